From an optimization exercise on the open Yosys and OpenROAD flow, aimed at small area, a short achievable clock period and few clock cycles per item; shortcuts taken in it are not production practice.
Only simulation tests tie the RTL to the original design; equivalence was not proved.
Order is by start time. A run may have started before the one above it ended, and the first run may already hold edits.
Not every run is shown, and edits may drop behaviour that the tests do not exercise.
Power is estimated from default activity; no workload was simulated.

**config.mk**
```make
export PLATFORM = sky130hd
export DESIGN_NAME = gt06_rx
export DESIGN_NICKNAME = gt06_rx
export VERILOG_FILES = /design/flow/design.v
export SDC_FILE = /design/flow/constraint.sdc
export NUM_CORES = 4
export LEC_CHECK = 0
export CAP_MARGIN = 20
export CORE_MARGIN = 2
export CORE_UTILIZATION = 40
export SLEW_MARGIN = 20
```
**constraint.sdc**
```tcl
create_clock -name core_clock -period 13.0 [get_ports {clk}]
set_input_delay 2.6000 -clock core_clock [delete_from_list [all_inputs] [get_ports {clk}]]
set_output_delay 2.6000 -clock core_clock [all_outputs]
set_load 0.01 [all_outputs]
```
**design.v**
```verilog
module gt06_rx (
    input  wire        clk,
    input  wire        rst,
    input  wire        lenient,
    input  wire        in_valid,
    output wire        in_ready,
    input  wire [7:0]  in_data,
    output reg         rec_valid,
    input  wire        rec_ready,
    output reg  [2:0]  rec_type,
    output reg  [15:0] rec_data
);
    localparam CAP = 260;
    localparam [2:0] R_NOISE  = 3'd1,
                     R_BADLEN = 3'd2,
                     R_BADEND = 3'd3,
                     R_CRCERR = 3'd4,
                     R_HDR    = 3'd5,
                     R_PAY    = 3'd6,
                     R_END    = 3'd7;
    localparam [3:0] S_IDLE = 4'd0,
                     S_B0   = 4'd1,
                     S_B1   = 4'd2,
                     S_LEN  = 4'd3,
                     S_E0   = 4'd4,
                     S_E1   = 4'd5,
                     S_CRC  = 4'd6,
                     S_K0   = 4'd7,
                     S_K1   = 4'd8,
                     S_CERR = 4'd9,
                     S_HDR  = 4'd10,
                     S_PAY  = 4'd11,
                     S_END  = 4'd12;
    reg [7:0]  mem [0:CAP-1];
    reg [3:0]  state;
    reg [8:0]  head;      
    reg [8:0]  cnt;       
    reg [7:0]  len;       
    reg [8:0]  ptr;       
    reg [15:0] fcs;       
    reg [7:0]  hi;        
    reg [15:0] emb;       
    function [8:0] wrap;
        input [8:0] base;
        input [8:0] off;
        reg   [9:0] s;
        begin
            s = {1'b0, base} + {1'b0, off};
            if (s >= CAP)
                s = s - CAP;
            wrap = s[8:0];
        end
    endfunction
    reg [8:0] roff;
    always @(*) begin
        case (state)
            S_B1:    roff = 9'd1;
            S_LEN:   roff = 9'd2;
            S_E0:    roff = {1'b0, len} + 9'd3;
            S_E1:    roff = {1'b0, len} + 9'd4;
            S_CRC:   roff = ptr;
            S_K0:    roff = {1'b0, len} + 9'd1;
            S_K1:    roff = {1'b0, len} + 9'd2;
            S_HDR:   roff = 9'd3;
            S_PAY:   roff = ptr;
            default: roff = 9'd0;
        endcase
    end
    wire [8:0] raddr = wrap(head, roff);
    wire [7:0] rd    = mem[raddr];
    reg [15:0] fcs_next;
    integer i;
    always @(*) begin
        fcs_next = fcs ^ {8'h00, rd};
        for (i = 0; i < 8; i = i + 1)
            fcs_next = fcs_next[0] ? ((fcs_next >> 1) ^ 16'h8408) : (fcs_next >> 1);
    end
    wire [15:0] computed = ~fcs;
    wire [8:0]  frame_len = {1'b0, len} + 9'd5;
    assign in_ready = (state == S_IDLE);
    always @(*) begin
        rec_valid = 1'b0;
        rec_type  = 3'd0;
        rec_data  = 16'h0000;
        case (state)
            S_B0: if (cnt != 9'd0 && rd != 8'h78) begin
                rec_valid = 1'b1;
                rec_type  = R_NOISE;
                rec_data  = {8'h00, rd};
            end
            S_B1: if (rd != 8'h78) begin
                rec_valid = 1'b1;
                rec_type  = R_NOISE;
                rec_data  = 16'h0078;
            end
            S_LEN: if (rd < 8'd3) begin
                rec_valid = 1'b1;
                rec_type  = R_BADLEN;
                rec_data  = {8'h00, rd};
            end
            S_E1: if ({hi, rd} != 16'h0D0A) begin
                rec_valid = 1'b1;
                rec_type  = R_BADEND;
                rec_data  = {hi, rd};
            end
            S_CERR: begin
                rec_valid = 1'b1;
                rec_type  = R_CRCERR;
                rec_data  = computed;
            end
            S_HDR: begin
                rec_valid = 1'b1;
                rec_type  = R_HDR;
                rec_data  = {len, rd};
            end
            S_PAY: begin
                rec_valid = 1'b1;
                rec_type  = R_PAY;
                rec_data  = {8'h00, rd};
            end
            S_END: begin
                rec_valid = 1'b1;
                rec_type  = R_END;
                rec_data  = emb;
            end
            default: ;
        endcase
    end
    wire fire = rec_valid & rec_ready;
    always @(posedge clk) begin
        if (state == S_IDLE && in_valid)
            mem[wrap(head, cnt)] <= in_data;
    end
    always @(posedge clk) begin
        if (rst) begin
            state <= S_IDLE;
            head  <= 9'd0;
            cnt   <= 9'd0;
        end else begin
            case (state)
                S_IDLE: if (in_valid) begin
                    cnt   <= cnt + 9'd1;
                    state <= S_B0;
                end
                S_B0: begin
                    if (cnt == 9'd0)
                        state <= S_IDLE;
                    else if (rd != 8'h78) begin
                        if (fire) begin
                            head <= wrap(head, 9'd1);
                            cnt  <= cnt - 9'd1;
                        end
                    end else if (cnt == 9'd1)
                        state <= S_IDLE;
                    else
                        state <= S_B1;
                end
                S_B1: begin
                    if (rd != 8'h78) begin
                        if (fire) begin
                            head  <= wrap(head, 9'd1);
                            cnt   <= cnt - 9'd1;
                            state <= S_B0;
                        end
                    end else if (cnt == 9'd2)
                        state <= S_IDLE;
                    else
                        state <= S_LEN;
                end
                S_LEN: begin
                    len <= rd;
                    if (rd < 8'd3) begin
                        if (fire) begin
                            head  <= wrap(head, 9'd2);
                            cnt   <= cnt - 9'd2;
                            state <= S_B0;
                        end
                    end else if (cnt < {1'b0, rd} + 9'd5)
                        state <= S_IDLE;
                    else
                        state <= S_E0;
                end
                S_E0: begin
                    hi    <= rd;
                    state <= S_E1;
                end
                S_E1: begin
                    if ({hi, rd} != 16'h0D0A) begin
                        if (fire) begin
                            head  <= wrap(head, 9'd2);
                            cnt   <= cnt - 9'd2;
                            state <= S_B0;
                        end
                    end else begin
                        fcs   <= 16'hFFFF;
                        ptr   <= 9'd2;
                        state <= S_CRC;
                    end
                end
                S_CRC: begin
                    fcs <= fcs_next;
                    ptr <= ptr + 9'd1;
                    if (ptr == {1'b0, len})
                        state <= S_K0;
                end
                S_K0: begin
                    hi    <= rd;
                    state <= S_K1;
                end
                S_K1: begin
                    emb <= {hi, rd};
                    if (computed == {hi, rd})
                        state <= S_HDR;
                    else
                        state <= S_CERR;
                end
                S_CERR: if (fire) begin
                    if (lenient)
                        state <= S_HDR;
                    else begin
                        head  <= wrap(head, frame_len);
                        cnt   <= cnt - frame_len;
                        state <= S_B0;
                    end
                end
                S_HDR: if (fire) begin
                    ptr <= 9'd4;
                    if (len == 8'd3)
                        state <= S_END;
                    else
                        state <= S_PAY;
                end
                S_PAY: if (fire) begin
                    ptr <= ptr + 9'd1;
                    if (ptr == {1'b0, len})
                        state <= S_END;
                end
                S_END: if (fire) begin
                    head  <= wrap(head, frame_len);
                    cnt   <= cnt - frame_len;
                    state <= S_B0;
                end
                default: state <= S_IDLE;
            endcase
        end
    end
endmodule
```
**run.sh**
```bash
#!/bin/bash
# synth_recipe.tcl (not shown) runs the flow's synth.tcl, then flattens the netlist and writes it again
# the make line also repeats each setting of config.mk as NAME=value (left out here)
make -C /OpenROAD-flow-scripts/flow DESIGN_CONFIG=/design/flow/config.mk WORK_HOME=/design/flow/orfs CLKGATE_MAP_FILE= SYNTH_SCRIPT=/design/flow/synth_recipe.tcl finish
```
==> results of run 1 <==
[cell usage in the layout (no fill, tap or decap), types with 22 or more instances in the layout]
master	instances
nor2_1	415
nand3_1	97
clkdlybuf4s50_1	25
mux2i_1	124
a31oi_1	32
ha_1	70
clkinv_1	55
buf_4	142
dfxtp_1	22
mux4_2	521
o22ai_1	25
or3_1	22
clkbuf_1	38
inv_1	63
o211ai_1	38
clkbuf_16	222
bufinv_16	28
xor2_1	39
a22oi_1	30
clkinv_2	36
nand2_1	392
o21ai_0	65
edfxtp_1	2137
a211oi_1	38
a21oi_1	174
and3_1	35
nor3_1	69
nand4_1	39
xnor2_1	80
[how the worst max path moves through the flow]
stage / end / depth (start not counted)
CTS: rec_data[0] / 37
detailed placement: rec_data[0] / 35
global placement: rec_data[1] / 35
floorplan: rec_data[0] / 40
global route: rec_data[0] / 38
finish: rec_data[0] / 30
[worst max-delay path, delay by kind of cell, from the launching register on]
family	cells	cell delay, ns
AO/OA/AOI/OAI	9	3.98
XOR/XNOR	1	0.19
adder cells (fa/ha/maj)	3	1.01
buffers and inverters	6	1.34
flip-flops	1	0.33
AND/OR/NAND/NOR	11	2.37
[power by group through the flow]
stage                     registers (W)  logic [W]  clock network [W]
final                           0.00787    0.00699            0.00636
after global routing            0.00788    0.00727            0.00670
after CTS                       0.00787    0.00681            0.00644
after detailed placement        0.00802    0.00677                  0
after global placement          0.00802    0.00677                  0
after floorplan                 0.00798    0.00415                  0
[through the flow]
stage | instances | setup slack [ns] | power (W)
after global routing | 8515 | -0.00861 | 0.0218
final | 8516 | 0.287 | 0.0212
after floorplan | 5220 | 1.33 | 0.0121
after detailed placement | 8089 | 0.681 | 0.0148
after CTS | 8485 | 0.0992 | 0.0211
after global placement | 8089 | 0.856 | 0.0148
[flip-flops by register name (all words and copies together) (netlist names)]
register  cells
head          9
len           8
emb          16
mem        2080
fcs          16
state         4
ptr           9
hi            8
cnt           9
[per-layer routing]
metal	global-route usage (%)	wire [um]
met1	32.9	111000
met4	9.34	12500
met2	36.3	128000
met5	0	9
met3	4.57	24000
[logic make-up (layout without fill, tap and decap cells)]
kind of cell / count (synthesis) / in the layout / share of synthesized area (%)
flip-flops: 2159 / 2159 / 70.9
buffers and inverters: 378 / 663 / 1.75
XOR/XNOR: 124 / 125 / 1.21
multiplexers: 661 / 661 / 14.4
adder cells (fa/ha/maj): 78 / 78 / 1.11
AO/OA/AOI/OAI: 625 / 625 / 4.76
AND/OR/NAND/NOR: 1195 / 1195 / 5.88
other: 0 / 1 / 0
[area by class of cell]
type	count	area [um2]	area share [%]
Multi-Input combinational cell	2684	25300	24.5
Clock buffer	258	5650	5.48
Tap cell	3009	3760	3.65
Timing Repair Buffer	201	1930	1.87
Inverter	67	251	0.244
Antenna cell	1	2.50	0.00243
Clock inverter	137	1560	1.52
Sequential cell	2159	64600	62.7
[timing repair]
item	CTS	global route
setup buffers	0	26
endpoints found under the setup margin	6	15
pin swaps	2	10
hold endpoints to repair	0	0
resized for setup	6	25
cloned	1	2
==> impl_metrics.ini, run 1 <==
[synthesis]
postSynth.asyncResetShare_pct = 0
number_of_library_cell_types_mapped_by_synthesis = 103
netlist.top_cell.by_area = edfxtp_1
synth_largest_type_area_fraction_pct = 70.4
synth.top_cells.by_area = edfxtp_1 70%, mux4_2 13%, nor2_1 1.7%, nand2_1 1.6%, mux2i_1 1.4%
synth-edff-count = 2137
synth.yosys.warnings = 1
netlist_instances = 5220
synth_most_common_cell = edfxtp_1
seq_area_frac_synth_pct = 70.9
postSynthNetCount = 5311
ys_dominant_reg_cell = edfxtp_1
syn_avg_cell_area_um2 = 17.5
mappedNetlistArea_um2 = 91200
synth_top_cells_by_count = 2137 x edfxtp_1, 521 x mux4_2, 419 x nor2_1
postSynthRegisterBits = 2159

[worst_hold_path]
hold_path.startpoint = hi[0]$_DFFE_PP_
path_category_of_the_worst_min_delay_check = reg -> reg
timing.hold.worst_path_depth = 0
min_to = emb[8]$_DFFE_PP_

[worst_setup_path]
ws_path_type = reg -> out
timing.reg2reg.worst_path_depth = 37
timing.critical_path.to_type = output pin
crit_path_max_fanout = 17
worstReg2RegStart = state[0]$_SDFFE_PP0P_
critical-path-slowest-cell = o311ai_1
setup.worst_path.start = state[0]$_SDFFE_PP0P_
timing.critical_path.from_type = register
worst_r2r_endpoint = state[2]$_SDFFE_PP0P_
timing.critical_path.arrival_ns = 10.11
crit_required_ns = 10.40
critical-path-top-cell-by-count = nor2_1
cpPeakStageDelay_ns = 1.08
ff2ff_setup_slack_ns = 3.09

[final_layout]
synthToLayoutAreaGrowth_pct = 13.0
finalCoreUtilization_pct = 45.4
fillerInstances = 19300
design_area_um2 = 103000
nNetsFinal = 5420
drive_above_1_share_pct = 20.1

[clock_network]
cts_tree = built
clock_insertion_delay_worst_skew_ns = 0.88
cts_buffer_depth = 3
cts_inserted_buffers = 216
tritoncts_num_sinks = 2159
cts.htree.levels = 4
holdBufCountCts = 0
cts.reportedPaths.clkPinSlew_ns = 0.06
clock_tree.root_cell = clkbuf_16

[route]
via_per_inst = 6.06
via_count = 51600
post_drt_wl_per_cell_um = 32.4
routed_wire_length_mm = 276
drc = 0
detail-route-antenna-nets = 0
drt_iter0_drc = 7054
drt_pre_antenna_iters = 6

[floorplan]
initial_utilization_pct = 40.2
die_area_um2 = 232000
dieHeight_um = 481
core-area_um2 = 227000
top_level_ports = 34
dieWidth_um = 481
row_count = 175

[sta]
slew-limit-headroom_pct = 15.5
min_period_ns = 12.71
finalSetupViolCount = 0
post-route-period-util_pct = 97.8
timing.fmax_mhz = 78.7
clock_skew_ns = 0.0567
hold_ws_ns = 0.503
finalHoldViolCount = 0
fin_tns_setup_ns = 0
slew_at_the_pin_with_the_worst_max_slew_slack_ns = 1.26
finalMaxSlewViolations = 0

[global_routing]
first_global_vias = 49600
grt_start_max_net_pins = 110
global_route_wire_length_before_repair_mm = 386
antenna_found_initial = 2
global_route.overflow_total = 0
globalRouteTotalUtil_pct = 23.5

[pwr]
power_frac_seq_pct = 37.1
combinationalPowerShare_pct = 32.9
power_density_nw_per_um2 = 206
cellLeakagePower_nw = 32.3
clock_power_share_pct = 30.0
vdd_drop_max_v = 0.000172
intPower_w = 0.0139
total_switching_power_w = 0.00728
switching_share_pct = 34.3

[placed_design]
hpwlAfterDp_mm = 175
final_weighted_congestion_of_routability_driven_global_placement = 0.993
dpl-instance-area_um2 = 95300
numPortBuffers = 33

[run]
drv_cap = 0

[run_status]
status = complete, no violations
Testbench counts, summed over its fixed seeds: cycles 62,583, bytes 11,304.
==> run 2, diff against run 1 <==
==> design.v (replaced) <==
module gt06_rx (
    input  wire        clk,
    input  wire        rst,
    input  wire        lenient,
    input  wire        in_valid,
    output wire        in_ready,
    input  wire [7:0]  in_data,
    output reg         rec_valid,
    input  wire        rec_ready,
    output reg  [2:0]  rec_type,
    output reg  [15:0] rec_data
);
    localparam [2:0] R_NOISE  = 3'd1,
                     R_BADLEN = 3'd2,
                     R_BADEND = 3'd3,
                     R_CRCERR = 3'd4,
                     R_HDR    = 3'd5;    
    localparam [2:0] S_SEEK0 = 3'd0,     
                     S_SEEK1 = 3'd1,     
                     S_GETL  = 3'd2,     
                     S_BODY  = 3'd3,     
                     S_E0    = 3'd4,     
                     S_E1    = 3'd5;     
    localparam QD = 4;                   
    reg [7:0] mem [0:255];
    reg [8:0] tail;                      
    reg [8:0] head;                      
    reg [7:0] rp;                        
    reg       rdy;
    reg [7:0] sb;                        
    reg       sb_v;
    reg [7:0] ib;                        
    reg       ib_v;
    assign in_ready = rdy;
    wire acc = in_valid & rdy;
    reg [2:0]  sst;
    reg        resc;                     
    reg [7:0]  rb;                       
    reg        rb_v;
    reg [8:0]  sp;                       
    reg [7:0]  len;
    reg [7:0]  cnt;                      
    reg [15:0] fcs;
    reg [7:0]  c1;
    reg [7:0]  e0;
    reg        crc_ok;
    reg        crc_told;                 
    reg [8:0]  cand;                     
    reg [18:0] q [0:QD-1];
    reg [1:0]  qw, qr;
    reg [2:0]  qn;
    reg [2:0]  fn;                       
    reg        e_act;
    reg        e_first;
    reg [7:0]  e_len;
    reg [7:0]  e_cnt;
    reg [7:0]  e_hi;
    wire [7:0] rd = mem[rp];
    function [15:0] crc_byte;
        input [15:0] f;
        input [7:0]  b;
        integer k;
        begin
            crc_byte = f ^ {8'h00, b};
            for (k = 0; k < 8; k = k + 1)
                crc_byte = crc_byte[0] ? ((crc_byte >> 1) ^ 16'h8408) : (crc_byte >> 1);
        end
    endfunction
    wire [7:0] b   = resc ? rb : sb;
    wire       bv  = resc ? rb_v : sb_v;
    wire full   = (tail[7:0] == head[7:0]) && (tail[8] != head[8]);
    wire q_full = qn[2];
    reg        want_push;
    reg [18:0] push_rec;
    reg        want_store;
    reg        take;                     
    reg        redo;                     
    reg [2:0]  sst_n;
    reg        is_frame;
    wire [15:0] fcs_n = crc_byte((sst == S_GETL) ? 16'hFFFF : fcs, b);
    wire        b78   = (b == 8'h78);
    always @(*) begin
        want_push  = 1'b0;
        push_rec   = {R_NOISE, 8'h00, b};
        want_store = 1'b0;
        take       = 1'b1;
        redo       = 1'b0;
        sst_n      = sst;
        is_frame   = 1'b0;
        case (sst)
            S_SEEK0: begin
                if (b78)
                    sst_n = S_SEEK1;
                else
                    want_push = 1'b1;
            end
            S_SEEK1: begin
                if (b78)
                    sst_n = S_GETL;
                else begin
                    want_push = 1'b1;
                    push_rec  = {R_NOISE, 16'h0078};
                    take      = 1'b0;
                    sst_n     = S_SEEK0;
                end
            end
            S_GETL: begin
                if (b < 8'd3) begin
                    want_push = 1'b1;
                    push_rec  = {R_BADLEN, 8'h00, b};
                    take      = 1'b0;
                    sst_n     = S_SEEK0;
                end else
                    sst_n = S_BODY;
            end
            S_BODY: begin
                want_store = 1'b1;
                if (cnt == 8'd1)
                    sst_n = S_E0;
            end
            S_E0: begin
                want_store = 1'b1;
                sst_n      = S_E1;
            end
            default: begin   
                if (e0 != 8'h0D || b != 8'h0A) begin
                    want_push = 1'b1;
                    push_rec  = {R_BADEND, e0, b};
                    take      = 1'b0;
                    redo      = 1'b1;
                    sst_n     = S_SEEK0;
                end else if (!crc_ok && !crc_told) begin
                    want_push = 1'b1;
                    push_rec  = {R_CRCERR, ~fcs};
                    take      = !lenient;
                    sst_n     = lenient ? S_E1 : S_SEEK0;
                end else begin
                    want_push = 1'b1;
                    push_rec  = {R_HDR, len, cand[7:0]};
                    is_frame  = 1'b1;
                    sst_n     = S_SEEK0;
                end
            end
        endcase
    end
    wire store = want_store & ~resc;
    wire go    = bv & ~(want_push & q_full) & ~(store & full);
    wire push  = go & want_push;
    wire cons  = go & take;              
    wire        oload  = ~rec_valid | rec_ready;
    wire [18:0] qh     = q[qr];
    wire        q_emp  = (qn == 3'd0);
    wire        pop    = ~e_act & ~q_emp & oload;
    wire        pop_fr = pop & (qh[18:16] == R_HDR);
    wire        e_step = e_act & oload;
    wire        e_last = e_step & (e_cnt == 8'd1);
    wire s_need = resc & (~rb_v | (cons & ~redo));
    wire s_more = (sp != tail);
    wire s_load = s_need & s_more & ~e_act;
    always @(posedge clk) begin
        if (!full)
            mem[tail[7:0]] <= sb;
    end
    wire [8:0] qh_pos = {head[8] ^ (qh[7:0] < head[7:0]), qh[7:0]};
    wire [8:0] keep   = (sst == S_BODY || sst == S_E0 || sst == S_E1) ? cand :
                        (resc ? sp : tail);
    always @(posedge clk) begin
        if (rst) begin
            rdy       <= 1'b1;
            sb_v      <= 1'b0;
            ib_v      <= 1'b0;
            sst       <= S_SEEK0;
            resc      <= 1'b0;
            rb_v      <= 1'b0;
            crc_told  <= 1'b0;
            tail      <= 9'd0;
            head      <= 9'd0;
            qw        <= 2'd0;
            qr        <= 2'd0;
            qn        <= 3'd0;
            fn        <= 3'd0;
            e_act     <= 1'b0;
            rec_valid <= 1'b0;
        end else begin
            if (sb_v & ~(cons & ~resc)) begin
                if (acc) begin
                    ib   <= in_data;
                    ib_v <= 1'b1;
                end
            end else if (ib_v) begin
                sb   <= ib;
                sb_v <= 1'b1;
                ib_v <= 1'b0;
            end else begin
                sb   <= in_data;
                sb_v <= acc;
            end
            if (ib_v)
                rdy <= ~ib_v | (cons & ~resc);
            else
                rdy <= ~(acc & sb_v & ~(cons & ~resc));
            if (go) begin
                sst <= sst_n;
                case (sst)
                    S_GETL: begin
                        len  <= b;
                        cnt  <= b;
                        fcs  <= fcs_n;
                        cand <= resc ? sp : tail;
                    end
                    S_BODY: begin
                        cnt <= cnt - 8'd1;
                        if (cnt > 8'd2)
                            fcs <= fcs_n;
                        if (cnt == 8'd2)
                            c1 <= b;
                        if (cnt == 8'd1)
                            crc_ok <= (~fcs == {c1, b});
                    end
                    S_E0: e0 <= b;
                    default: ;
                endcase
                crc_told <= (sst == S_E1) && (sst_n == S_E1);
                if (store)
                    tail <= tail + 9'd1;
            end
            if (go & redo) begin
                resc <= 1'b1;
                rb   <= len;
                rb_v <= 1'b1;
                sp   <= cand;
            end else if (resc) begin
                if (s_load) begin
                    rb   <= rd;
                    rb_v <= 1'b1;
                    sp   <= sp + 9'd1;
                end else if (cons)
                    rb_v <= 1'b0;
                if ((~rb_v | cons) & ~s_more)
                    resc <= 1'b0;
            end
            if (push) begin
                q[qw] <= push_rec;
                qw    <= qw + 2'd1;
            end
            if (pop)
                qr <= qr + 2'd1;
            qn <= qn + {2'd0, push} - {2'd0, pop};
            fn <= fn + {2'd0, push & is_frame} - {2'd0, pop_fr};
            if (pop) begin
                if (pop_fr) begin
                    e_act     <= 1'b1;
                    e_first   <= 1'b1;
                    e_len     <= qh[15:8];
                    e_cnt     <= qh[15:8];
                    rec_valid <= 1'b0;
                end else begin
                    rec_valid <= 1'b1;
                    rec_type  <= qh[18:16];
                    rec_data  <= qh[15:0];
                end
            end else if (e_step) begin
                e_first <= 1'b0;
                e_cnt   <= e_cnt - 8'd1;
                if (e_first) begin
                    rec_valid <= 1'b1;
                    rec_type  <= 3'd5;
                    rec_data  <= {e_len, rd};
                end else if (e_cnt == 8'd2) begin
                    rec_valid <= 1'b0;
                    e_hi      <= rd;
                end else if (e_cnt == 8'd1) begin
                    rec_valid <= 1'b1;
                    rec_type  <= 3'd7;
                    rec_data  <= {e_hi, rd};
                end else begin
                    rec_valid <= 1'b1;
                    rec_type  <= 3'd6;
                    rec_data  <= {8'h00, rd};
                end
                if (e_last)
                    e_act <= 1'b0;
            end else if (oload)
                rec_valid <= 1'b0;
            if (pop_fr)
                rp <= qh[7:0];
            else if (e_act & ~e_last)
                rp <= rp + {7'd0, e_step};
            else if (go & redo)
                rp <= cand[7:0];
            else
                rp <= s_load ? sp[7:0] + 8'd1 : sp[7:0];
            if (pop_fr)
                head <= qh_pos;
            else if (~e_act & (fn == 3'd0) & ~(push & is_frame))
                head <= keep;
        end
    end
endmodule
==> flow/run.sh (new file) <==
#!/bin/bash
# The standard layout, with repair_timing asked for extra setup slack so that
# the layout closes well below the design's clock period (which is unchanged).
set -euo pipefail
bash standard.sh SETUP_SLACK_MARGIN=8.9 finish > make_finish.log 2>&1
==> standard.sh (new file) <==
#!/bin/bash
# synth_recipe.tcl (not shown) runs the flow's synth.tcl, then flattens the netlist and writes it again
# the make line also repeats each setting of config.mk as NAME=value (left out here)
make -C /OpenROAD-flow-scripts/flow DESIGN_CONFIG=/design/flow/config.mk WORK_HOME=/design/flow/orfs CLKGATE_MAP_FILE= SYNTH_SCRIPT=/design/flow/synth_recipe.tcl "${@:-finish}"
removed: run.sh
==> run 2 against run 1 <==
  * Wire length down 19%
  * Worst setup slack better by 8.5 ns
  * Sequential power rose by 9.1%
  * Flip-flop and latch count rose by 157
  * Via count shrank 12%
  * Synthesized cell count decreased by 12%
  * Highest routed layer is now met4
  * Clock power increased by 2%
  * Maximum frequency grew to 3.0 times the previous value
  * Register-to-register slack better by 5.9 ns
  * Final cell count fell by 7.7%
  * Largest power group unchanged
  * Clock skew decreased by 0.015 ns
  * First-iteration DRC count shrank 26%
==> impl_metrics.ini, run 2 <==
[clock_network]
tritoncts_num_sinks = 2316
clock_tree.root_cell = clkbuf_16
holdBufCountCts = 0
clock_insertion_delay_worst_skew_ns = 0.87
cts_buffer_depth = 3
cts_tree = built
cts_inserted_buffers = 226
cts.htree.levels = 4
cts.reportedPaths.clkPinSlew_ns = 0.06

[worst_setup_path]
crit_path_max_fanout = 1
ff2ff_setup_slack_ns = 8.94
timing.reg2reg.worst_path_depth = 7
path_cells = buf_2
cpPeakStageDelay_ns = 0.53
cp.depth = 1
setup.worst_path.start = rec_data[7]$_DFFE_PP_
worst_r2r_endpoint = mem[55][4]$_DFFE_PP_
ws_path_type = reg -> out
setup.worst_path.end = rec_data[7]
timing.critical_path.from_type = register
timing.critical_path.buf_inv = 1
worstReg2RegStart = tail[6]$_SDFFE_PP0P_
critical-path-slowest-cell = edfxtp_1
timing.critical_path.arrival_ns = 1.58
timing.critical_path.to_type = output pin
worst_path_dominant_cell_family = flip-flops
crit_required_ns = 10.40

[final_layout]
nNetsFinal = 4713
final_cell_mix = 2267 x edfxtp_1, 531 x mux4_2, 376 x nor2_1, 235 x clkbuf_16, 156 x a22oi_1
flip_flop_count_of_the_largest_register_all_copies_and_words_added = 2048
drive_above_1_share_pct = 23.2
post_layout_nonfiller_instances = 7859
design_area_um2 = 103000
finalCoreUtilization_pct = 45.6
mostFrequentLayoutCell = edfxtp_1
synthToLayoutAreaGrowth_pct = 13.6
fillerInstances = 19000

[floorplan]
dieWidth_um = 481
row_count = 175
initial_utilization_pct = 40.2
core-area_um2 = 227000
die_area_um2 = 232000
top_level_ports = 34
dieHeight_um = 481

[placed_design]
final_weighted_congestion_of_routability_driven_global_placement = 0.818
dpl-instance-area_um2 = 95200
numPortBuffers = 33
place_inst = 7421
hpwlAfterDp_mm = 130

[sta]
finalHoldViolCount = 0
post-route-period-util_pct = 32.2
timing.fmax_mhz = 239
rsz0062_at_grt = true
slew-limit-headroom_pct = 22.6
finalMaxSlewViolations = 0
hold_ws_ns = 0.471
finalSetupViolCount = 0
slew_at_the_pin_with_the_worst_max_slew_slack_ns = 1.16
fin_tns_setup_ns = 0
min_period_ns = 4.18
clock_skew_ns = 0.0418

[pwr]
power_density_nw_per_um2 = 190
vdd_drop_max_v = 0.000123
cellLeakagePower_nw = 31.8

[synthesis]
netlist.top_cell.by_area = edfxtp_1
netlist_instances = 4582
synth_largest_type_area_fraction_pct = 74.7
postSynth.asyncResetShare_pct = 0
synth-edff-count = 2267
syn_avg_cell_area_um2 = 19.9
synth.yosys.warnings = 1
ys_dominant_reg_cell = edfxtp_1
number_of_library_cell_types_mapped_by_synthesis = 73
postSynthNetCount = 4625
synth.top_cells.by_area = edfxtp_1 75%, mux4_2 13%, nor2_1 1.6%, a22oi_1 1.3%, dfxtp_1 1.1%
postSynthRegisterBits = 2316
synth_top_cells_by_count = 2267 x edfxtp_1, 531 x mux4_2, 390 x nor2_1
mappedNetlistArea_um2 = 91100
seq_area_frac_synth_pct = 75.8
synth_most_common_cell = edfxtp_1

[route]
via_per_inst = 5.80
routed_wire_length_mm = 224
wl_met3_mm = 17.1
drt_pre_antenna_iters = 6
maxUsedRoutingLayer = met4
dr_wl_met2_mm = 107
detail-route-antenna-nets = 0
post_drt_wl_per_cell_um = 28.5
routedLengthMet1_mm = 94.9
drc = 0
via_count = 45600
drt_iter0_drc = 5192

[worst_hold_path]
hold_path.startpoint = crc_told$_SDFFE_PP0N_
path_category_of_the_worst_min_delay_check = reg -> reg

[global_routing]
global_route_wire_length_before_repair_mm = 324
globalRouteTotalUtil_pct = 19.1
global_route.overflow_total = 0
first_global_vias = 45700
grt_start_max_net_pins = 185
antenna_found_initial = 4

[run_status]
status = complete, no violations

[run]
drv_cap = 0
run 2: per-layer routing:
| metal | up-vias | track usage [%] |
|---|---|---|
| met5 | - | 0 |
| met4 | 0 | 5.29 |
| met3 | 309 | 3.27 |
| met2 | 1811 | 30.3 |
| met1 | 24400 | 27.5 |
| li1 | 19100 | - |
run 2: report_power, final:
part           total, W  internal [W]  switching [W]
sequential      0.00859       0.00845       0.000139
combinational   0.00457       0.00186        0.00271
clock           0.00648       0.00371        0.00277
run 2: layout make-up:
class	instances	area (um2)	area share (%)
diodes	1	2.50	0.00242
clock buffers	282	5990	5.79
repair buffers	137	1670	1.61
inverters	54	214	0.207
flip-flops and latches	2316	69100	66.7
well taps	3009	3760	3.64
multi-input cells	1935	21500	20.8
clock inverters	125	1250	1.21
run 2: repair_timing:
action	4_1_cts	5_1_grt
gates cloned	6	5
setup buffers	15	3
pin swaps	3	4
setup endpoints to repair	134	89
gates resized for setup	177	31
run 2: how the worst min path moves through the flow:
stage / endpoint / depth (start not counted) / slack, ns
global route: crc_told$_SDFFE_PP0N_ / 2 / 0.49
detailed placement: crc_told$_SDFFE_PP0N_ / 2 / 0.47
finish: crc_told$_SDFFE_PP0N_ / 2 / 0.47
floorplan: crc_told$_SDFFE_PP0N_ / 2 / 0.44
global placement: crc_told$_SDFFE_PP0N_ / 2 / 0.46
CTS: crc_told$_SDFFE_PP0N_ / 2 / 0.48
run 2: logic make-up after synthesis:
family	count (synthesis)	synth area share [%]
flops	2316	75.8
simple gates	686	3.22
mux	578	13.7
compound gates	530	4.39
buf+inv	333	1.46
xor+xnor	109	1.05
fa+ha+maj	30	0.428
run 2: stage by stage:
step / power (W) / setup WS, ns
2_1_floorplan: 0.0115 / 6.54
3_3_place_gp: 0.0129 / 6.85
3_5_place_dp: 0.0130 / 6.83
4_1_cts: 0.0197 / 8.77
5_1_grt: 0.0203 / 8.78
6_report: 0.0196 / 8.82
Testbench counts for the RTL of run 2, summed over its fixed seeds: cycles 11,599, bytes 11,304.
==> run 3, diff against run 2 <==
--- a/design.v
+++ b/design.v
@@ -43,3 +43,3 @@
     reg [15:0] fcs;
-    reg [7:0]  c1;
+    reg        crc_hi_ok;                
     reg [7:0]  e0;
@@ -54,5 +54,3 @@
     reg        e_first;
-    reg [7:0]  e_len;
     reg [7:0]  e_cnt;
-    reg [7:0]  e_hi;
     wire [7:0] rd = mem[rp];
@@ -215,5 +213,5 @@
                         if (cnt == 8'd2)
-                            c1 <= b;
+                            crc_hi_ok <= (~fcs[15:8] == b);
                         if (cnt == 8'd1)
-                            crc_ok <= (~fcs == {c1, b});
+                            crc_ok <= crc_hi_ok & (~fcs[7:0] == b);
                     end
@@ -253,5 +251,5 @@
                     e_first   <= 1'b1;
-                    e_len     <= qh[15:8];
                     e_cnt     <= qh[15:8];
                     rec_valid <= 1'b0;
+                    rec_data[15:8] <= qh[15:8];      
                 end else begin
@@ -267,6 +265,6 @@
                     rec_type  <= 3'd5;
-                    rec_data  <= {e_len, rd};
+                    rec_data[7:0] <= rd;
                 end else if (e_cnt == 8'd2) begin
                     rec_valid <= 1'b0;
-                    e_hi      <= rd;
+                    rec_data[15:8] <= rd;            
                 end else if (e_cnt == 8'd1) begin
@@ -274,3 +272,3 @@
                     rec_type  <= 3'd7;
-                    rec_data  <= {e_hi, rd};
+                    rec_data[7:0] <= rd;
                 end else begin
--- a/config.mk
+++ b/config.mk
@@ -9,3 +9,5 @@
 export CORE_MARGIN = 2
-export CORE_UTILIZATION = 40
+export CORE_UTILIZATION = 65
+export CTS_CLUSTER_DIAMETER = 60
+export CTS_CLUSTER_SIZE = 30
 export SLEW_MARGIN = 20
==> run 3 against run 2 <==
  * Count of clock-buffer cells in the layout fell by 123
  * Hold slack improved by 0.032 ns
  * Maximum frequency rose by 2.0%
  * Wire length fell by 3.7%
  * Sequential power fell by 2.7%
  * Combinational power fell by about 30%
  * Critical path depth rose by 6
  * Register-to-register slack got worse by 0.02 ns
  * Via count fell by 0.85%
  * Die area fell by 38%
  * Final area fell by 4.0%
==> impl_metrics.ini, run 3 <==
[worst_setup_path]
timing.critical_path.from_type = primary input
crit_path_max_fanout = 5
timing.critical_path.arrival_ns = 4.74
timing.critical_path.to_type = register
ws_path_type = in -> reg
path_cells = clkdlybuf4s50_1, a21oi_2, and2_1, o211ai_1, a211oi_1, o311ai_1, o311ai_1
cpPeakStageDelay_ns = 0.50
critical-path-slowest-cell = clkdlybuf4s50_1
crit_required_ns = 13.64
critical-path-top-cell-by-count = o311ai_1
timing.reg2reg.worst_path_depth = 6

[synthesis]
synth.yosys.warnings = 1
ys_dominant_reg_cell = edfxtp_1
mappedNetlistArea_um2 = 90800
postSynth.asyncResetShare_pct = 0
synth-edff-count = 2244
syn_avg_cell_area_um2 = 19.8
netlist_instances = 4589
synth_top_cells_by_count = 2244 x edfxtp_1, 531 x mux4_2, 361 x nor2_1
number_of_library_cell_types_mapped_by_synthesis = 81
postSynthRegisterBits = 2293
seq_area_frac_synth_pct = 75.3
synth_largest_type_area_fraction_pct = 74.2
synth_most_common_cell = edfxtp_1
synth.top_cells.by_area = edfxtp_1 74%, mux4_2 13%, nor2_1 1.5%, a22oi_1 1.2%, dfxtp_1 1.1%
netlist.top_cell.by_area = edfxtp_1
postSynthNetCount = 4632

[sta]
finalHoldViolCount = 0
finalMaxSlewViolations = 0
layout_setup_ws_ns = 8.90
hold_ws_ns = 0.502
slew-limit-headroom_pct = 19.5
finalSetupViolCount = 0
post-route-period-util_pct = 31.5
clock_skew_ns = 0.0419
rsz0062_at_grt = true
min_period_ns = 4.10
slew_at_the_pin_with_the_worst_max_slew_slack_ns = 1.20
timing.fmax_mhz = 244
fin_tns_setup_ns = 0

[floorplan]
dieWidth_um = 378
row_count = 137
top_level_ports = 34
dieHeight_um = 378
core-area_um2 = 139000
die_area_um2 = 143000
initial_utilization_pct = 65.3

[route]
via_count = 45200
drt_iter0_drc = 5565
drt_pre_antenna_iters = 6
via_per_inst = 6.85
post_drt_wl_per_cell_um = 32.7
routed_wire_length_mm = 216
drc = 0
detail-route-antenna-nets = 0

[global_routing]
global_route_wire_length_before_repair_mm = 312
first_global_vias = 44400
globalRouteTotalUtil_pct = 30.8
grt_start_max_net_pins = 185
global_route.overflow_total = 0
antenna_found_initial = 2

[final_layout]
mostFrequentLayoutCell = edfxtp_1
finalCoreUtilization_pct = 71.5
drive_above_1_share_pct = 23.2
final_cell_mix = 2244 x edfxtp_1, 531 x mux4_2, 356 x nor2_1, 155 x clkbuf_16, 148 x nand2_1
nNetsFinal = 4649
post_layout_nonfiller_instances = 6606
synthToLayoutAreaGrowth_pct = 9.44
flip_flop_count_of_the_largest_register_all_copies_and_words_added = 2048
fillerInstances = 8348

[pwr]
switching_share_pct = 27.5
total_switching_power_w = 0.00459
power_density_nw_per_um2 = 168
power_frac_seq_pct = 50.1
clock_power_share_pct = 30.6
cellLeakagePower_nw = 30.4
combinationalPowerShare_pct = 19.3
intPower_w = 0.0121
vdd_drop_max_v = 0.000168

[run]
drv_cap = 0

[clock_network]
clock_insertion_delay_worst_skew_ns = 0.81
clock_tree.root_cell = clkbuf_16
cts_tree = built
cts_inserted_buffers = 144
cts_buffer_depth = 3
holdBufCountCts = 0
cts.reportedPaths.clkPinSlew_ns = 0.10
cts.htree.levels = 4
tritoncts_num_sinks = 2293

[placed_design]
final_weighted_congestion_of_routability_driven_global_placement = 0.865
hpwlAfterDp_mm = 125
place_inst = 6302
placement.setup.worst_slack_ns = 7.35
numPortBuffers = 33

[worst_hold_path]
timing.hold.worst_path_depth = 2
path_category_of_the_worst_min_delay_check = reg -> reg

[run_status]
status = complete, no violations
-- run 3: cell count changes in the layout (fill, tap and decap cells not counted), moves of 28 or more --
cell	previous run	this run
clkinv_2	35	7
clkbuf_1	48	4
a21oi_1	44	82
clkinv_1	49	7
clkbuf_16	235	155
o21ai_1	4	35
-- run 3: final timing paths --
check | startpoint | end | slack, ns
max | lenient | register | 8.90
min | sb_v$_SDFFE_PP0N_ | ib_v$_SDFFE_PP0P_ | 0.50
max reg2reg | tail[7]$_SDFFE_PP0P_ | mem[151][2]$_DFFE_PP_ | 8.92
min reg2reg | sb_v$_SDFFE_PP0N_ | ib_v$_SDFFE_PP0P_ | 0.50
-- run 3: power groups by stage --
stage	Combinational, W	Sequential (W)	Clock (W)
2_1_floorplan	0.00198	0.00861	0
3_3_place_gp	0.00294	0.00855	0
3_5_place_dp	0.00296	0.00856	0
4_1_cts	0.00316	0.00836	0.00516
5_1_grt	0.00340	0.00837	0.00541
6_report	0.00322	0.00836	0.00510
-- run 3: worst max-delay path, delay by kind of cell --
kind | cells | cell delay, ns
AO/OA/AOI/OAI | 5 | 1.40
buffers and inverters | 1 | 0.50
AND/OR/NAND/NOR | 1 | 0.24
-- run 3: repair_timing --
item / in CTS / in global routing
setup endpoints to repair: 218 / 40
cloned: 6 / 1
gates resized for setup: 126 / 41
setup buffers: 19 / 6
pin swaps: 6 / 5
-- run 3: logic make-up (layout without fill, tap and decap cells) --
kind of cell	count (synthesis)	after routing	share of synthesized area, %
xor+xnor	103	103	0.993
buf+inv	326	461	1.68
flops	2293	2293	75.3
simple gates	698	700	3.36
mux	570	570	13.6
compound gates	569	569	4.61
other cells	0	4	0
fa+ha+maj	30	30	0.430
-- run 3: stage by stage --
step | power, W | area [um2]
after floorplan | 0.0106 | 91200
after global placement | 0.0115 | 93300
after detailed placement | 0.0115 | 93300
after CTS | 0.0167 | 99100
after global routing | 0.0172 | 99400
final | 0.0167 | 99400
-- run 3: final cells by class --
cell class / instances / area (um2) / share of cell area [%]
inverters: 46 / 175 / 0.176
clock buffers: 159 / 3890 / 3.92
diodes: 4 / 10.0 / 0.0101
clock inverters: 107 / 1270 / 1.28
multi-input cells: 1972 / 21600 / 21.8
flip-flops and latches: 2293 / 68400 / 68.8
repair buffers: 149 / 1660 / 1.67
well taps: 1876 / 2350 / 2.36
-- run 3: per-layer routing --
layer / up-vias / track usage [%] / routed length (um)
met5: - / 0 / 13
met4: 2 / 8.79 / 6030
met3: 304 / 5.23 / 17900
met2: 2069 / 48.1 / 105000
met1: 23900 / 45.9 / 87300
li1: 18900 / - / -
Testbench counts for the RTL of run 3, summed over its fixed seeds: cycles 11,599, bytes 11,304.
==> run 4, diff against run 3 <==
--- a/design.v
+++ b/design.v
@@ -147,3 +147,6 @@
     wire cons  = go & take;              
-    wire        oload  = ~rec_valid | rec_ready;
+    reg         o_vn;
+    reg  [2:0]  o_tn;
+    reg  [15:0] o_dn;
+    wire        oload  = o_vn | rec_ready;
     wire [18:0] qh     = q[qr];
@@ -157,2 +160,38 @@
     wire s_load = s_need & s_more & ~e_act;
+    reg         nv;
+    reg  [2:0]  nt;
+    reg  [15:0] nd;
+    always @(*) begin
+        nv = ~o_vn;
+        nt = ~o_tn;
+        nd = ~o_dn;
+        if (pop) begin
+            if (pop_fr) begin
+                nv        = 1'b0;
+                nd[15:8]  = qh[15:8];            
+            end else begin
+                nv        = 1'b1;
+                nt        = qh[18:16];
+                nd        = qh[15:0];
+            end
+        end else if (e_step) begin
+            if (e_first) begin
+                nv        = 1'b1;
+                nt        = 3'd5;
+                nd[7:0]   = rd;
+            end else if (e_cnt == 8'd2) begin
+                nv        = 1'b0;
+                nd[15:8]  = rd;                  
+            end else if (e_cnt == 8'd1) begin
+                nv        = 1'b1;
+                nt        = 3'd7;
+                nd[7:0]   = rd;
+            end else begin
+                nv        = 1'b1;
+                nt        = 3'd6;
+                nd        = {8'h00, rd};
+            end
+        end else if (oload)
+            nv = 1'b0;
+    end
     always @(posedge clk) begin
@@ -165,2 +204,8 @@
     always @(posedge clk) begin
+        o_tn     <= ~nt;
+        o_dn     <= ~nd;
+        rec_type <= nt;
+        rec_data <= nd;
+    end
+    always @(posedge clk) begin
         if (rst) begin
@@ -181,2 +226,3 @@
             rec_valid <= 1'b0;
+            o_vn      <= 1'b1;
         end else begin
@@ -247,14 +293,11 @@
             fn <= fn + {2'd0, push & is_frame} - {2'd0, pop_fr};
-            if (pop) begin
-                if (pop_fr) begin
-                    e_act     <= 1'b1;
-                    e_first   <= 1'b1;
-                    e_cnt     <= qh[15:8];
-                    rec_valid <= 1'b0;
-                    rec_data[15:8] <= qh[15:8];      
-                end else begin
-                    rec_valid <= 1'b1;
-                    rec_type  <= qh[18:16];
-                    rec_data  <= qh[15:0];
-                end
+            o_vn      <= ~nv;
+            rec_valid <= nv;
+            if (e_step & e_last)
+                e_act <= 1'b0;
+            else if (pop_fr)
+                e_act <= 1'b1;
+            if (pop_fr) begin
+                e_first <= 1'b1;
+                e_cnt   <= qh[15:8];
             end else if (e_step) begin
@@ -262,22 +305,3 @@
                 e_cnt   <= e_cnt - 8'd1;
-                if (e_first) begin
-                    rec_valid <= 1'b1;
-                    rec_type  <= 3'd5;
-                    rec_data[7:0] <= rd;
-                end else if (e_cnt == 8'd2) begin
-                    rec_valid <= 1'b0;
-                    rec_data[15:8] <= rd;            
-                end else if (e_cnt == 8'd1) begin
-                    rec_valid <= 1'b1;
-                    rec_type  <= 3'd7;
-                    rec_data[7:0] <= rd;
-                end else begin
-                    rec_valid <= 1'b1;
-                    rec_type  <= 3'd6;
-                    rec_data  <= {8'h00, rd};
-                end
-                if (e_last)
-                    e_act <= 1'b0;
-            end else if (oload)
-                rec_valid <= 1'b0;
+            end
             if (pop_fr)
==> run 4 against run 3 <==
  * Maximum frequency shrank 0.15%
  * Sequential share of layout area shrank 0.82 points
  * Final cell count about the same
  * Clock skew hardly changed
  * Clock power fell by 0.8%
  * Worst setup slack lost 0.0062 ns
  * Via count shrank 0.56%
  * Final area increased by 1.5%
  * Wire length up 0.12%
==> impl_metrics.ini, run 4 <==
[run_status]
status = complete, no violations

[worst_setup_path]
worst_path_dominant_cell_family = multiplexers
path_cells = buf_16, buf_12, buf_16, mux4_2, mux4_2, mux2i_1, o21ai_0, nor3_2, nor3_4, buf_12, mux2_2
cp.depth = 11
crit_path_max_fanout = 34
timing.critical_path.to_type = register
ws_path_type = reg -> reg
cpPeakStageDelay_ns = 0.53
timing.reg2reg.worst_path_depth = 11
timing.critical_path.arrival_ns = 4.65
timing.critical_path.buf_inv = 4
crit_required_ns = 13.54
critical-path-slowest-cell = mux4_2
timing.critical_path.from_type = register

[placed_design]
hpwlAfterDp_mm = 126
numPortBuffers = 33
final_weighted_congestion_of_routability_driven_global_placement = 0.898
dpl-instance-area_um2 = 94700

[route]
drt_iter0_drc = 5600
wl_met3_mm = 17.7
via_per_inst = 6.81
routedLengthMet1_mm = 88.3
drc = 0
maxUsedRoutingLayer = met5
via_count = 45000
detail-route-antenna-nets = 0
post_drt_wl_per_cell_um = 32.7
dr_wl_met2_mm = 103
drt_pre_antenna_iters = 7
routed_wire_length_mm = 216

[worst_hold_path]
hold_path.startpoint = o_tn[0]$_DFF_P_
timing.hold.worst_path_depth = 1
path_category_of_the_worst_min_delay_check = reg -> reg

[final_layout]
drive_above_1_share_pct = 24.3
flip_flop_count_of_the_largest_register_all_copies_and_words_added = 2048
area_occupied_by_registers_um2 = 68600
final_cell_mix = 2225 x edfxtp_1, 611 x mux4_2, 362 x nor2_1, 154 x clkbuf_16, 136 x nand2_1
design_area_um2 = 101000
fillerInstances = 8420
multi_input_area_um2 = 22700
nNetsFinal = 4639
synthToLayoutAreaGrowth_pct = 9.55
mostFrequentLayoutCell = edfxtp_1

[sta]
min_period_ns = 4.11
slew-limit-headroom_pct = 21.7
slew_at_the_pin_with_the_worst_max_slew_slack_ns = 1.17
post-route-period-util_pct = 31.6
fin_tns_setup_ns = 0
finalHoldViolCount = 0
timing.fmax_mhz = 244
hold_ws_ns = 0.441
finalSetupViolCount = 0
rsz0062_at_grt = true
finalMaxSlewViolations = 0
clock_skew_ns = 0.0414

[clock_network]
clock_tree.root_cell = clkbuf_16
cts.reportedPaths.clkPinSlew_ns = 0.08
clock_insertion_delay_worst_skew_ns = 0.82
cts_buffer_depth = 3
cts_inserted_buffers = 144
tritoncts_num_sinks = 2313
cts.htree.levels = 4
cts_tree = built

[synthesis]
synth_largest_type_area_fraction_pct = 72.5
synth_top_cells_by_count = 2225 x edfxtp_1, 611 x mux4_2, 373 x nor2_1
synth_most_common_cell = edfxtp_1
postSynthNetCount = 4593
synth.top_cells.by_area = edfxtp_1 73%, mux4_2 15%, dfxtp_1 1.9%, nor2_1 1.5%, mux2i_1 1.4%
ys_dominant_reg_cell = edfxtp_1
synth.yosys.warnings = 1
synth-edff-count = 2225
number_of_library_cell_types_mapped_by_synthesis = 72
postSynth.asyncResetShare_pct = 0
postSynthRegisterBits = 2313
netlist.top_cell.by_area = edfxtp_1
syn_avg_cell_area_um2 = 20.2
mappedNetlistArea_um2 = 92100
seq_area_frac_synth_pct = 74.5
netlist_instances = 4550

[floorplan]
initial_utilization_pct = 65.3
dieWidth_um = 380
dieHeight_um = 380
row_count = 138
die_area_um2 = 145000
core-area_um2 = 141000
top_level_ports = 34

[global_routing]
global_route_wire_length_before_repair_mm = 315
antenna_found_initial = 6
global_route.overflow_total = 0
grt_start_max_net_pins = 189
first_global_vias = 44600
globalRouteTotalUtil_pct = 30.4

[pwr]
vdd_drop_max_v = 0.000146
power_density_nw_per_um2 = 171
cellLeakagePower_nw = 31.3

[run]
drv_cap = 0
## run 4: cell count changes in the layout (fill, tap and decap cells not counted), moves of 38 or more
cell	delta
a22oi_1	-124
mux2i_1	+117
mux4_2	+80
a22o_1	-66
a221oi_1	-49
dfxtp_1	+38
## run 4: layer usage
metal  up-vias  global-route usage [%]
li1      18700                       -
met1     23800                    45.7
met2      2088                    46.5
met3       344                    5.24
met4        10                    9.98
met5         -                       0
## run 4: layout make-up
class / count / area share [%]
clock buffer: 160 / 3.83
tap: 1890 / 2.34
timing repair inverter: 1 / 0.00868
multi-input combinational: 1927 / 22.5
clock inverter: 104 / 1.21
antenna: 3 / 0.00744
timing repair buffer: 152 / 1.92
sequential: 2313 / 68.0
inverter: 57 / 0.238
## run 4: report_power, final
| part | switching [W] | internal [W] |
|---|---|---|
| clock | 0.00264 | 0.00242 |
| combinational | 0.00208 | 0.00167 |
| sequential | 0.0000955 | 0.00836 |
## run 4: per-stage QoR
stage	util, %	setup WS (ns)	cells	power, W
5_1_grt	71.5	8.87	6604	0.0178
2_1_floorplan	-	7.07	4550	0.0111
6_report	71.5	8.89	6607	0.0173
3_5_place_dp	67.2	7.18	6298	0.0121
3_3_place_gp	67.1	7.16	6297	0.0120
4_1_cts	71.4	8.87	6596	0.0173
## run 4: timing repair
action / in CTS / in global routing
setup endpoints to repair: 821 / 50
hold buffers: 0 / 0
pin swaps: 13 / 11
cloned: 13 / 1
setup buffers: 21 / 7
gates resized for setup: 75 / 15
## run 4: cell families (layout without fill, tap and decap cells)
family / count (synthesis) / after routing / synth area share [%]
DFF: 2313 / 2313 / 74.5
muxes: 766 / 766 / 16.7
and+or+nand+nor: 734 / 734 / 3.67
buffers and inverters: 310 / 474 / 1.67
AOI/OAI and AO/OA: 290 / 290 / 2.09
xor gates and xnor gates: 107 / 107 / 1.02
adders and majority gates: 30 / 30 / 0.424
other: 0 / 3 / 0
## run 4: path summary, 6_finish.rpt
| check | end | slack (ns) |
|---|---|---|
| worst max-delay path | rb[5]$_DFFE_PP_ | 8.89 |
| worst min register to register | rec_type[0]$_DFF_P_ | 0.44 |
| worst max register to register | rb[5]$_DFFE_PP_ | 8.89 |
| worst min-delay path | rec_type[0]$_DFF_P_ | 0.44 |
Testbench counts for the RTL of run 4, summed over its fixed seeds: cycles 11,599, bytes 11,304.
==> run 5, diff against run 4 <==
--- a/design.v
+++ b/design.v
@@ -46,2 +46,3 @@
     reg        crc_ok;
+    reg        len_q;                    
     reg        crc_told;                 
@@ -132,4 +133,4 @@
                     push_rec  = {R_CRCERR, ~fcs};
-                    take      = !lenient;
-                    sst_n     = lenient ? S_E1 : S_SEEK0;
+                    take      = !len_q;
+                    sst_n     = len_q ? S_E1 : S_SEEK0;
                 end else begin
@@ -203,2 +204,4 @@
                         (resc ? sp : tail);
+    always @(posedge clk)
+        len_q <= lenient;
     always @(posedge clk) begin
==> run 5 against run 4 <==
  * Still clean on timing, DRC and antenna
  * Non-clock buffer count is 2 lower
  * Critical path depth is 10 lower
  * Final area is 0.72% lower
  * Area after synthesis is 0.68% lower
  * Critical path type is now reg -> out
  * Critical endpoint is now rec_data[2]
  * Largest power group unchanged
==> impl_metrics.ini, run 5 <==
[placed_design]
hpwlAfterDp_mm = 127
dpl-instance-area_um2 = 94100
final_weighted_congestion_of_routability_driven_global_placement = 0.894
numPortBuffers = 33
place_inst = 6203

[floorplan]
dieWidth_um = 379
top_level_ports = 34
core-area_um2 = 140000
row_count = 137
dieHeight_um = 379
initial_utilization_pct = 65.6
die_area_um2 = 144000

[synthesis]
mappedNetlistArea_um2 = 91500
number_of_library_cell_types_mapped_by_synthesis = 78
netlist.top_cell.by_area = edfxtp_1
synth_most_common_cell = edfxtp_1
synth_top_cells_by_count = 2225 x edfxtp_1, 643 x mux4_2, 397 x nor2_1
ys_dominant_reg_cell = edfxtp_1
netlist_instances = 4468
postSynthNetCount = 4511
synth.top_cells.by_area = edfxtp_1 73%, mux4_2 16%, dfxtp_1 1.9%, nor2_1 1.6%, xnor2_1 0.69%
postSynthRegisterBits = 2314
syn_avg_cell_area_um2 = 20.5
synth.yosys.warnings = 1
seq_area_frac_synth_pct = 75.0
postSynth.asyncResetShare_pct = 0
synth_largest_type_area_fraction_pct = 73.0
synth-edff-count = 2225

[pwr]
power_density_nw_per_um2 = 172
vdd_drop_max_v = 0.000144
cellLeakagePower_nw = 31.0
total_power_w = 0.0172

[final_layout]
mostFrequentLayoutCell = edfxtp_1
fillerInstances = 8342
final_cell_mix = 2225 x edfxtp_1, 643 x mux4_2, 378 x nor2_1, 157 x clkbuf_16, 103 x nand2_1
drive_above_1_share_pct = 25.4
flip_flop_count_of_the_largest_register_all_copies_and_words_added = 2048
nNetsFinal = 4557
design_area_um2 = 100000
post_layout_nonfiller_instances = 6512
synthToLayoutAreaGrowth_pct = 9.51

[sta]
finalHoldViolCount = 0
min_period_ns = 4.05
finalMaxSlewViolations = 0
finalSetupViolCount = 0
fin_tns_setup_ns = 0
clock_skew_ns = 0.0366
slew-limit-headroom_pct = 21.9
timing.fmax_mhz = 247
post-route-period-util_pct = 31.1
slew_at_the_pin_with_the_worst_max_slew_slack_ns = 1.17
rsz0062_at_grt = true

[worst_setup_path]
critical-path-slowest-cell = dfxtp_1
path_cells = dlygate4sd2_1
timing.critical_path.buf_inv = 1
crit_required_ns = 10.40
timing.critical_path.from_type = register
timing.critical_path.to_type = output pin
cpPeakStageDelay_ns = 0.36
crit_path_max_fanout = 1
ws_path_type = reg -> out
timing.critical_path.arrival_ns = 1.45
worst_path_dominant_cell_family = flip-flops

[route]
via_per_inst = 6.82
drt_iter0_drc = 5793
drt_pre_antenna_iters = 8
detail-route-antenna-nets = 0
routed_wire_length_mm = 213
drc = 0
post_drt_wl_per_cell_um = 32.7
via_count = 44400

[clock_network]
cts_inserted_buffers = 144
clock_tree.root_cell = clkbuf_16
cts_tree = built
tritoncts_num_sinks = 2314
cts.htree.levels = 4
holdBufCountCts = 0
cts_buffer_depth = 3
clock_insertion_delay_worst_skew_ns = 0.82
cts.reportedPaths.clkPinSlew_ns = 0.08

[global_routing]
antenna_found_initial = 2
global_route_wire_length_before_repair_mm = 307
grt_start_max_net_pins = 254
globalRouteTotalUtil_pct = 30.3
first_global_vias = 43600
global_route.overflow_total = 0

[worst_hold_path]
path_category_of_the_worst_min_delay_check = reg -> reg

[run]
drv_cap = 0

[run_status]
status = complete, no violations
run 5: cell count changes after synthesis, sizes merged, moves of 21 or more:
cell,previous run,this run
mux4,611,643
nand3,41,63
a22oi,21,68
nand2,139,114
mux2i,131,19
nor2,373,398
o22ai,42,21
clkbuf,109,145
nor3,36,12
buf,144,106
run 5: power breakdown:
group          switching, W  leakage (nW)  internal (W)
Combinational       0.00204          7.73       0.00163
Clock               0.00265          2.46       0.00243
Sequential         0.000117          20.8       0.00838
run 5: layer usage:
layer  track usage, %  share of wire (%)  up-vias
met4             9.49                3.2        2
met1             45.0                 40    23500
met3             5.26                8.6      362
met5                0             0.0080        -
met2             47.0                 49     2050
li1                 -                  -    18400
run 5: final cells by class:
cell class | count | area, um2 | share of cell area [%]
flip-flops and latches | 2314 | 68600 | 68.5
multi-input cells | 1836 | 22000 | 21.9
clock buffers | 160 | 3900 | 3.89
well taps | 1876 | 2350 | 2.34
repair buffers | 150 | 1820 | 1.82
clock inverters | 105 | 1220 | 1.22
inverters | 67 | 275 | 0.275
repair inverters | 1 | 8.76 | 0.00874
diodes | 3 | 7.51 | 0.00749
run 5: what timing repair did:
item	in CTS	in global routing
gates cloned	7	2
pin swaps	7	4
endpoints found under the setup margin	645	441
setup buffers	16	11
gates resized for setup	83	12
endpoints found under the hold margin	0	0
run 5: cells by family (layout without fill, tap and decap cells):
| logic type | after synthesis | in the layout | synth area share, % |
|---|---|---|---|
| buf+inv | 318 | 483 | 1.53 |
| fa+ha+maj | 30 | 30 | 0.427 |
| other cells | 0 | 3 | 0 |
| compound gates | 315 | 315 | 2.36 |
| flops | 2314 | 2314 | 75.0 |
| xor+xnor | 101 | 101 | 0.967 |
| mux | 684 | 684 | 16.3 |
| simple gates | 706 | 706 | 3.40 |
run 5: path summary, 6_finish.rpt:
check	start	endpoint	slack, ns	cells after the start
worst max-delay path	rec_data[2]$_DFF_P_	rec_data[2]	8.95	1
worst min register to register	crc_told$_SDFFE_PP0N_	crc_told$_SDFFE_PP0N_	0.49	2
worst min-delay path	crc_told$_SDFFE_PP0N_	crc_told$_SDFFE_PP0N_	0.49	2
worst max register to register	register	rec_data[15]$_DFF_P_	8.98	11
run 5: per-stage QoR:
stage,worst slack [ns],hold slack [ns],util [%]
detailed placement,7.13,0.473,67.4
CTS,8.89,0.487,71.5
finish,8.95,0.489,71.8
global route,8.89,0.501,71.8
global placement,7.19,0.468,67.4
floorplan,7.18,0.429,-
Testbench counts for the RTL of run 5, summed over its fixed seeds: cycles 11,599, bytes 11,304.
==> run 6, diff against run 5 <==
--- a/flow/run.sh
+++ b/flow/run.sh
@@ -4,2 +4,2 @@
 set -euo pipefail
-bash standard.sh SETUP_SLACK_MARGIN=8.9 finish > make_finish.log 2>&1
+bash standard.sh SETUP_SLACK_MARGIN=9.3 finish > make_finish.log 2>&1
--- a/config.mk
+++ b/config.mk
@@ -10,3 +10,3 @@
 export CORE_UTILIZATION = 65
-export CTS_CLUSTER_DIAMETER = 60
+export CTS_CLUSTER_DIAMETER = 100
 export CTS_CLUSTER_SIZE = 30
==> run 6 against run 5 <==
  * Critical path depth is 2 higher
  * Register-to-register slack better by 0.19 ns
  * Maximum frequency is 5.6% higher
  * Synthesized cell count stayed put
  * Worst setup slack better by 0.21 ns
  * Combinational power is 9.3% higher
  * Flip-flop and latch count stayed put
  * Clock power is 33% lower
  * Sequential power hardly changed
  * Critical endpoint is now mem[229][7]$_DFFE_PP_
  * Largest power group unchanged
==> impl_metrics.ini, run 6 <==
[run_status]
status = complete, no violations

[global_routing]
antenna_found_initial = 3
grt_start_max_net_pins = 245
globalRouteTotalUtil_pct = 30.4
global_route.overflow_total = 0
global_route_wire_length_before_repair_mm = 309
first_global_vias = 43200

[sta]
fin_tns_setup_ns = 0
finalHoldViolCount = 0
slew_at_the_pin_with_the_worst_max_slew_slack_ns = 1.29
finalSetupViolCount = 0
finalMaxSlewViolations = 0
post-route-period-util_pct = 29.5
min_period_ns = 3.83
clock_skew_ns = 0.0412
timing.fmax_mhz = 261
rsz0062_at_grt = true
slew-limit-headroom_pct = 13.5

[route]
post_drt_wl_per_cell_um = 33.7
drc = 0
via_count = 44500
drt_pre_antenna_iters = 6
detail-route-antenna-nets = 0
via_per_inst = 6.95
drt_iter0_drc = 6278
routed_wire_length_mm = 216

[synthesis]
synth-edff-count = 2225
synth.top_cells.by_area = edfxtp_1 73%, mux4_2 16%, dfxtp_1 1.9%, nor2_1 1.6%, xnor2_1 0.69%
synth_most_common_cell = edfxtp_1
seq_area_frac_synth_pct = 75.0
synth_largest_type_area_fraction_pct = 73.0
postSynth.asyncResetShare_pct = 0
number_of_library_cell_types_mapped_by_synthesis = 78
netlist_instances = 4468
postSynthNetCount = 4511
postSynthRegisterBits = 2314
syn_avg_cell_area_um2 = 20.5
netlist.top_cell.by_area = edfxtp_1
mappedNetlistArea_um2 = 91500
synth_top_cells_by_count = 2225 x edfxtp_1, 643 x mux4_2, 397 x nor2_1
ys_dominant_reg_cell = edfxtp_1
synth.yosys.warnings = 1

[final_layout]
nNetsFinal = 4542
design_area_um2 = 98600
mostFrequentLayoutCell = edfxtp_1
flip_flop_count_of_the_largest_register_all_copies_and_words_added = 2048
fillerInstances = 8530
final_cell_mix = 2225 x edfxtp_1, 643 x mux4_2, 342 x nor2_1, 102 x nand2_1, 98 x clkbuf_16
drive_above_1_share_pct = 26.2
synthToLayoutAreaGrowth_pct = 7.76

[worst_hold_path]
min_to = rec_data[6]$_DFF_P_
path_category_of_the_worst_min_delay_check = reg -> reg
hold_path.startpoint = o_dn[6]$_DFF_P_
timing.hold.worst_path_depth = 1

[worst_setup_path]
worstReg2RegStart = tail[5]$_SDFFE_PP0P_
crit_path_max_fanout = 16
timing.critical_path.to_type = register
timing.critical_path.from_type = register
ff2ff_setup_slack_ns = 9.17
timing.critical_path.arrival_ns = 4.21
worst_r2r_endpoint = mem[229][7]$_DFFE_PP_
crit_required_ns = 13.38
ws_path_type = reg -> reg
timing.reg2reg.worst_path_depth = 3

[pwr]
switching_share_pct = 27.9
clock_power_share_pct = 21.4
combinationalPowerShare_pct = 25.3
power_density_nw_per_um2 = 161
intPower_w = 0.0115
power_frac_seq_pct = 53.4
vdd_drop_max_v = 0.000145
total_switching_power_w = 0.00443
cellLeakagePower_nw = 30.1

[clock_network]
cts_buffer_depth = 3
cts_inserted_buffers = 87
tritoncts_num_sinks = 2314
holdBufCountCts = 0
clock_tree.root_cell = clkbuf_16
cts.reportedPaths.clkPinSlew_ns = 0.11
clock_insertion_delay_worst_skew_ns = 0.75
cts_tree = built
cts.htree.levels = 3

[floorplan]
top_level_ports = 34
row_count = 137
core-area_um2 = 140000
die_area_um2 = 144000
initial_utilization_pct = 65.6
dieHeight_um = 379
dieWidth_um = 379

[placed_design]
numPortBuffers = 33
dpl-instance-area_um2 = 94100
hpwlAfterDp_mm = 128
final_weighted_congestion_of_routability_driven_global_placement = 0.879

[run]
drv_cap = 0
-- run 6: cell count changes in the layout (fill, tap and decap cells not counted), sizes merged --
cell           change
clkinv            -31
clkdlybuf4s15      -6
buf               +53
bufbuf             +3
bufinv             -6
inv               -47
clkinvlp          -15
diode              +2
clkbuf            -51
dlygate4sd2       -16
-- run 6: worst max-delay path by stage --
| stage | startpoint | end | cells after the start |
|---|---|---|---|
| 6_report | tail[5]$_SDFFE_PP0P_ | mem[229][7]$_DFFE_PP_ | 3 |
| 3_5_place_dp | register | rec_data[9]$_DFF_P_ | 10 |
| 4_1_cts | rec_data[8]$_DFF_P_ | rec_data[8] | 1 |
| 2_1_floorplan | sb[1]$_DFFE_PP_ | rb[0]$_DFFE_PP_ | 7 |
| 5_1_grt | rec_data[8]$_DFF_P_ | rec_data[8] | 1 |
| 3_3_place_gp | register | rec_data[9]$_DFF_P_ | 10 |
-- run 6: through the flow --
step	cells	setup slack, ns	total power [W]	utilization [%]	hold WS [ns]
2_1_floorplan	4468	7.18	0.0111	-	0.429
3_3_place_gp	6205	7.32	0.0121	67.5	0.473
3_5_place_dp	6205	7.31	0.0122	67.5	0.477
4_1_cts	6369	9.14	0.0158	70.1	0.482
5_1_grt	6393	9.14	0.0163	70.6	0.497
6_report	6398	9.17	0.0159	70.6	0.482
-- run 6: worst max-delay path, stage by stage, from the launching register on --
cell,delay (ns)
dfxtp_1,0.58
nor2b_1,0.96
nand3_1,0.95
nor2_1,0.97
-- run 6: final cells by class --
class                           count  area, um2  share of cell area (%)
Multi-Input combinational cell   1836      22400                    22.7
Inverter                           67        285                   0.289
Clock buffer                      101       2290                    2.33
Timing Repair inverter              1       8.76                 0.00889
Antenna cell                        5       12.5                  0.0127
Sequential cell                  2314      68600                    69.6
Tap cell                         1876       2350                    2.38
Clock inverter                      6       70.1                  0.0711
Timing Repair Buffer              192       2520                    2.56
-- run 6: what timing repair did --
| item | in CTS | in global routing |
|---|---|---|
| setup endpoints to repair | 2122 | 416 |
| pin swaps | 18 | 15 |
| setup buffers | 43 | 11 |
| resized for setup | 239 | 78 |
| cloned | 14 | 9 |
-- run 6: power groups by stage --
stage,sequential [W],clock (W),combinational [W]
after floorplan,0.00873,0,0.00235
after global placement,0.00869,0,0.00345
after detailed placement,0.00869,0,0.00348
after CTS,0.00849,0.00344,0.00389
after global routing,0.00849,0.00366,0.00420
final,0.00848,0.00340,0.00401
-- run 6: cell families (layout without fill, tap and decap cells) --
logic type	Yosys count	in the layout	share of synthesized area [%]
AO/OA/AOI/OAI	315	315	2.36
flip-flops	2314	2314	75.0
XOR/XNOR	101	101	0.967
adder cells (fa/ha/maj)	30	30	0.427
AND/OR/NAND/NOR	706	706	3.40
buffers and inverters	318	367	1.53
other	0	5	0
multiplexers	684	684	16.3
-- run 6: routing by layer --
| metal | part of all wire, % | vias up | wire length, um | GRT usage (%) |
|---|---|---|---|---|
| li1 | - | 18300 | - | - |
| met1 | 39 | 23700 | 85200 | 45.4 |
| met2 | 48 | 2252 | 105000 | 47.6 |
| met3 | 9.2 | 325 | 19800 | 5.38 |
| met4 | 2.9 | 2 | 6290 | 7.87 |
| met5 | 0.032 | - | 69 | 0 |
==> run 7, diff against run 6 <==
--- a/config.mk
+++ b/config.mk
@@ -9,4 +9,4 @@
 export CORE_MARGIN = 2
-export CORE_UTILIZATION = 65
-export CTS_CLUSTER_DIAMETER = 100
+export CORE_UTILIZATION = 70
+export CTS_CLUSTER_DIAMETER = 60
 export CTS_CLUSTER_SIZE = 30
==> run 7 against run 6 <==
  * Area after synthesis unchanged
  * Flip-flop and latch count is the same
  * First-iteration DRC count grew 13%
  * Final cell count rose by 0.16%
  * Clock power increased by 44%
  * Critical path depth fell by 2
  * Die area decreased by 7.1%
  * Register-to-register slack gained 0.03 ns
  * Sequential share of layout area shrank 1.6 points
  * Worst setup slack got worse by 0.023 ns
  * Largest cell class unchanged
  * Non-clock buffer count rose by 3
  * Count of clock-buffer cells in the layout grew 51
==> impl_metrics.ini, run 7 <==
[route]
via_per_inst = 7.16
drc = 0
drt_iter0_drc = 7120
post_drt_wl_per_cell_um = 35.0
detail-route-antenna-nets = 0
drt_pre_antenna_iters = 6
via_count = 45900
routed_wire_length_mm = 224

[final_layout]
nNetsFinal = 4598
synthToLayoutAreaGrowth_pct = 10.3
final_cell_mix = 2225 x edfxtp_1, 643 x mux4_2, 371 x nor2_1, 157 x clkbuf_16, 103 x nand2_1
drive_above_1_share_pct = 27.9
mostFrequentLayoutCell = edfxtp_1
finalCoreUtilization_pct = 77.8
flip_flop_count_of_the_largest_register_all_copies_and_words_added = 2048

[synthesis]
synth_largest_type_area_fraction_pct = 73.0
netlist.top_cell.by_area = edfxtp_1
number_of_library_cell_types_mapped_by_synthesis = 78
mappedNetlistArea_um2 = 91500
netlist_instances = 4468
synth-edff-count = 2225
syn_avg_cell_area_um2 = 20.5
synth_top_cells_by_count = 2225 x edfxtp_1, 643 x mux4_2, 397 x nor2_1
synth.top_cells.by_area = edfxtp_1 73%, mux4_2 16%, dfxtp_1 1.9%, nor2_1 1.6%, xnor2_1 0.69%
postSynthNetCount = 4511
postSynth.asyncResetShare_pct = 0
seq_area_frac_synth_pct = 75.0
synth_most_common_cell = edfxtp_1
postSynthRegisterBits = 2314
ys_dominant_reg_cell = edfxtp_1
synth.yosys.warnings = 1

[pwr]
cellLeakagePower_nw = 31.3
vdd_drop_max_v = 0.000139
power_density_nw_per_um2 = 173

[clock_network]
holdBufCountCts = 0
tritoncts_num_sinks = 2314
cts_inserted_buffers = 140
clock_insertion_delay_worst_skew_ns = 0.82
clock_tree.root_cell = clkbuf_16
cts.htree.levels = 4
cts_tree = built
cts_buffer_depth = 3
cts.reportedPaths.clkPinSlew_ns = 0.08

[sta]
layout_setup_ws_ns = 9.15
post-route-period-util_pct = 29.7
timing.fmax_mhz = 259
slew_at_the_pin_with_the_worst_max_slew_slack_ns = 1.24
hold_ws_ns = 0.482
slew-limit-headroom_pct = 17.0
min_period_ns = 3.85
fin_tns_setup_ns = 0
finalHoldViolCount = 0
finalMaxSlewViolations = 0
finalSetupViolCount = 0
clock_skew_ns = 0.0407
rsz0062_at_grt = true

[worst_setup_path]
crit_required_ns = 10.40
timing.critical_path.buf_inv = 1
timing.critical_path.to_type = output pin
worst_path_dominant_cell_family = flip-flops
timing.critical_path.from_type = register
path_cells = buf_6
timing.critical_path.arrival_ns = 1.25
critical-path-slowest-cell = dfxtp_2
crit_path_max_fanout = 1
ws_path_type = reg -> out
cpPeakStageDelay_ns = 0.36

[worst_hold_path]
path_category_of_the_worst_min_delay_check = reg -> reg

[placed_design]
final_weighted_congestion_of_routability_driven_global_placement = 0.879
placement.setup.worst_slack_ns = 7.27
numPortBuffers = 33
hpwlAfterDp_mm = 128

[run_status]
status = complete, no violations

[global_routing]
grt_start_max_net_pins = 115
global_route.overflow_total = 0
antenna_found_initial = 2
first_global_vias = 44600
globalRouteTotalUtil_pct = 33.8
global_route_wire_length_before_repair_mm = 317

[floorplan]
row_count = 132
dieWidth_um = 365
die_area_um2 = 134000
top_level_ports = 34
core-area_um2 = 130000
initial_utilization_pct = 70.6
dieHeight_um = 365

[run]
drv_cap = 0
[run 7: cell counts after synthesis]
Identical to the previous run, type by type.
[run 7: layout make-up]
cell class / count / area, um2
Sequential cell: 2314 / 68600
Fill cell: 6646 / 28800
Multi-Input combinational cell: 1836 / 22400
Clock buffer: 152 / 3640
Timing Repair Buffer: 195 / 2590
Tap cell: 1742 / 2180
Clock inverter: 98 / 1150
Inverter: 67 / 284
Timing Repair inverter: 1 / 8.76
Antenna cell: 3 / 7.51
[run 7: through the flow]
stage / power (W) / instances / cell area (um2)
after floorplan: 0.0111 / 4468 / 91900
after global placement: 0.0121 / 6071 / 94000
after detailed placement: 0.0121 / 6073 / 94000
after CTS: 0.0172 / 6364 / 100000
after global routing: 0.0179 / 6405 / 101000
final: 0.0174 / 6408 / 101000
[run 7: kinds of logic (layout without fill, tap and decap cells)]
kind of cell / after synthesis / count (layout) / share of synthesized area (%)
xor+xnor: 101 / 101 / 0.967
simple gates: 706 / 706 / 3.40
compound gates: 315 / 315 / 2.36
flops: 2314 / 2314 / 75.0
fa+ha+maj: 30 / 30 / 0.427
other cells: 0 / 3 / 0
buf+inv: 318 / 513 / 1.53
mux: 684 / 684 / 16.3
[run 7: worst paths after layout]
| check | from | to | slack [ns] | depth (start not counted) |
|---|---|---|---|---|
| min reg2reg | o_dn[7]$_DFF_P_ | rec_data[7]$_DFF_P_ | 0.48 | 1 |
| max reg2reg | tail[5]$_SDFFE_PP0P_ | mem[242][7]$_DFFE_PP_ | 9.20 | 3 |
| min | o_dn[7]$_DFF_P_ | rec_data[7]$_DFF_P_ | 0.48 | 1 |
| max | rec_data[1]$_DFF_P_ | rec_data[1] | 9.15 | 1 |
[run 7: what timing repair did]
action	in CTS	in global routing
setup buffers	27	26
hold endpoints to repair	0	0
pin swaps	12	18
gates resized for setup	227	53
setup endpoints to repair	1880	352
gates cloned	14	14
[run 7: power breakdown]
group          internal [W]  switching (W)
clock               0.00229        0.00261
sequential          0.00838       0.000148
combinational       0.00182        0.00220
[run 7: per-layer routing]
metal  vias up  part of all wire [%]  track usage, %  wire, um
li1      18500                     -               -         -
met1     24100                    37            50.3     83700
met2      2847                    49            52.7    109000
met3       408                    10            6.00     23100
met4         4                   3.6            10.7      8110
met5         -                 0.010               0        23
==> run 8, diff against run 7 <==
--- a/config.mk
+++ b/config.mk
@@ -9,5 +9,5 @@
 export CORE_MARGIN = 2
-export CORE_UTILIZATION = 70
-export CTS_CLUSTER_DIAMETER = 60
-export CTS_CLUSTER_SIZE = 30
+export CORE_UTILIZATION = 65
+export CTS_CLUSTER_DIAMETER = 100
+export CTS_CLUSTER_SIZE = 27
 export SLEW_MARGIN = 20
==> run 8 against run 7 <==
  * Area after synthesis stayed put
  * Combinational power about the same
  * Non-clock buffer count rose by 11
  * Worst setup slack lost 0.11 ns
  * Global-route usage shrank 3.3 points
  * Still clean
  * Die area is 7.6% higher
  * Clock skew down 0.011 ns
  * Final cell count up 0.16%
  * Largest cell class unchanged
  * First-iteration DRC count is 14% lower
==> impl_metrics.ini, run 8 <==
[synthesis]
postSynthRegisterBits = 2314
synth.top_cells.by_area = edfxtp_1 73%, mux4_2 16%, dfxtp_1 1.9%, nor2_1 1.6%, xnor2_1 0.69%
netlist_instances = 4468
mappedNetlistArea_um2 = 91500
ys_dominant_reg_cell = edfxtp_1
syn_avg_cell_area_um2 = 20.5
number_of_library_cell_types_mapped_by_synthesis = 78
netlist.top_cell.by_area = edfxtp_1
synth-edff-count = 2225
synth_most_common_cell = edfxtp_1
postSynthNetCount = 4511
synth.yosys.warnings = 1
postSynth.asyncResetShare_pct = 0
synth_largest_type_area_fraction_pct = 73.0
seq_area_frac_synth_pct = 75.0
synth_top_cells_by_count = 2225 x edfxtp_1, 643 x mux4_2, 397 x nor2_1

[pwr]
cellLeakagePower_nw = 30.3
vdd_drop_max_v = 0.000141
clock_power_share_pct = 21.9
total_switching_power_w = 0.00448
power_density_nw_per_um2 = 162
combinationalPowerShare_pct = 25.2
power_frac_seq_pct = 52.9
switching_share_pct = 27.9
intPower_w = 0.0116

[clock_network]
clock_insertion_delay_worst_skew_ns = 0.76
cts_buffer_depth = 3
cts.htree.levels = 3
clock_tree.root_cell = clkbuf_16
tritoncts_num_sinks = 2314
cts.reportedPaths.clkPinSlew_ns = 0.12
cts_inserted_buffers = 95
cts_tree = built

[final_layout]
synthToLayoutAreaGrowth_pct = 8.19
final_cell_mix = 2225 x edfxtp_1, 643 x mux4_2, 341 x nor2_1, 107 x clkbuf_16, 102 x nand2_1
drive_above_1_share_pct = 26.5
finalCoreUtilization_pct = 70.9
nNetsFinal = 4564
fillerInstances = 8508
flip_flop_count_of_the_largest_register_all_copies_and_words_added = 2048
mostFrequentLayoutCell = edfxtp_1
design_area_um2 = 99000

[route]
drt_iter0_drc = 6100
post_drt_wl_per_cell_um = 33.9
drt_pre_antenna_iters = 6
via_per_inst = 6.95
drc = 0
detail-route-antenna-nets = 0
routed_wire_length_mm = 218
via_count = 44600

[worst_setup_path]
cpPeakStageDelay_ns = 1.01
path_cells = nor2b_1, nand3_1, nor2_1
timing.critical_path.from_type = register
timing.critical_path.buf_inv = 0
worst_path_dominant_cell_family = simple AND/OR/NAND/NOR gates
ws_path_type = reg -> reg
crit_required_ns = 13.38
worstReg2RegStart = tail[5]$_SDFFE_PP0P_
setup.worst_path.start = tail[5]$_SDFFE_PP0P_
critical-path-slowest-cell = nor2_1
timing.critical_path.arrival_ns = 4.35
crit_path_max_fanout = 16
timing.critical_path.to_type = register

[worst_hold_path]
path_category_of_the_worst_min_delay_check = reg -> reg
hold_path.startpoint = o_dn[4]$_DFF_P_

[sta]
timing.fmax_mhz = 252
slew_at_the_pin_with_the_worst_max_slew_slack_ns = 1.20
min_period_ns = 3.97
finalHoldViolCount = 0
finalSetupViolCount = 0
slew-limit-headroom_pct = 19.8
fin_tns_setup_ns = 0
layout_setup_ws_ns = 9.03
finalMaxSlewViolations = 0
clock_skew_ns = 0.0292
rsz0062_at_grt = true
post-route-period-util_pct = 30.5
hold_ws_ns = 0.487

[floorplan]
initial_utilization_pct = 65.6
dieHeight_um = 379
die_area_um2 = 144000
top_level_ports = 34
row_count = 137
core-area_um2 = 140000
dieWidth_um = 379

[global_routing]
globalRouteTotalUtil_pct = 30.5
global_route_wire_length_before_repair_mm = 309
first_global_vias = 43300
antenna_found_initial = 3
grt_start_max_net_pins = 245
global_route.overflow_total = 0

[placed_design]
placement.setup.worst_slack_ns = 7.31
dpl-instance-area_um2 = 94100
hpwlAfterDp_mm = 128
final_weighted_congestion_of_routability_driven_global_placement = 0.879
numPortBuffers = 33

[run]
drv_cap = 0

[run_status]
status = complete, no violations
==> run 8: cell types whose count changed in the layout (fill, tap and decap cells not counted), moves of 8 or more <==
cell / change
clkbuf_1: +8
inv_12: -9
clkinv_8: -9
clkinvlp_4: -12
nor2_2: +29
clkbuf_16: -50
inv_6: -13
clkinv_4: -8
inv_8: -23
nor2_1: -30
==> run 8: cell families after synthesis <==
| logic type | after synthesis | synth area share, % |
|---|---|---|
| AO/OA/AOI/OAI | 315 | 2.36 |
| adder cells (fa/ha/maj) | 30 | 0.427 |
| XOR/XNOR | 101 | 0.967 |
| multiplexers | 684 | 16.3 |
| flip-flops | 2314 | 75.0 |
| AND/OR/NAND/NOR | 706 | 3.40 |
| buffers and inverters | 318 | 1.53 |
==> run 8: area by class of cell <==
class	count	area [um2]	area share, %
Sequential cell	2314	68600	69.3
Multi-Input combinational cell	1836	22500	22.7
Timing Repair Buffer	206	2700	2.73
Clock buffer	112	2480	2.51
Tap cell	1876	2350	2.37
Inverter	67	285	0.288
Clock inverter	4	46.3	0.0468
Timing Repair inverter	1	8.76	0.00885
Antenna cell	2	5.00	0.00506
==> run 8: stage by stage <==
step | instances | power (W)
5_1_grt | 6416 | 0.0165
2_1_floorplan | 4468 | 0.0111
3_5_place_dp | 6205 | 0.0122
4_1_cts | 6383 | 0.0159
3_3_place_gp | 6205 | 0.0121
6_report | 6418 | 0.0160
==> run 8: power by group through the flow <==
stage / registers (W) / logic (W) / clock network [W]
2_1_floorplan: 0.00873 / 0.00235 / 0
3_5_place_dp: 0.00869 / 0.00348 / 0
3_3_place_gp: 0.00869 / 0.00345 / 0
4_1_cts: 0.00849 / 0.00389 / 0.00356
6_report: 0.00849 / 0.00404 / 0.00352
5_1_grt: 0.00850 / 0.00422 / 0.00378
==> run 8: final timing paths <==
path,slack (ns),cells past startpoint,endpoint
max,9.03,3,mem[235][6]$_DFFE_PP_
min,0.49,1,rec_data[4]$_DFF_P_
max reg2reg,9.03,3,mem[235][6]$_DFFE_PP_
min reg2reg,0.49,1,rec_data[4]$_DFF_P_
==> run 8: repair_timing <==
| action | 4_1_cts | 5_1_grt |
|---|---|---|
| hold buffers | 0 | 0 |
| setup endpoints to repair | 2151 | 564 |
| pin swaps | 21 | 16 |
| hold endpoints to repair | 0 | 0 |
| setup buffers | 48 | 18 |
| cloned | 14 | 11 |
| resized for setup | 247 | 78 |
==> run 8: layer usage <==
metal / vias to the layer above / wire, um / share of wire (%) / track usage (%)
met3: 313 / 20200 / 9.3 / 5.79
li1: 18300 / - / - / -
met5: - / 0 / 0 / 0
met2: 2307 / 105000 / 48 / 47.5
met1: 23700 / 86000 / 40 / 45.3
met4: 0 / 6040 / 2.8 / 8.20
==> run 9, diff against run 8 <==
--- a/config.mk
+++ b/config.mk
@@ -10,4 +10,4 @@
 export CORE_UTILIZATION = 65
-export CTS_CLUSTER_DIAMETER = 100
-export CTS_CLUSTER_SIZE = 27
+export CTS_CLUSTER_DIAMETER = 80
+export CTS_CLUSTER_SIZE = 30
 export SLEW_MARGIN = 20
==> run 9 against run 8 <==
  * Still clean
  * Final area increased by 0.52%
  * Global-route usage is 0.050 points higher
  * Maximum frequency is 0.73% higher
  * Wire length shrank 0.52%
  * First-iteration DRC count is 3.1% higher
  * Total power is 2.2% higher
  * Combinational power barely moved
  * Non-clock buffer count fell by 6
  * Critical path depth is the same
  * Critical path type unchanged
  * Largest cell class unchanged
==> impl_metrics.ini, run 9 <==
[run_status]
status = complete, no violations

[sta]
finalHoldViolCount = 0
slew-limit-headroom_pct = 18.9
rsz0062_at_grt = true
finalSetupViolCount = 0
layout_setup_ws_ns = 9.06
finalMaxSlewViolations = 0
fin_tns_setup_ns = 0
post-route-period-util_pct = 30.3
clock_skew_ns = 0.0265
min_period_ns = 3.94
timing.fmax_mhz = 254
slew_at_the_pin_with_the_worst_max_slew_slack_ns = 1.21

[worst_hold_path]
timing.hold.worst_path_depth = 1
min_to = rec_data[0]$_DFF_P_
path_category_of_the_worst_min_delay_check = reg -> reg
hold_path.startpoint = o_dn[0]$_DFF_P_

[final_layout]
finalCoreUtilization_pct = 71.3
final_cell_mix = 2225 x edfxtp_1, 643 x mux4_2, 334 x nor2_1, 107 x clkbuf_16, 102 x nand2_1
nNetsFinal = 4561
flip_flop_count_of_the_largest_register_all_copies_and_words_added = 2048
fillerInstances = 8412
synthToLayoutAreaGrowth_pct = 8.75
mostFrequentLayoutCell = edfxtp_1
area_occupied_by_registers_um2 = 68600
multi_input_area_um2 = 22400
drive_above_1_share_pct = 27.3

[clock_network]
holdBufCountCts = 0
cts_inserted_buffers = 98
clock_insertion_delay_worst_skew_ns = 0.77
cts.htree.levels = 3
tritoncts_num_sinks = 2314
cts_tree = built
cts.reportedPaths.clkPinSlew_ns = 0.12
cts_buffer_depth = 3
clock_tree.root_cell = clkbuf_16

[pwr]
power_density_nw_per_um2 = 165
clock_power_share_pct = 23.8
intPower_w = 0.0118
switching_share_pct = 28.3
vdd_drop_max_v = 0.000188
total_switching_power_w = 0.00464
cellLeakagePower_nw = 30.6
total_power_w = 0.0164
power_frac_seq_pct = 51.7
combinationalPowerShare_pct = 24.5

[worst_setup_path]
timing.critical_path.from_type = register
worst_r2r_endpoint = mem[231][6]$_DFFE_PP_
critical-path-slowest-cell = nand3_1
crit_path_max_fanout = 16
cp.depth = 3
ws_path_type = reg -> reg
path_cells = nor2b_1, nand3_1, nor2_1
timing.critical_path.arrival_ns = 4.32
worst_path_dominant_cell_family = simple AND/OR/NAND/NOR gates
cpPeakStageDelay_ns = 1.00
timing.critical_path.buf_inv = 0
timing.critical_path.to_type = register
crit_required_ns = 13.38
worstReg2RegStart = tail[5]$_SDFFE_PP0P_
timing.reg2reg.worst_path_depth = 3
ff2ff_setup_slack_ns = 9.06

[placed_design]
hpwlAfterDp_mm = 128
placement.setup.worst_slack_ns = 7.31
numPortBuffers = 33
final_weighted_congestion_of_routability_driven_global_placement = 0.879

[synthesis]
postSynth.asyncResetShare_pct = 0
synth.top_cells.by_area = edfxtp_1 73%, mux4_2 16%, dfxtp_1 1.9%, nor2_1 1.6%, xnor2_1 0.69%
postSynthRegisterBits = 2314
netlist.top_cell.by_area = edfxtp_1
synth.yosys.warnings = 1
ys_dominant_reg_cell = edfxtp_1
number_of_library_cell_types_mapped_by_synthesis = 78
synth_top_cells_by_count = 2225 x edfxtp_1, 643 x mux4_2, 397 x nor2_1
syn_avg_cell_area_um2 = 20.5
postSynthNetCount = 4511
netlist_instances = 4468
seq_area_frac_synth_pct = 75.0
synth_most_common_cell = edfxtp_1
synth_largest_type_area_fraction_pct = 73.0
synth-edff-count = 2225
mappedNetlistArea_um2 = 91500

[floorplan]
core-area_um2 = 140000
dieWidth_um = 379
die_area_um2 = 144000
row_count = 137
top_level_ports = 34
initial_utilization_pct = 65.6
dieHeight_um = 379

[global_routing]
met3_usage_pct = 5.33
globalRouteTotalUtil_pct = 30.5
antenna_found_initial = 2
global_route.overflow_total = 0
use_met1_pct = 46.0
grt_start_max_net_pins = 245
grt.busiest_layer = met2
first_global_vias = 43400
grt.met2_usage_pct = 47.7
global_route_wire_length_before_repair_mm = 311

[run]
drv_cap = 0

[route]
routed_wire_length_mm = 217
drt_pre_antenna_iters = 6
via_count = 44600
drt_iter0_drc = 6290
drc = 0
detail-route-antenna-nets = 0
via_per_inst = 6.91
post_drt_wl_per_cell_um = 33.6
[run 9: cell counts after synthesis]
No cell type changed its count.
[run 9: metal layers]
layer / routed length (um) / vias up
met5: 71 / -
met4: 6330 / 2
met3: 19900 / 312
met2: 105000 / 2232
met1: 85500 / 23700
li1: - / 18300
[run 9: power groups by stage]
stage,clock network [W],registers (W),logic (W)
final,0.00390,0.00848,0.00402
after CTS,0.00394,0.00849,0.00391
after global placement,0,0.00869,0.00345
after floorplan,0,0.00873,0.00235
after detailed placement,0,0.00869,0.00348
after global routing,0.00417,0.00850,0.00421
[run 9: what timing repair did]
action,4_1_cts,5_1_grt
gates resized for setup,249,80
pin swaps,21,15
setup buffers,47,18
gates cloned,15,6
setup endpoints to repair,2139,498
[run 9: cell type report]
type / instances / share of cell area, %
diodes: 1 / 0.00252
clock buffers: 107 / 2.56
clock inverters: 46 / 0.621
inverters: 67 / 0.287
multi-input cells: 1836 / 22.6
flip-flops and latches: 2314 / 69.0
well taps: 1876 / 2.36
repair buffers: 200 / 2.61
repair inverters: 1 / 0.00880
[run 9: stage by stage]
stage / cells / cell area [um2] / hold slack, ns
floorplan: 4468 / 91900 / 0.429
global placement: 6205 / 94100 / 0.473
detailed placement: 6205 / 94100 / 0.477
CTS: 6420 / 98800 / 0.486
global route: 6447 / 99500 / 0.502
finish: 6448 / 99500 / 0.478
[run 9: worst max-delay path by stage]
stage / slack [ns] / to / startpoint
6_report: 9.06 / mem[231][6]$_DFFE_PP_ / tail[5]$_SDFFE_PP0P_
5_1_grt: 9.10 / mem[245][0]$_DFFE_PP_ / tail[5]$_SDFFE_PP0P_
4_1_cts: 9.13 / rec_data[15] / rec_data[15]$_DFF_P_
3_5_place_dp: 7.31 / rec_data[9]$_DFF_P_ / register
3_3_place_gp: 7.32 / rec_data[9]$_DFF_P_ / register
2_1_floorplan: 7.18 / rb[0]$_DFFE_PP_ / sb[1]$_DFFE_PP_
[run 9: cells by family (layout without fill, tap and decap cells)]
logic type | after synthesis | in the layout | share of synthesized area [%]
flops | 2314 | 2314 | 75.0
simple gates | 706 | 706 | 3.40
mux | 684 | 684 | 16.3
buf+inv | 318 | 421 | 1.53
compound gates | 315 | 315 | 2.36
xor+xnor | 101 | 101 | 0.967
fa+ha+maj | 30 | 30 | 0.427
other cells | 0 | 1 | 0
[run 9: worst reg2reg max path, cell delays in order (launching register included)]
cell	delay, ns
dfxtp_1	0.59
nor2b_1	0.97
nand3_1	1.00
nor2_1	0.99
==> run 10, diff against run 9 <==
--- a/config.mk
+++ b/config.mk
@@ -9,4 +9,4 @@
 export CORE_MARGIN = 2
-export CORE_UTILIZATION = 65
-export CTS_CLUSTER_DIAMETER = 80
+export CORE_UTILIZATION = 70
+export CTS_CLUSTER_DIAMETER = 100
 export CTS_CLUSTER_SIZE = 30
==> run 10 against run 9 <==
  * Still clean on timing, DRC and antenna
  * Combinational power decreased by 2%
  * Flip-flop and latch count unchanged
  * Total power decreased by 3.2%
  * Largest cell class unchanged
==> impl_metrics.ini, run 10 <==
[synthesis]
number_of_library_cell_types_mapped_by_synthesis = 78
postSynthRegisterBits = 2314
synth_top_cells_by_count = 2225 x edfxtp_1, 643 x mux4_2, 397 x nor2_1
yosys.area_share.simple_pct = 3.40
postSynth.asyncResetShare_pct = 0
synth.top_cells.by_area = edfxtp_1 73%, mux4_2 16%, dfxtp_1 1.9%, nor2_1 1.6%, xnor2_1 0.69%
postSynthNetCount = 4511
xor_xnor_fraction_of_synth_area_pct = 0.967
synth-edff-count = 2225
main_combinational_cell_family_by_area_after_synthesis = multiplexers
netlist_instances = 4468
synth_compound_area_share_pct = 2.36
synth_most_common_cell = edfxtp_1
yosys.area_share.adder_pct = 0.427
synth.yosys.warnings = 1
synth.area.mux_share_pct = 16.3
ys_dominant_reg_cell = edfxtp_1
syn_avg_cell_area_um2 = 20.5
seq_area_frac_synth_pct = 75.0
synth_largest_type_area_fraction_pct = 73.0
mappedNetlistArea_um2 = 91500
netlist.top_cell.by_area = edfxtp_1

[clock_network]
clock_insertion_delay_worst_skew_ns = 0.76
cts.htree.levels = 3
cts_buffer_depth = 3
tritoncts_num_sinks = 2314
cts_tree = built
cts.reportedPaths.clkPinSlew_ns = 0.12
clock_tree.root_cell = clkbuf_16
holdBufCountCts = 0
cts_inserted_buffers = 87

[worst_setup_path]
timing.reg2reg.worst_path_depth = 3
worst_path_dominant_cell_family = flip-flops
timing.critical_path.from_type = register
timing.critical_path.to_type = output pin
timing.critical_path.buf_inv = 1
timing.critical_path.arrival_ns = 1.22
crit_required_ns = 10.40
worstReg2RegStart = tail[5]$_SDFFE_PP0P_
cpPeakStageDelay_ns = 0.37
crit_path_max_fanout = 1
path_cells = buf_6
ws_path_type = reg -> out
critical-path-slowest-cell = dfxtp_2
worst_r2r_endpoint = mem[248][3]$_DFFE_PP_
ff2ff_setup_slack_ns = 9.23

[pwr]
power_density_nw_per_um2 = 162
vdd_drop_max_v = 0.000181
cellLeakagePower_nw = 30.0
total_power_w = 0.0159

[sta]
timing.fmax_mhz = 261
finalSetupViolCount = 0
finalHoldViolCount = 0
slew-limit-headroom_pct = 19.1
fin_tns_setup_ns = 0
slew_at_the_pin_with_the_worst_max_slew_slack_ns = 1.21
clock_skew_ns = 0.0395
rsz0062_at_grt = true
min_period_ns = 3.82
finalMaxSlewViolations = 0
post-route-period-util_pct = 29.4

[route]
detail-route-antenna-nets = 0
drt_pre_antenna_iters = 5
via_per_inst = 7.15
routed_wire_length_mm = 218
via_count = 44700
drc = 0
post_drt_wl_per_cell_um = 34.8
drt_iter0_drc = 6771

[run]
drv_cap = 0

[final_layout]
final_cell_mix = 2225 x edfxtp_1, 643 x mux4_2, 371 x nor2_1, 102 x nand2_1, 98 x clkbuf_16
mostFrequentLayoutCell = edfxtp_1
multi_input_area_um2 = 22400
nNetsFinal = 4529
area_occupied_by_registers_um2 = 68600
fillerInstances = 6987
synthToLayoutAreaGrowth_pct = 7.41
flip_flop_count_of_the_largest_register_all_copies_and_words_added = 2048
drive_above_1_share_pct = 25.3

[placed_design]
numPortBuffers = 33
final_weighted_congestion_of_routability_driven_global_placement = 0.879
hpwlAfterDp_mm = 128

[floorplan]
dieHeight_um = 365
initial_utilization_pct = 70.6
dieWidth_um = 365
row_count = 132
core-area_um2 = 130000
top_level_ports = 34
die_area_um2 = 134000

[global_routing]
grt_start_max_net_pins = 115
global_route.overflow_total = 0
globalRouteTotalUtil_pct = 33.0
first_global_vias = 43800
global_route_wire_length_before_repair_mm = 311
antenna_found_initial = 6

[worst_hold_path]
timing.hold.worst_path_depth = 1
hold_path.startpoint = o_dn[7]$_DFF_P_
path_category_of_the_worst_min_delay_check = reg -> reg
min_to = rec_data[7]$_DFF_P_

[run_status]
status = complete, no violations
-- run 10: layer usage --
metal / up-vias / GRT usage, % / part of all wire, %
met4: 6 / 10.0 / 3.5
met1: 23500 / 49.5 / 38
met3: 358 / 5.46 / 10
met5: - / 0 / 0.016
li1: 18200 / - / -
met2: 2590 / 51.5 / 48
-- run 10: how the worst max path moves through the flow --
stage                              startpoint                to  slack (ns)  depth (start not counted)
after floorplan               sb[1]$_DFFE_PP_   rb[0]$_DFFE_PP_        7.18                          7
after global placement               register   rb[2]$_DFFE_PP_        7.27                         10
after detailed placement             register   rb[2]$_DFFE_PP_        7.27                         10
after CTS                 rec_data[1]$_DFF_P_       rec_data[1]        9.14                          1
after global routing          sb[1]$_DFFE_PP_  qn[2]$_SDFF_PP0_        9.13                         14
final                     rec_data[1]$_DFF_P_       rec_data[1]        9.18                          1
-- run 10: cell type report --
class / instances / share of cell area, %
tap: 1742 / 2.22
inverter: 67 / 0.287
timing repair inverter: 1 / 0.00891
timing repair buffer: 179 / 2.40
sequential: 2314 / 69.9
clock buffer: 114 / 2.38
antenna: 1 / 0.00255
multi-input combinational: 1836 / 22.8
clock inverter: 5 / 0.0713
-- run 10: metrics by stage --
stage	instances	hold WS, ns	setup slack, ns	util [%]	cell area, um2
CTS	6237	0.487	9.14	75.3	97700
finish	6259	0.486	9.18	75.8	98300
global route	6258	0.509	9.13	75.8	98200
floorplan	4468	0.429	7.18	-	91900
global placement	6071	0.468	7.27	72.5	94000
detailed placement	6073	0.475	7.27	72.5	94000
-- run 10: cell families (layout without fill, tap and decap cells) --
| kind of cell | count (synthesis) | after routing |
|---|---|---|
| flip-flops | 2314 | 2314 |
| AND/OR/NAND/NOR | 706 | 706 |
| multiplexers | 684 | 684 |
| buffers and inverters | 318 | 366 |
| AO/OA/AOI/OAI | 315 | 315 |
| XOR/XNOR | 101 | 101 |
| adder cells (fa/ha/maj) | 30 | 30 |
| other | 0 | 1 |
-- run 10: worst reg2reg max path, cell delays in order (launching register included) --
cell     delay [ns]
dfxtp_1        0.56
and2_0         0.70
nand3_1        1.01
nor2_1         1.11
-- run 10: power breakdown --
group | total, W | internal (W) | switching, W
clock | 0.00341 | 0.00129 | 0.00212
combinational | 0.00393 | 0.00178 | 0.00216
sequential | 0.00853 | 0.00838 | 0.000146
total | 0.0159 | 0.0114 | 0.00442
-- run 10: repair_timing --
action                                   CTS  global route
pin swaps                                 14            10
setup buffers                             32            12
endpoints found under the setup margin  1916           385
cloned                                    13             8
gates resized for setup                  236            50
==> run 11, diff against run 10 <==
--- a/flow/run.sh
+++ b/flow/run.sh
@@ -4,2 +4,2 @@
 set -euo pipefail
-bash standard.sh SETUP_SLACK_MARGIN=9.3 finish > make_finish.log 2>&1
+bash standard.sh SETUP_SLACK_MARGIN=9.5 finish > make_finish.log 2>&1
--- a/config.mk
+++ b/config.mk
@@ -9,5 +9,5 @@
 export CORE_MARGIN = 2
-export CORE_UTILIZATION = 70
+export CORE_UTILIZATION = 65
 export CTS_CLUSTER_DIAMETER = 100
-export CTS_CLUSTER_SIZE = 30
+export CTS_CLUSTER_SIZE = 28
 export SLEW_MARGIN = 20
==> run 11 against run 10 <==
  * Hold slack gained 0.0016 ns
  * Critical path type unchanged
  * Clock skew shrank 0.0050 ns
  * Combinational power grew 14%
  * Count of clock-buffer cells in the layout grew 6
  * Still clean on timing, DRC and antenna
  * Final area grew 2.5%
  * Worst setup slack gained 0.0072 ns
  * Global-route usage shrank 2.0 points
  * Critical endpoint is now in_ready
  * Clock power grew 3%
  * Wire length grew 2.5%
==> impl_metrics.ini, run 11 <==
[floorplan]
top_level_ports = 34
dieHeight_um = 379
initial_utilization_pct = 65.6
die_area_um2 = 144000
row_count = 137
core-area_um2 = 140000
dieWidth_um = 379

[synthesis]
number_of_library_cell_types_mapped_by_synthesis = 78
syn_avg_cell_area_um2 = 20.5
synth_largest_type_area_fraction_pct = 73.0
postSynthRegisterBits = 2314
synth.yosys.warnings = 1
xor_xnor_fraction_of_synth_area_pct = 0.967
synth_compound_area_share_pct = 2.36
seq_area_frac_synth_pct = 75.0
netlist.top_cell.by_area = edfxtp_1
synth.top_cells.by_area = edfxtp_1 73%, mux4_2 16%, dfxtp_1 1.9%, nor2_1 1.6%, xnor2_1 0.69%
netlist_instances = 4468
synth-edff-count = 2225
synth_most_common_cell = edfxtp_1
synth_top_cells_by_count = 2225 x edfxtp_1, 643 x mux4_2, 397 x nor2_1
main_combinational_cell_family_by_area_after_synthesis = multiplexers
mappedNetlistArea_um2 = 91500
ys_dominant_reg_cell = edfxtp_1
yosys.area_share.adder_pct = 0.427
yosys.area_share.simple_pct = 3.40
postSynth.asyncResetShare_pct = 0
postSynthNetCount = 4511
synth.area.mux_share_pct = 16.3

[worst_hold_path]
path_category_of_the_worst_min_delay_check = reg -> reg

[worst_setup_path]
timing.critical_path.arrival_ns = 1.22
timing.critical_path.buf_inv = 1
critical-path-slowest-cell = dfxtp_2
timing.critical_path.from_type = register
path_cells = buf_6
crit_required_ns = 10.40
crit_path_max_fanout = 2
cpPeakStageDelay_ns = 0.36
worst_path_dominant_cell_family = flip-flops
timing.critical_path.to_type = output pin
ws_path_type = reg -> out

[route]
detail-route-antenna-nets = 0
post_drt_wl_per_cell_um = 34.2
via_per_inst = 6.93
drt_pre_antenna_iters = 6
drt_iter0_drc = 6072
routed_wire_length_mm = 223
via_count = 45200
drc = 0

[final_layout]
drive_above_1_share_pct = 28.6
nNetsFinal = 4661
post_layout_nonfiller_instances = 6527
flip_flop_count_of_the_largest_register_all_copies_and_words_added = 2048
final_cell_mix = 2225 x edfxtp_1, 643 x mux4_2, 369 x nor2_1, 155 x buf_4, 110 x clkbuf_16
design_area_um2 = 101000
mostFrequentLayoutCell = edfxtp_1
synthToLayoutAreaGrowth_pct = 10.1

[placed_design]
dpl-instance-area_um2 = 94300
numPortBuffers = 33
place_inst = 6213
hpwlAfterDp_mm = 125
placement.setup.worst_slack_ns = 7.17
final_weighted_congestion_of_routability_driven_global_placement = 0.875

[global_routing]
antenna_found_initial = 1
global_route_wire_length_before_repair_mm = 313
grt.busiest_layer = met2
grt.met2_usage_pct = 48.5
globalRouteTotalUtil_pct = 31.0
grt_start_max_net_pins = 217
first_global_vias = 43300
global_route.overflow_total = 0
use_met1_pct = 47.0
met3_usage_pct = 4.58

[clock_network]
clock_insertion_delay_worst_skew_ns = 0.76
tritoncts_num_sinks = 2314
cts.reportedPaths.clkPinSlew_ns = 0.11
clock_tree.root_cell = clkbuf_16
cts_tree = built
cts_inserted_buffers = 92
cts_buffer_depth = 3
cts.htree.levels = 3

[sta]
layout_setup_ws_ns = 9.18
min_period_ns = 3.82
finalHoldViolCount = 0
finalSetupViolCount = 0
slew-limit-headroom_pct = 25.4
rsz0062_at_grt = true
slew_at_the_pin_with_the_worst_max_slew_slack_ns = 1.12
timing.fmax_mhz = 262
fin_tns_setup_ns = 0
post-route-period-util_pct = 29.4
finalMaxSlewViolations = 0
clock_skew_ns = 0.0344

[pwr]
total_power_w = 0.0165
cellLeakagePower_nw = 31.1
vdd_drop_max_v = 0.000142
power_density_nw_per_um2 = 164

[run_status]
status = complete, no violations

[run]
drv_cap = 0
run 11: cell counts after synthesis:
No cell type changed its count.
run 11: logic make-up (layout without fill, tap and decap cells):
kind of cell	count (synthesis)	count (layout)
xor+xnor	101	101
fa+ha+maj	30	30
other cells	0	1
mux	684	684
simple gates	706	706
buf+inv	318	500
flops	2314	2314
compound gates	315	315
run 11: routing by layer:
| metal | part of all wire, % | vias up |
|---|---|---|
| li1 | - | 18500 |
| met1 | 40 | 24100 |
| met2 | 49 | 2266 |
| met3 | 8.8 | 306 |
| met4 | 3.1 | 2 |
| met5 | 0.0058 | - |
run 11: cell type report:
type | instances | area, um2
Timing Repair Buffer | 306 | 4010
Multi-Input combinational cell | 1836 | 22900
Clock buffer | 120 | 2470
Antenna cell | 1 | 2.50
Clock inverter | 6 | 60.1
Fill cell | 8307 | 38800
Timing Repair inverter | 1 | 8.76
Inverter | 67 | 288
Tap cell | 1876 | 2350
Sequential cell | 2314 | 68600
run 11: through the flow:
stage / hold slack (ns) / util [%]
final: 0.488 / 72.2
after global routing: 0.494 / 72.2
after CTS: 0.484 / 71.1
after detailed placement: 0.472 / 67.6
after global placement: 0.467 / 67.5
after floorplan: 0.429 / -
run 11: path summary, 6_finish.rpt:
kind                                          start                  end  slack (ns)  depth (start not counted)
worst max-delay path                 rdy$_SDFF_PP1_             in_ready        9.18                          1
worst min-delay path                o_dn[7]$_DFF_P_  rec_data[7]$_DFF_P_        0.49                          1
worst max register to register  sst[2]$_SDFFE_PP0N_     qn[2]$_SDFF_PP0_        9.42                         14
worst min register to register      o_dn[7]$_DFF_P_  rec_data[7]$_DFF_P_        0.49                          1
run 11: timing repair:
item                                    in CTS  in global routing
pin swaps                                   35                 45
endpoints found under the setup margin    2319               1021
hold buffers                                 0                  0
resized for setup                          296                 86
setup buffers                               64                 76
gates cloned                                28                 16
run 11: where the power goes:
part / leakage (nW) / internal (W) / switching, W / total [W]
logic: 9.03 / 0.00210 / 0.00238 / 0.00448
clock network: 1.23 / 0.00135 / 0.00215 / 0.00350
registers: 20.8 / 0.00838 / 0.000133 / 0.00851

[afterwards: timing with drivers on the ports]
In the flow no input, the clock included, has a driving cell. The finished layouts below were timed again as built, in two steps. Step 1: set_driving_cell puts a clkbuf_16 on clk and a buf_2 on each other input, an assumption about the parent block. Step 2 times the ports against the registers' clock, not the clock port: input delays grow and output delays shrink by t, the midpoint of the rising clock arrivals with the driver on. Slacks: no drivers / after step 1 / after step 2; pairs: no drivers / after step 1.
run	t, ns	setup slack, ns	hold slack, ns
run 1	0.939	0.287 / 0.195 / 1.134	0.503 / 0.503 / 0.503
run 2	0.947	8.818 / 8.723 / 8.067	0.471 / 0.471 / 0.471
run 3	0.875	8.901 / 8.857 / 8.088	0.502 / 0.502 / 0.502
run 4	0.881	8.894 / 8.878 / 8.122	0.441 / 0.441 / 0.441
run 5	0.877	8.954 / 8.879 / 8.152	0.489 / 0.489 / 0.489
run 6	0.812	9.168 / 9.106 / 8.507	0.482 / 0.482 / 0.482
run 7	0.873	9.145 / 9.069 / 8.437	0.482 / 0.482 / 0.482
run 8	0.824	9.034 / 9.034 / 8.487	0.487 / 0.487 / 0.487
run 9	0.833	9.062 / 9.062 / 8.484	0.478 / 0.478 / 0.478
run 10	0.822	9.176 / 9.094 / 8.452	0.486 / 0.486 / 0.486
run 11	0.831	9.183 / 9.096 / 8.425	0.488 / 0.488 / 0.488
After both steps setup and hold are still met in every run listed. The setup slack of run 3, which loses most, moves by -0.044 ns with the drivers and by -0.813 ns with both steps.
